This design comes from an exercise in tuning for small area, a short achievable clock period and few clock cycles per item on the open sky130 flow, not from production work. At most, simulation tests tie the RTL to the original design; equivalence was not proved. The runs stand in the order in which they began. Some may have run side by side, so a run need not build on the results above it, and the first need not be the original design. The series may have gaps, and a smaller design here may also do less where the tests do not look. No functional check of the RTL was part of runs 4 and 7 to 9. Power is estimated from default activity; no workload was simulated.

File: flow/config.mk
export PLATFORM = sky130hd
export DESIGN_NAME = bigreg_muldiv
export DESIGN_NICKNAME = bigreg_muldiv
export VERILOG_FILES = /design/flow/design.v
export SDC_FILE = /design/flow/constraint.sdc
export NUM_CORES = 4
export LEC_CHECK = 0
export CAP_MARGIN = 20
export CORE_MARGIN = 2
export CORE_UTILIZATION = 40
export SLEW_MARGIN = 20
File: flow/constraint.sdc
create_clock -name core_clock -period 10.0 [get_ports {clk}]
set_input_delay 2.0000 -clock core_clock [delete_from_list [all_inputs] [get_ports {clk}]]
set_output_delay 2.0000 -clock core_clock [all_outputs]
set_load 0.01 [all_outputs]
File: flow/run.sh
#!/bin/bash
# synth_recipe.tcl (not shown) runs the flow's synth.tcl, then flattens the netlist and writes it again
# the make line also repeats each setting of config.mk as NAME=value (left out here)
make -C /OpenROAD-flow-scripts/flow DESIGN_CONFIG=/design/flow/config.mk WORK_HOME=/design/flow/orfs CLKGATE_MAP_FILE= SYNTH_SCRIPT=/design/flow/synth_recipe.tcl finish
File: flow/design.v
module bigreg_muldiv (
    input  wire         clk,
    input  wire         rst,       
    input  wire         start,     
    input  wire         op,        
    input  wire [127:0] a,         
    input  wire [127:0] b,         
    output wire         ready,
    output reg          done,
    output wire [255:0] result
);
    localparam OP_MUL = 1'b0;
    localparam OP_DIV = 1'b1;
    reg         busy;
    reg         op_r;
    reg [8:0]   count;       
    reg [127:0] opnd;        
    reg [255:0] acc;         
    reg [127:0] rem;         
    assign ready  = !busy;
    assign result = acc;
    wire [128:0] mul_sum = {1'b0, acc[255:128]} + (acc[0] ? {1'b0, opnd} : 129'd0);
    wire [128:0] div_shift = {rem, acc[255]};
    wire [129:0] div_diff  = {1'b0, div_shift} - {2'b00, opnd};
    wire         div_fits  = !div_diff[129];
    always @(posedge clk) begin
        if (rst) begin
            busy  <= 1'b0;
            done  <= 1'b0;
            count <= 9'd0;
        end else begin
            done <= 1'b0;
            if (!busy) begin
                if (start) begin
                    busy  <= 1'b1;
                    op_r  <= op;
                    opnd  <= b;
                    rem   <= 128'd0;
                    if (op == OP_MUL) begin
                        acc   <= {128'd0, a};
                        count <= 9'd128;
                    end else begin
                        acc   <= {a, 128'd0};
                        count <= 9'd256;
                    end
                end
            end else begin
                if (op_r == OP_MUL) begin
                    acc <= {mul_sum, acc[127:1]};
                end else begin
                    acc <= {acc[254:0], div_fits};
                    if (div_fits)
                        rem <= div_diff[127:0];
                    else
                        rem <= div_shift[127:0];
                end
                count <= count - 9'd1;
                if (count == 9'd1) begin
                    busy <= 1'b0;
                    done <= 1'b1;
                end
            end
        end
    end
endmodule
==> results of run 1 <==
## sequential cells by signal, summed over array words and instances (netlist names)
signal / count
done: 1
busy: 1
op_r: 1
count: 9
opnd: 128
rem: 128
acc: 256
## logic make-up after synthesis
family | after synthesis | synth area share (%)
DFF | 524 | 38.7
xor gates and xnor gates | 240 | 5.21
and+or+nand+nor | 1452 | 16.6
AOI/OAI and AO/OA | 1532 | 22.7
buffers and inverters | 489 | 5.30
muxes | 135 | 3.37
adders and majority gates | 260 | 8.10
## per-stage QoR
step | setup slack [ps] | utilization [%] | cells
2_1_floorplan | 749 | - | 4632
3_3_place_gp | 4250 | 46.0 | 6192
3_5_place_dp | 4210 | 46.0 | 6192
6_report | 4140 | 48.3 | 6319
5_1_grt | 3720 | 48.3 | 6316
4_1_cts | 4190 | 48.3 | 6315
## power breakdown
part / total, uW / switching (uW) / internal, uW / leakage (uW)
Combinational: 2110 / 1280 / 825 / 0.0128
Sequential: 2790 / 163 / 2630 / 0.00503
Clock: 2530 / 1060 / 1470 / 0.00109
## worst min-delay path: stages, from the launching register on
cell and delay [ps]:
dfxtp_1 300, o21ai_0 60, a21oi_1 60
## layout make-up
type / count / area share (%)
inverters: 207 / 1.62
flip-flops and latches: 524 / 32.4
multi-input cells: 3619 / 46.9
clock buffers: 82 / 3.72
well taps: 1298 / 3.36
repair buffers: 544 / 11.1
clock inverters: 41 / 0.909
diodes: 4 / 0.0207
## worst max-delay path by stage
stage | endpoint | from | depth (start not counted)
after floorplan | acc[0] | start | 2
after global placement | acc[252] | acc[0] | 16
after detailed placement | acc[252] | acc[0] | 16
after CTS | acc[252] | acc[0] | 16
after global routing | acc[226] | acc[0] | 16
final | acc[240] | acc[0] | 16
## per-layer routing
layer / track usage (%) / part of all wire (%)
met1: 38.7 / 42
met2: 47.7 / 46
met3: 4.82 / 7.6
met4: 11.4 / 3.9
met5: 0 / 0.0071
## cell usage after synthesis, drive strengths merged (7+ instances only)
cell type	count	area, sq um
a21boi	15	113
a221oi	12	105
nand2b	20	125
nor2	272	1030
buf	61	339
mux2i	133	1330
and2	143	900
xnor2	141	1230
and3	9	56.3
a21o	134	1010
nand4	122	769
a21oi	551	2770
o21bai	67	503
o21a	42	315
o21ai	462	2310
nand3	49	250
edfxtp	513	15400
nand2	682	2570
ha	258	3230
o41ai	10	103
a31oi	39	274
o31ai	20	164
nor4	15	93.8
and4	13	114
a211oi	26	218
o22ai	7	43.8
xor2	99	867
inv	207	777
o211ai	19	148
dfxtp	11	220
or3	17	109
a22oi	67	503
nor2b	27	169
clkbuf	218	988
nor3	59	305
==> reports/qor.yml, run 1 <==
status: "no timing/DRC/antenna violations"
min_path_type: "flop to flop"
p_total_uw: 7420
cts_resized: 0
nets: 5483
viasPerCell: 5.86
slowest_delay_ps: 980
cts_tree: "built"
tightest_slew_ps: 1150
yosys_warnings: 1
tns_ps: 0
worstReg2RegEnd: "acc[240]"
reg2regPathDepth: 16
area_growth_pct: 19.7
die_h_um: 322
first_global_vias: 35800
netlist_instances: 4632
p_leak_uw: 0.0189
wl_um: 156000
clk_pin_slew_ps: 60
start_util_pct: 40.3
maxSlewViolCount: 0
hold_depth: 2
syn_area_sq_um: 40300
cp-start-kind: "flop"
grt_max_degree: 108
rsz0062_at_grt: "no"
drc: 0
seqCellArea_sq_um: 15600
final_common_cell: "nand2_1"
cts_max_level: 3
place_area_sq_um: 46000
numCtsBuffers: 67
syn_nets: 5152
finalHoldViolations: 0
worstSetupEndpointType: "flop"
chipWidth_um: 322
min_to: "count[4]"
fin_crit_ps: 5860
layout-drive-gt1-share_pct: 3.83
cp_slowest_cell: "o21ai_0"
synth-main-ff-cell: "edfxtp_1"
grt_pass1_wl_um: 230000
gr-total-overflow: 0
multiInputGateArea_sq_um: 22600
dr.pass1.iters: 6
crit_fanout: 76
ant_nets: 0
ys_seq_area_share_pct: 38.7
ff2ff_setup_slack_ps: 4140
ir_drop_v: 0.0000979
syn_avg_cell_area_sq_um: 8.71
crit_type: "flop to flop"
mostFrequentLayoutCells: "677 x nand2_1, 547 x a21oi_1, 517 x clkdlybuf4s50_1"
hold_slack_ps: 466
p_per_area_nw_per_um2: 154
ctsHoldBuffers: 0
period_share_pct: 58.6
track_usage_pct: 29.2
ys_types: 98
max_freq_mhz: 171
fp.coreArea_sq_um: 100000
hold_start: "count[4]"
wl_per_cell_um: 24.7
path_common_cell: "o21ai_0"
synth_edf_count: 513
cts.path.max_buffers: 3
setup_viol: 0
worstPathArrival_ps: 6240
rr_startpoint: "acc[0]"
cap_violations: 0
clkSinkCount: 524
design_area_sq_um: 48300
worstPathCellList: "buf_4 -> and2_1 -> ha_1 -> a21oi_1 -> nor3b_1 -> o21ai_0 -> o21ai_0 -> a21bo_2 -> a41oi_1 -> o21ai_0 -> a41o_1 -> a31oi_1 -> o21bai_1 -> a21oi_1 -> xor2_1 -> o21ai_0"
portBuffers: 517
n_fill_cell: 9679
skew_ps: 34.6
critical_path_required_ps: 10380
synthArstFlopShare_pct: 0
drt_iter0_drc: 3590
dp_hpwl_um: 121000
dr_total_vias: 37100
ioPinCount: 518
gp_congestion: 1.01
relSlewSlack_pct: 22.7
dieArea_sq_um: 103000
clk_latency_ps: 660
clockRootBuffer: "clkbuf_16"
antenna_found_initial: 5
path_buf_inv: 1
num_rows: 116
critPathTopFamily: "compound AO/OA/AOI/OAI gates"
ys_ff_latch: 524
cts_setup_buffers: 0
Testbench counts, summed over its fixed seeds: cycles 75,912, items 384.
==> inputs of run 2 (changes only) <==
==> flow/design.v (replaced) <==
module bigreg_muldiv (
    input  wire         clk,
    input  wire         rst,       
    input  wire         start,     
    input  wire         op,        
    input  wire [127:0] a,         
    input  wire [127:0] b,         
    output wire         ready,
    output reg          done,
    output wire [255:0] result
);
    reg         busy;
    reg         op_r;        
    reg         lead;        
    reg [8:0]   cnt;         
    reg [127:0] opnd;        
    reg [255:0] acc;
    reg [128:0] rem;         
    assign ready  = !busy;
    assign result = acc;
    wire sign = rem[128];
    wire mbit = acc[255];
    wire [128:0] ax  = op_r ? {rem[127:0], acc[255]} : {1'b0, acc[126:0], 1'b0};
    wire [128:0] ay  = op_r ? ({1'b0, opnd} ^ {129{~sign}}) : ({1'b0, opnd} & {129{mbit}});
    wire         cin = op_r & ~sign;
    wire [128:0] sum = ax + ay + {128'd0, cin};
    wire bz = ~|opnd;
    wire q  = ~sum[128] | bz;
    wire [127:0] above;      
    assign above[127] = 1'b0;
    genvar j;
    generate
        for (j = 0; j < 127; j = j + 1) begin : g_above
            assign above[j] = |opnd[127:j+1];
        end
    endgenerate
    wire [135:0] dx     = {rem[127:0], acc[255:248]};
    wire         dsmall = ~|dx[135:128] & ~|(dx[127:0] & ~above);
    wire more8 = |cnt[8:3];
    wire skip  = more8 & (op_r ? (lead & dsmall & ~bz & ~sign) : ~|acc[255:248]);
    wire [8:0] cnt_n = cnt - (skip ? 9'd8 : 9'd1);
    always @(posedge clk) begin
        if (rst) begin
            busy <= 1'b0;
            done <= 1'b0;
        end else begin
            done <= 1'b0;
            if (!busy) begin
                busy <= start;
            end else if (cnt_n == 9'd0) begin
                busy <= 1'b0;
                done <= 1'b1;
            end
        end
        if (!busy) begin
            op_r <= op;
            opnd <= b;
            lead <= 1'b1;
            cnt  <= op ? 9'd256 : 9'd128;
            acc  <= {a, 128'd0};
            rem  <= 129'd0;
        end else begin
            cnt <= cnt_n;
            if (skip) begin
                acc <= {acc[247:0], 8'd0};
                rem <= {rem[120:0], acc[255:248]};
            end else begin
                lead <= 1'b0;
                rem  <= sum;
                if (op_r)
                    acc <= {acc[254:0], q};
                else
                    acc <= {acc[254:127] + {127'd0, sum[128]}, sum[127:0]};
            end
        end
    end
endmodule
==> reports/qor.yml, run 2 <==
status: "no timing/DRC/antenna violations"
skew_ps: 25.9
worstPathArrival_ps: 9450
net-switching-power_uw: 5440
ant_nets: 0
setup_viol: 0
netlist.area_leader.share_pct: 22.0
numCtsBuffers: 66
finalWorstSetupSlack_ps: 1070
crit_fanout: 187
clk_pin_slew_ps: 60
gr-total-overflow: 0
first_global_vias: 34700
cp_slowest_cell: "nor4_2"
slowest_delay_ps: 740
max_freq_mhz: 112
grt_max_degree: 212
wl_um: 156000
drc: 0
hold_depth: 2
viasPerCell: 5.92
die_h_um: 305
fp.coreArea_sq_um: 89900
dr.pass1.iters: 6
clockPowerShare_pct: 20.2
ctsHoldBuffers: 0
p_per_area_nw_per_um2: 271
hold_start: "lead"
relSlewSlack_pct: 17.9
clockRootBuffer: "clkbuf_16"
drt_iter0_drc: 3429
wl_per_cell_um: 25.6
mostFrequentLayoutCells: "567 x nor2_1, 530 x nand2_1, 517 x clkdlybuf4s50_1"
cts_resized: 0
path_common_cell: "a21oi_1"
cap_violations: 0
worstReg2RegEnd: "acc[236]"
yosysMostFrequentCell: "nor2_1"
rr_startpoint: "op_r"
portBuffers: 517
antenna_found_initial: 8
dp_hpwl_um: 121000
synth.area.top_cells: "dfxtp_1 22%, edfxtp_1 11%, mux2_2 7.6%, xnor2_1 6.3%, nor2_1 5.9%"
syn_area_sq_um: 36200
syn_nets: 4925
dr_total_vias: 36200
maxSlewViolCount: 0
largest-register: "acc"
synth_edf_count: 129
clk_latency_ps: 640
nets: 5274
p_leak_uw: 0.0164
yosys_warnings: 1
yosysTopAreaCell: "dfxtp_1"
tightest_slew_ps: 1230
ys_seq_area_share_pct: 32.7
grt_pass1_wl_um: 228000
dieArea_sq_um: 92900
ys_ff_latch: 526
track_usage_pct: 32.3
seqPwrFrac_pct: 30.0
cp-start-kind: "flop"
clkSinkCount: 526
num_rows: 110
synth_common_cells: "569 x nor2_1, 531 x nand2_1, 413 x a21oi_1, 397 x dfxtp_1, 346 x o21ai_0"
cts_max_level: 3
n_fill_cell: 8889
netSwitchingFraction_pct: 45.6
netlist_instances: 4531
min_path_type: "flop to flop"
synth-main-ff-cell: "dfxtp_1"
ioPinCount: 518
cts.path.max_buffers: 3
ys_types: 87
ff2ff_setup_slack_ps: 1070
largestRegisters: "acc x256, rem x129, opnd x128"
start_util_pct: 40.3
layout-drive-gt1-share_pct: 8.74
tns_ps: 0
critical_path_required_ps: 10510
synthArstFlopShare_pct: 0
worstSetupEndpointType: "flop"
reg2regPathDepth: 29
combPwrFrac_pct: 49.8
chipWidth_um: 305
rsz0062_at_grt: "no"
pre_cts_slack_ps: 1100
area_growth_pct: 22.0
crit_type: "flop to flop"
fin_crit_ps: 8930
period_share_pct: 89.3
final_common_cell: "nor2_1"
cts_tree: "built"
syn_avg_cell_area_sq_um: 7.99
cts_setup_buffers: 0
p_int_uw: 6500
ir_drop_v: 0.000198
gp_congestion: 0.988
largest_reg_flops: 256
min_to: "lead"
finalHoldViolations: 0
-- run 2: cell types whose count changed in the layout (fill, tap and decap cells not counted), moves of 121 or more --
cell	previous run	this run
inv_1	206	85
dfxtp_1	10	396
a21oi_1	547	413
ha_1	258	132
xnor2_1	141	262
nor2_1	265	567
nand2_1	677	530
mux2_2	1	245
edfxtp_1	513	129
-- run 2: layer usage --
metal | wire [um] | GRT usage, % | vias to the layer above
li1 | - | - | 16900
met1 | 66800 | 42.5 | 17300
met2 | 71000 | 52.7 | 1648
met3 | 11400 | 5.54 | 337
met4 | 6990 | 12.7 | 8
met5 | 70 | 0 | -
-- run 2: cell families (layout without fill, tap and decap cells) --
logic type                 after synthesis  after routing  share of synthesized area (%)
adders and majority gates              134            134                           4.68
AOI/OAI and AO/OA                     1135           1135                           18.5
and+or+nand+nor                       1695           1695                           21.5
muxes                                  293            293                           8.95
other                                    0              4                              0
DFF                                    526            526                           32.7
xor gates and xnor gates               384            384                           9.29
buffers and inverters                  364            766                           4.36
-- run 2: critical path, delay by kind of cell, from the launching register on --
family / cells / cell delay, ps
multiplexers: 2 / 720
adder cells (fa/ha/maj): 3 / 730
AO/OA/AOI/OAI: 11 / 2590
buffers and inverters: 3 / 840
AND/OR/NAND/NOR: 8 / 2550
XOR/XNOR: 2 / 410
flip-flops: 1 / 530
-- run 2: power by group through the flow --
stage               Combinational (uW)  Sequential (uW)  Clock (uW)
finish                            5950             3580        2410
global route                      6460             3610        2530
CTS                               5850             3550        2440
detailed placement                5810             3590           0
global placement                  5790             3610           0
floorplan                         3860             3260           0
-- run 2: worst max-delay path by stage --
stage / start / to / slack [ps] / cells after the start
after floorplan: op_r / acc[240] / 2500 / 33
after global placement: op_r / acc[244] / 1150 / 32
after detailed placement: op_r / acc[236] / 1100 / 32
after CTS: op_r / acc[236] / 1010 / 32
after global routing: op_r / acc[228] / 430 / 32
final: op_r / acc[236] / 1070 / 29
-- run 2: through the flow --
step | hold WS (ps) | area, sq um | utilization, % | std cells | total power (uW)
final | 441 | 44100 | 49.1 | 6113 | 11900
after CTS | 444 | 44100 | 49.1 | 6109 | 11800
after global placement | 435 | 42000 | 46.7 | 5988 | 9400
after detailed placement | 435 | 42000 | 46.7 | 5988 | 9400
after floorplan | 416 | 36200 | - | 4531 | 7120
after global routing | 492 | 44100 | 49.1 | 6109 | 12600
-- run 2: layout make-up --
cell class	count	area (sq um)	area share (%)
inverters	88	343	0.777
diodes	4	10.0	0.0227
clock buffers	96	1890	4.27
clock inverters	25	254	0.575
repair buffers	557	5530	12.5
flip-flops and latches	526	11800	26.8
multi-input cells	3641	22800	51.7
well taps	1176	1470	3.33
Testbench counts for the RTL of run 2, summed over its fixed seeds: cycles 47,996, items 384.
==> inputs of run 3 (changes only) <==
--- a/flow/config.mk
+++ b/flow/config.mk
@@ -8,4 +8,5 @@
 export CAP_MARGIN = 20
 export CORE_MARGIN = 2
 export CORE_UTILIZATION = 40
+export SETUP_SLACK_MARGIN = 4.5
 export SLEW_MARGIN = 20
==> reports/qor.yml, run 3 <==
drc: 0
p_per_area_nw_per_um2: 263
chipWidth_um: 305
combPwrFrac_pct: 51.1
first_global_vias: 36000
yosys.area_share.adder_pct: 4.68
largest_reg_flops: 256
synthXorXnorAreaFrac_pct: 9.29
min_to: "lead"
tightest_slew_ps: 1150
fp.coreArea_sq_um: 89900
wl_um: 163000
crit_type: "flop to flop"
synth_common_cells: "569 x nor2_1, 531 x nand2_1, 413 x a21oi_1, 397 x dfxtp_1, 346 x o21ai_0"
synth_compound_area_share_pct: 18.5
worstSetupEndpointType: "flop"
slowest_delay_ps: 440
clkSinkCount: 526
relSlewSlack_pct: 22.9
cts_max_level: 3
viasPerCell: 6.02
largest-register: "acc"
clk_pin_slew_ps: 60
syn_avg_cell_area_sq_um: 7.99
final_common_cell: "nor2_1"
worstReg2RegEnd: "acc[244]"
rr_startpoint: "op_r"
maxSlewViolCount: 0
dieArea_sq_um: 92900
clockRootBuffer: "clkbuf_16"
final_core_util_pct: 52.7
grt_pass1_wl_um: 238000
synth-simple-area-share_pct: 21.5
cp-start-kind: "flop"
largestRegisters: "acc x256, rem x129, opnd x128"
synth-main-ff-cell: "dfxtp_1"
synthArstFlopShare_pct: 0
hold_start: "lead"
gp_congestion: 1.03
place_area_sq_um: 42200
start_util_pct: 40.3
mostFrequentLayoutCells: "535 x nor2_1, 517 x clkdlybuf4s50_1, 510 x nand2_1"
min_path_type: "flop to flop"
yosys_warnings: 1
clockPowerShare_pct: 19.9
ys_ff_latch: 526
syn_nets: 4925
hold_depth: 2
synthMuxAreaShare_pct: 8.95
ant_nets: 0
netlist_instances: 4531
antenna_found_initial: 13
netlist.area_leader.share_pct: 22.0
yosysMostFrequentCell: "nor2_1"
p_leak_uw: 0.0179
period_share_pct: 67.0
tns_ps: 0
ys_types: 87
ir_drop_v: 0.000175
num_rows: 110
hold_slack_ps: 456
wl_per_cell_um: 26.2
ys_seq_area_share_pct: 32.7
fin_crit_ps: 6700
layout-drive-gt1-share_pct: 15.1
finalHoldViolations: 0
track_usage_pct: 33.6
dr.pass1.iters: 6
ioPinCount: 518
status: "no timing/DRC/antenna violations"
gr-total-overflow: 0
portBuffers: 517
p_total_uw: 12500
skew_ps: 28.5
die_h_um: 305
nets: 5404
area_growth_pct: 31.0
cp_slowest_cell: "edfxtp_1"
seqPwrFrac_pct: 29.0
dr_total_vias: 37600
numCtsBuffers: 67
crit_fanout: 7
path_common_cell: "nand4_1"
synth.area.top_cells: "dfxtp_1 22%, edfxtp_1 11%, mux2_2 7.6%, xnor2_1 6.3%, nor2_1 5.9%"
ff2ff_setup_slack_ps: 3300
net-switching-power_uw: 5690
clk_latency_ps: 630
synth_comb_area_leader: "simple AND/OR/NAND/NOR gates"
drt_iter0_drc: 4259
syn_area_sq_um: 36200
cts_tree: "built"
worstPathArrival_ps: 7210
yosysTopAreaCell: "dfxtp_1"
design_area_sq_um: 47400
netSwitchingFraction_pct: 45.6
grt_max_degree: 123
synth_edf_count: 129
cap_violations: 0
rsz0062_at_grt: "yes"
cts.path.max_buffers: 3
p_int_uw: 6770
setup_viol: 0
critical_path_required_ps: 10510
ctsHoldBuffers: 0
dp_hpwl_um: 122000
reg2regPathDepth: 35
max_freq_mhz: 149
[run 3: cell counts after synthesis]
Identical to the previous run, type by type.
[run 3: how the worst max path moves through the flow]
| stage | startpoint | endpoint | cells after the start |
|---|---|---|---|
| 2_1_floorplan | op_r | acc[240] | 33 |
| 3_3_place_gp | op_r | acc[240] | 29 |
| 3_5_place_dp | op_r | acc[232] | 29 |
| 4_1_cts | op_r | acc[250] | 35 |
| 5_1_grt | op_r | acc[244] | 35 |
| 6_report | op_r | acc[244] | 35 |
[run 3: repair_timing]
| item | in CTS | in global routing |
|---|---|---|
| setup endpoints to repair | 379 | 163 |
| cloned | 10 | 0 |
| pin swaps | 79 | 66 |
| hold endpoints to repair | 0 | 0 |
| setup buffers | 87 | 33 |
| resized for setup | 294 | 174 |
[run 3: stage by stage]
stage | std cells | setup slack [ps]
floorplan | 4531 | 3660
global placement | 5987 | 1800
detailed placement | 5987 | 1660
CTS | 6207 | 3270
global route | 6243 | 2990
finish | 6246 | 3300
[run 3: cell families (layout without fill, tap and decap cells)]
logic type,count (synthesis),after routing
other cells,0,6
mux,293,293
flops,526,526
simple gates,1695,1698
xor+xnor,384,384
fa+ha+maj,134,134
buf+inv,364,894
compound gates,1135,1135
[run 3: power groups by stage]
stage | Clock [uW] | Combinational [uW] | Sequential [uW]
2_1_floorplan | 0 | 3890 | 3260
3_3_place_gp | 0 | 5830 | 3610
3_5_place_dp | 0 | 5840 | 3590
4_1_cts | 2510 | 6120 | 3560
5_1_grt | 2590 | 6870 | 3630
6_report | 2480 | 6370 | 3610
[run 3: final cells by class]
cell class                 instances  area [sq um]
inverter                          88           350
tap                             1176          1470
clock inverter                    33           318
sequential                       526         11800
clock buffer                      90          1890
timing repair buffer             683          7060
fill                            8565         42500
multi-input combinational       3644         24500
antenna                            6          15.0
[run 3: critical path: cells and delay by family (launching register included)]
kind	cells	cell delay, ps
adder cells (fa/ha/maj)	4	820
AND/OR/NAND/NOR	12	2090
multiplexers	1	270
XOR/XNOR	3	470
buffers and inverters	6	760
flip-flops	1	440
AO/OA/AOI/OAI	9	1690
[run 3: per-layer routing]
metal  routed length, um  track usage (%)  share of wire (%)  vias up
met5                 118                0              0.072        -
met1               67500             43.8                 41    18100
li1                    -                -                  -    17200
met4                8260             15.2                5.1       16
met3               13100             5.90                8.0      382
met2               74400             54.3                 46     1939
==> inputs of run 4 (changes only) <==
==> flow/design.v (replaced) <==
module bigreg_muldiv (
    input  wire         clk,
    input  wire         rst,       
    input  wire         start,     
    input  wire         op,        
    input  wire [127:0] a,         
    input  wire [127:0] b,         
    output wire         ready,
    output reg          done,
    output wire [255:0] result
);
    localparam PH_NORM = 2'd0;
    localparam PH_SRT  = 2'd1;
    localparam PH_FIN  = 2'd2;
    reg         busy;
    reg         op_r;        
    reg [1:0]   ph;          
    reg [8:0]   cnt;
    reg [127:0] opnd;        
    reg [255:0] acc;
    reg [131:0] rem;         
    reg [2:0]   qreg;        
    assign ready  = !busy;
    assign result = acc;
    wire cnt_is1 = (cnt == 9'd1);
    wire bx2 = acc[255];
    wire bx1 = acc[254];
    wire bx0 = acc[253] & ~cnt_is1;      
    wire m_neg = bx2 & ~(bx1 & bx0);
    wire m_s1  = bx1 ^ bx0;
    wire m_s2  = (bx2 & ~bx1 & ~bx0) | (~bx2 & bx1 & bx0);
    wire signed [6:0] ry = rem[131:125];
    reg  signed [6:0] th2, th1, th0, thm1;
    always @* begin
        case (opnd[126:124])
            3'd0: begin th2 = 7'sd13; th1 = 7'sd5;  th0 = -7'sd5;  thm1 = -7'sd13; end
            3'd1: begin th2 = 7'sd15; th1 = 7'sd6;  th0 = -7'sd6;  thm1 = -7'sd15; end
            3'd2: begin th2 = 7'sd16; th1 = 7'sd6;  th0 = -7'sd6;  thm1 = -7'sd16; end
            3'd3: begin th2 = 7'sd18; th1 = 7'sd7;  th0 = -7'sd7;  thm1 = -7'sd18; end
            3'd4: begin th2 = 7'sd20; th1 = 7'sd8;  th0 = -7'sd8;  thm1 = -7'sd20; end
            3'd5: begin th2 = 7'sd21; th1 = 7'sd8;  th0 = -7'sd8;  thm1 = -7'sd21; end
            3'd6: begin th2 = 7'sd23; th1 = 7'sd9;  th0 = -7'sd9;  thm1 = -7'sd23; end
            default: begin th2 = 7'sd25; th1 = 7'sd10; th0 = -7'sd10; thm1 = -7'sd25; end
        endcase
    end
    wire ge2  = (ry >= th2);
    wire ge1  = (ry >= th1);
    wire ge0  = (ry >= th0);
    wire gem1 = (ry >= thm1);
    wire d_pos = ge1;                    
    wire d_s2  = ge2 | ~gem1;
    wire d_s1  = (ge1 & ~ge2) | (gem1 & ~ge0);
    wire [2:0] qd = ge2 ? 3'b010 : ge1 ? 3'b001 : ge0 ? 3'b000 : gem1 ? 3'b111 : 3'b110;
    wire neg = op_r ? d_pos : m_neg;
    wire s1  = op_r ? d_s1  : m_s1;
    wire s2  = op_r ? d_s2  : m_s2;
    wire [128:0] mag = ({129{s1}} & {1'b0, opnd}) | ({129{s2}} & {opnd, 1'b0});
    wire [128:0] ax  = op_r ? rem[129:1] : {acc[126:0], 2'b00};
    wire [130:0] sum1 = {1'b0, ax, 1'b1} + {1'b0, mag ^ {129{neg}}, neg};
    wire [128:0] sm   = sum1[129:1];
    wire         cout = sum1[130];
    wire m_inc = cout & ~neg;            
    wire m_dec = ~cout & neg;
    wire bz   = ~|opnd;
    wire corr = (ph == PH_FIN) & (rem[131] | bz);
    wire [2:0] qa = qreg - {2'b00, corr};   
    wire bw = qa[2];
    wire [127:0] zl;     
    wire [127:0] zu;     
    wire [127:0] ou;     
    assign zl[0] = 1'b1;
    assign zu[0] = 1'b1;
    assign ou[0] = 1'b1;
    genvar j;
    generate
        for (j = 1; j < 128; j = j + 1) begin : g_pre
            assign zl[j] = zl[j-1] & ~acc[j-1];
            assign zu[j] = zu[j-1] & ~acc[127+j-1];
            assign ou[j] = ou[j-1] & acc[127+j-1];
        end
    endgenerate
    wire up_dec = op_r ? (bw & zl[127]) : m_dec;
    wire up_inc = ~op_r & m_inc;
    wire [255:0] stp;
    assign stp[1:0] = op_r ? qa[1:0] : sm[1:0];
    generate
        for (j = 0; j < 127; j = j + 1) begin : g_lo
            assign stp[j+2] = op_r ? (acc[j] ^ (bw & zl[j])) : sm[j+2];
        end
        for (j = 0; j < 127; j = j + 1) begin : g_hi
            assign stp[j+129] = acc[j+127] ^ ((up_dec & zu[j]) | (up_inc & ou[j]));
        end
    endgenerate
    wire top_same = (&acc[255:247]) | ~|acc[255:247];
    wire mskip = ~op_r & top_same & (cnt >= 9'd5);
    wire sb8 = ~|opnd[127:120];
    wire sb1 = ~sb8 & ~opnd[127];
    wire sa8 = ~|rem[127:120] & (cnt >= 9'd8);
    wire nshift = sb8 | sb1 | sa8;
    wire [8:0] cnt_norm = cnt + (sb8 ? 9'd8 : {8'd0, sb1}) - (sa8 ? 9'd8 : 9'd0);
    always @(posedge clk) begin
        if (rst) begin
            busy <= 1'b0;
            done <= 1'b0;
        end else begin
            done <= 1'b0;
            if (!busy) begin
                busy <= start;
            end else if (op_r ? (ph == PH_FIN) : (cnt == (mskip ? 9'd4 : 9'd1))) begin
                busy <= 1'b0;
                done <= 1'b1;
            end
        end
        if (!busy) begin
            op_r <= op;
            ph   <= PH_NORM;
            cnt  <= op ? 9'd128 : 9'd64;
            opnd <= b;
            acc  <= op ? 256'd0 : {a, b & {128{a[127]}}};
            rem  <= {4'd0, a};
            qreg <= 3'd0;
        end else begin
            acc <= mskip ? {acc[247:0], 8'd0} : stp;
            if (!op_r) begin
                cnt <= cnt - (mskip ? 9'd4 : 9'd1);
            end else begin
                case (ph)
                    PH_NORM: begin
                        if (bz) begin
                            ph <= PH_FIN;
                        end else if (nshift) begin
                            if (sb8) opnd <= {opnd[119:0], 8'd0};
                            else if (sb1) opnd <= {opnd[126:0], 1'b0};
                            if (sa8) rem <= {rem[123:0], 8'd0};
                            cnt <= cnt_norm;
                        end else begin
                            if (!cnt[0]) rem <= {rem[130:0], 1'b0};
                            cnt <= (cnt + 9'd1) >> 1;
                            ph  <= PH_SRT;
                        end
                    end
                    PH_SRT: begin
                        rem  <= {sm, rem[0], 2'b00};
                        qreg <= qd;
                        cnt  <= cnt - 9'd1;
                        if (cnt == 9'd0) ph <= PH_FIN;
                    end
                    default: ;
                endcase
            end
        end
    end
endmodule
--- a/flow/config.mk
+++ b/flow/config.mk
@@ -8,5 +8,5 @@
 export CAP_MARGIN = 20
 export CORE_MARGIN = 2
 export CORE_UTILIZATION = 40
-export SETUP_SLACK_MARGIN = 4.5
+export SETUP_SLACK_MARGIN = 5.0
 export SLEW_MARGIN = 20
==> reports/qor.yml, run 4 <==
ys_seq_area_share_pct: 29.9
grt_max_degree: 175
drc: 0
ys_ff_latch: 533
finalWorstSetupSlack_ps: 2610
crit_fanout: 8
antenna_found_initial: 13
p_per_area_nw_per_um2: 259
syn_avg_cell_area_sq_um: 7.85
largestRegisters: "acc x256, rem x132, opnd x128"
tns_ps: 0
final_common_cell: "nand2_1"
path_buf_inv: 8
grt_pass1_wl_um: 311000
ys_types: 88
netlist_instances: 5676
dieArea_sq_um: 114000
largest-register: "acc"
dr_total_vias: 50400
tightest_slew_ps: 1210
yosys_warnings: 1
wl_per_cell_um: 28.4
synth_common_cells: "761 x nand2_1, 503 x o21ai_0, 459 x nor2_1, 354 x clkbuf_1, 311 x a21oi_1"
netlist.area_leader.share_pct: 17.9
wl_um: 223000
ioPinCount: 518
ir_drop_v: 0.000122
track_usage_pct: 36.5
cts_max_level: 3
area_growth_pct: 38.7
start_util_pct: 40.3
syn_area_sq_um: 44600
hold_start: "qreg[0]"
fin_crit_ps: 7390
layout-drive-gt1-share_pct: 21.5
cts_tree: "built"
rr_startpoint: "opnd[126]"
gp_congestion: 0.968
critical_path_required_ps: 10500
synthArstFlopShare_pct: 0
clk_latency_ps: 680
finalHoldViolations: 0
synth-main-ff-cell: "dfxtp_1"
use_met3_pct: 9.94
slowest_delay_ps: 520
die_h_um: 338
dp_hpwl_um: 158000
status: "no timing/DRC/antenna violations"
first_global_vias: 45800
rsz0062_at_grt: "yes"
portBuffers: 517
viasPerCell: 6.41
period_share_pct: 73.9
setup_viol: 0
yosysMostFrequentCell: "nand2_1"
cp-start-kind: "flop"
nets: 6744
crit_type: "flop to flop"
maxSlewViolCount: 0
worstSetupEndpointType: "flop"
num_rows: 122
critPathTopFamily: "compound AO/OA/AOI/OAI gates"
worstPathArrival_ps: 7890
grt-busiest-layer: "met2"
startpoint: "opnd[126]"
ant_nets: 0
p_leak_uw: 0.0233
clk_pin_slew_ps: 70
relSlewSlack_pct: 18.6
drt_iter0_drc: 7103
dr.pass1.iters: 9
grt_util_met2_pct: 54.1
clockRootBuffer: "clkbuf_16"
chipWidth_um: 338
fp.coreArea_sq_um: 111000
synth_edf_count: 266
gr-total-overflow: 0
clkSinkCount: 533
synth.area.top_cells: "edfxtp_1 18%, dfxtp_1 12%, nand2_1 6.4%, xnor2_1 5.8%, o21ai_0 5.6%"
fin_cells: 7857
mostFrequentLayoutCells: "739 x nand2_1, 517 x clkdlybuf4s50_1, 411 x nor2_1"
yosysTopAreaCell: "edfxtp_1"
cts.path.max_buffers: 3
largest_reg_flops: 256
grtUsageMet1_pct: 50.5
numCtsBuffers: 71
cp_slowest_cell: "edfxtp_1"
max_freq_mhz: 135
min_path_type: "flop to flop"
cap_violations: 0
syn_nets: 6113
skew_ps: 35.2
dp.cells: 7340
pre_cts_slack_ps: 1220
-- run 4: tightest hold or removal path, stage by stage (launching register included) --
cell	delay, ps
dfxtp_1	330
nor2_1	110
a211oi_1	60
-- run 4: final cells by class --
type / count / area, sq um
multi-input combinational: 4529 / 33900
antenna: 4 / 10.0
sequential: 533 / 13300
timing repair buffer: 964 / 9660
clock buffer: 100 / 2020
fill: 10100 / 48700
tap: 1488 / 1860
clock inverter: 31 / 270
inverter: 208 / 796
-- run 4: path summary, 6_finish.rpt --
check	endpoint	slack, ps	cells after the start
worst max register to register	acc[220]	2610	34
worst min-delay path	qreg[0]	540	2
worst max-delay path	acc[220]	2610	34
worst min register to register	qreg[0]	540	2
-- run 4: per-layer routing --
layer,part of all wire (%),wire [um]
met1,41,90400
met2,43,95500
met3,12,27200
met4,4.4,9810
met5,0.079,177
-- run 4: what timing repair did --
item,4_1_cts,5_1_grt
pin swaps,163,425
setup endpoints to repair,385,378
endpoints found under the hold margin,0,0
gates resized for setup,343,744
hold buffers,0,0
gates cloned,6,11
setup buffers,192,173
-- run 4: power by group --
part	total [uW]	switching, uW	internal [uW]	leakage (uW)
clock	2630	1120	1510	0.00110
sequential	3570	852	2720	0.00494
combinational	9830	5460	4370	0.0172
-- run 4: kinds of logic after synthesis --
kind of cell / count (synthesis) / share of synthesized area (%)
XOR/XNOR: 474 / 9.32
AND/OR/NAND/NOR: 1835 / 18.8
buffers and inverters: 617 / 5.25
AO/OA/AOI/OAI: 1889 / 28.0
flip-flops: 533 / 29.9
multiplexers: 151 / 3.76
adder cells (fa/ha/maj): 177 / 4.99
-- run 4: per-stage QoR --
step	instance area, sq um	power, uW	hold WS, ps	utilization, %
floorplan	45600	7990	469	-
global placement	51600	10500	483	46.7
detailed placement	51600	10500	492	46.7
CTS	57200	14200	522	51.8
global route	61800	16600	580	55.9
finish	61800	16000	538	55.9
==> inputs of run 5 (changes only) <==
--- a/flow/design.v
+++ b/flow/design.v
@@ -65,21 +65,45 @@
     wire corr = (ph == PH_FIN) & (rem[131] | bz);
     wire [2:0] qa = qreg - {2'b00, corr};   
     wire bw = qa[2];
-    wire [127:0] zl;     
-    wire [127:0] zu;     
-    wire [127:0] ou;     
-    assign zl[0] = 1'b1;
-    assign zu[0] = 1'b1;
-    assign ou[0] = 1'b1;
-    genvar j;
+    wire [127:0] px [0:2];
+    assign px[0] = ~{1'b0, acc[126:0]};
+    assign px[1] = ~{1'b0, acc[253:127]};
+    assign px[2] =  {1'b0, acc[253:127]};
+    wire [127:0] pz [0:2];
+    genvar j, pk, pm, pl;
     generate
-        for (j = 1; j < 128; j = j + 1) begin : g_pre
-            assign zl[j] = zl[j-1] & ~acc[j-1];
-            assign zu[j] = zu[j-1] & ~acc[127+j-1];
-            assign ou[j] = ou[j-1] & acc[127+j-1];
+        for (pk = 0; pk < 3; pk = pk + 1) begin : g_pf
+            wire [127:0] r;
+            wire [15:0]  bt;
+            wire [15:0]  t0, t1, t2, t3, t4;
+            for (pm = 0; pm < 16; pm = pm + 1) begin : g_blk
+                assign r[8*pm] = 1'b1;
+                for (pl = 1; pl < 8; pl = pl + 1) begin : g_r
+                    assign r[8*pm+pl] = r[8*pm+pl-1] & px[pk][8*pm+pl-1];
+                end
+                assign bt[pm] = r[8*pm+7] & px[pk][8*pm+7];
+            end
+            assign t0 = bt;
+            for (pm = 0; pm < 16; pm = pm + 1) begin : g_sk
+                assign t1[pm] = ((pm / 1) % 2 == 1) ? (t0[pm] & t0[(pm / 1) * 1 - 1]) : t0[pm];
+                assign t2[pm] = ((pm / 2) % 2 == 1) ? (t1[pm] & t1[(pm / 2) * 2 - 1]) : t1[pm];
+                assign t3[pm] = ((pm / 4) % 2 == 1) ? (t2[pm] & t2[(pm / 4) * 4 - 1]) : t2[pm];
+                assign t4[pm] = ((pm / 8) % 2 == 1) ? (t3[pm] & t3[(pm / 8) * 8 - 1]) : t3[pm];
+            end
+            for (pm = 0; pm < 128; pm = pm + 1) begin : g_out
+                if (pm < 8) begin : g_first
+                    assign pz[pk][pm] = r[pm];
+                end else begin : g_rest
+                    assign pz[pk][pm] = t4[pm / 8 - 1] & r[pm];
+                end
+            end
         end
     endgenerate
-    wire up_dec = op_r ? (bw & zl[127]) : m_dec;
+    wire [127:0] zl = pz[0];
+    wire [127:0] zu = pz[1];
+    wire [127:0] ou = pz[2];
+    wire         zl_all = zl[127];
+    wire up_dec = op_r ? (bw & zl_all) : m_dec;
     wire up_inc = ~op_r & m_inc;
     wire [255:0] stp;
     assign stp[1:0] = op_r ? qa[1:0] : sm[1:0];
--- a/flow/config.mk
+++ b/flow/config.mk
@@ -8,5 +8,4 @@
 export CAP_MARGIN = 20
 export CORE_MARGIN = 2
 export CORE_UTILIZATION = 40
-export SETUP_SLACK_MARGIN = 5.0
 export SLEW_MARGIN = 20
==> reports/qor.yml, run 5 <==
die_h_um: 343
chipWidth_um: 343
hold_start: "qreg[0]"
viasPerCell: 6.52
grt_pass1_wl_um: 329000
ys_ff_latch: 533
synth-main-ff-cell: "dfxtp_1"
netlist.area_leader.share_pct: 17.4
pre_cts_slack_ps: 1510
p_total_uw: 14000
drc: 0
cts.path.max_buffers: 3
cp_slowest_cell: "o311a_4"
clockRootBuffer: "clkbuf_16"
syn_avg_cell_area_sq_um: 7.67
dr.pass1.iters: 9
p_per_area_nw_per_um2: 258
ant_nets: 0
mostFrequentLayoutCells: "871 x nand2_1, 517 x clkdlybuf4s50_1, 491 x o21ai_0"
reg2regPathDepth: 25
fin_crit_ps: 8690
dr_total_vias: 50700
track_usage_pct: 37.6
clk_latency_ps: 680
dp_hpwl_um: 176000
rsz0062_at_grt: "no"
netlist_instances: 5982
gp_congestion: 0.995
fp.coreArea_sq_um: 114000
rr_startpoint: "cnt[5]"
ir_drop_v: 0.000124
nets: 6637
cts_tree: "built"
clk_pin_slew_ps: 60
first_global_vias: 47000
layout-drive-gt1-share_pct: 6.67
cts_setup_buffers: 0
synth_common_cells: "875 x nand2_1, 492 x o21ai_0, 419 x nor2_1, 411 x clkbuf_1, 406 x a21oi_1"
wl_per_cell_um: 29.7
cts_max_level: 3
relSlewSlack_pct: 16.6
synth.area.top_cells: "edfxtp_1 17%, dfxtp_1 12%, nand2_1 7.2%, o21ai_0 5.4%, xor2_1 5.4%"
finalHoldViolations: 0
tns_ps: 0
start_util_pct: 40.2
status: "no timing/DRC/antenna violations"
final_core_util_pct: 47.7
grt_max_degree: 176
dieArea_sq_um: 117000
worstPathArrival_ps: 9100
portBuffers: 517
tightest_slew_ps: 1240
synth_edf_count: 266
crit_type: "flop to flop"
wl_um: 231000
cts_resized: 0
ctsHoldBuffers: 0
ys_types: 106
max_freq_mhz: 115
ys_seq_area_share_pct: 29.1
ioPinCount: 518
hold_depth: 2
gr-total-overflow: 0
worstSetupEndpointType: "flop"
worstReg2RegEnd: "rem[104]"
syn_nets: 6419
area_growth_pct: 18.4
min_to: "qreg[0]"
numCtsBuffers: 69
period_share_pct: 86.9
critical_path_required_ps: 10410
final_common_cell: "nand2_1"
drt_iter0_drc: 7569
setup_viol: 0
largest_reg_flops: 256
slowest_delay_ps: 910
skew_ps: 34.8
cap_violations: 0
synthArstFlopShare_pct: 0
hold_slack_ps: 520
cp-start-kind: "flop"
crit_fanout: 53
yosysMostFrequentCell: "nand2_1"
ff2ff_setup_slack_ps: 1310
maxSlewViolCount: 0
finalWorstSetupSlack_ps: 1310
antenna_found_initial: 13
largest-register: "acc"
largestRegisters: "acc x256, rem x132, opnd x128"
syn_area_sq_um: 45900
num_rows: 124
min_path_type: "flop to flop"
clkSinkCount: 533
yosysTopAreaCell: "edfxtp_1"
p_leak_uw: 0.0203
yosys_warnings: 1
## run 5: changes by cell type after synthesis, sizes merged, moves of 73 or more
cell / change
nand2: +114
xor2: +103
a21oi: +96
nand3: +89
a311o: -82
xnor2: -73
## run 5: cell families after synthesis
| kind of cell | Yosys count | synth area share [%] |
|---|---|---|
| xor gates and xnor gates | 504 | 9.62 |
| buffers and inverters | 636 | 5.26 |
| and+or+nand+nor | 2053 | 20.8 |
| DFF | 533 | 29.1 |
| AOI/OAI and AO/OA | 1919 | 26.6 |
| muxes | 160 | 3.83 |
| adders and majority gates | 177 | 4.84 |
## run 5: area by class of cell
type / count / area (sq um)
Tap cell: 1512 / 1890
Antenna cell: 4 / 10.0
Multi-Input combinational cell: 4813 / 30300
Sequential cell: 533 / 13300
Timing Repair Buffer: 605 / 5900
Clock inverter: 30 / 238
Clock buffer: 97 / 1960
Fill cell: 11400 / 59700
Inverter: 178 / 673
## run 5: routing by layer
| metal | part of all wire [%] | vias to the layer above | global-route usage (%) |
|---|---|---|---|
| met5 | 0.021 | - | 0 |
| met4 | 5.7 | 8 | 18.1 |
| met3 | 12 | 611 | 8.74 |
| met2 | 43 | 3352 | 55.9 |
| met1 | 40 | 24400 | 51.1 |
| li1 | - | 22400 | - |
## run 5: worst max-delay path by stage
stage                          from  endpoint  slack [ps]
after floorplan           opnd[124]   opnd[0]        2620
after CTS                    cnt[5]  rem[104]        1470
after global routing         cnt[5]  rem[104]         840
final                        cnt[5]  rem[104]        1310
after detailed placement     cnt[5]  rem[104]        1510
after global placement       cnt[5]  rem[104]        1120
## run 5: power by group
part,leakage (uW),internal (uW),switching [uW],total (uW)
clock,0.00109,1430,1110,2550
combinational,0.0143,2830,5120,7950
sequential,0.00494,2720,820,3540
total,0.0203,6980,7060,14000
## run 5: worst max-delay path, delay by kind of cell, from the launching register on
kind	cells	cell delay, ps
and+or+nand+nor	10	2280
DFF	1	510
muxes	1	180
buffers and inverters	1	130
adders and majority gates	3	990
AOI/OAI and AO/OA	9	4130
xor gates and xnor gates	1	160
## run 5: through the flow
stage	instance area [sq um]	cells
after floorplan	45900	5982
after global placement	52100	7639
after detailed placement	52100	7641
after CTS	54300	7768
after global routing	54300	7770
final	54400	7772
Testbench counts for the RTL of run 5, summed over its fixed seeds: cycles 24,732, items 384.
==> inputs of run 6 (changes only) <==
--- a/flow/config.mk
+++ b/flow/config.mk
@@ -8,4 +8,5 @@
 export CAP_MARGIN = 20
 export CORE_MARGIN = 2
 export CORE_UTILIZATION = 40
+export SETUP_SLACK_MARGIN = 3
 export SLEW_MARGIN = 20
==> reports/qor.yml, run 6 <==
rsz0062_at_grt: "no"
wl_met1_um: 96900
final_common_cell: "nand2_1"
wl_um: 242000
fin_cells: 7860
n_fill_cell: 11300
yosysTopAreaCell: "edfxtp_1"
slowest_delay_ps: 460
skew_ps: 36.6
p_leak_uw: 0.0210
nets: 6726
first_global_vias: 47500
seqCellArea_sq_um: 13300
syn_area_sq_um: 45900
yosysMostFrequentCell: "nand2_1"
grt_max_degree: 172
wl_met2_um: 103000
yosys_warnings: 1
synth_edf_count: 266
viasPerCell: 6.58
rr_startpoint: "cnt[7]"
finalWorstSetupSlack_ps: 3130
layout-drive-gt1-share_pct: 11.1
wl_met3_um: 29300
synth.area.top_cells: "edfxtp_1 17%, dfxtp_1 12%, nand2_1 7.2%, o21ai_0 5.4%, xor2_1 5.4%"
cts_max_level: 3
crit_fanout: 43
maxSlewViolCount: 0
synth_common_cells: "875 x nand2_1, 492 x o21ai_0, 419 x nor2_1, 411 x clkbuf_1, 406 x a21oi_1"
netlist_instances: 5982
p_per_area_nw_per_um2: 262
startpoint: "cnt[7]"
hold_start: "qreg[0]"
ys_types: 106
critical_path_required_ps: 10510
dp_hpwl_um: 182000
dieArea_sq_um: 117000
area_growth_pct: 22.8
netlist.area_leader.share_pct: 17.4
setup_viol: 0
gp_congestion: 1.05
routed.top_layer: "met5"
cts.path.max_buffers: 3
antenna_found_initial: 8
syn_nets: 6419
synth-main-ff-cell: "dfxtp_1"
cts_tree: "built"
drc: 0
cap_violations: 0
largestRegisters: "acc x256, rem x132, opnd x128"
synthArstFlopShare_pct: 0
track_usage_pct: 39.1
clk_latency_ps: 680
largest_reg_flops: 256
wl_per_cell_um: 30.7
grt_pass1_wl_um: 340000
ioPinCount: 518
clk_pin_slew_ps: 60
mostFrequentLayoutCells: "866 x nand2_1, 517 x clkdlybuf4s50_1, 470 x o21ai_0"
ant_nets: 0
dr_total_vias: 51700
min_path_type: "flop to flop"
portBuffers: 517
ir_drop_v: 0.000122
numCtsBuffers: 69
ys_ff_latch: 533
fp.coreArea_sq_um: 114000
dp.cells: 7643
start_util_pct: 40.2
clockRootBuffer: "clkbuf_16"
relSlewSlack_pct: 18.3
ys_seq_area_share_pct: 29.1
multiInputGateArea_sq_um: 31500
tns_ps: 0
worstSetupEndpointType: "flop"
gr-total-overflow: 0
fin_crit_ps: 6870
worstPathArrival_ps: 7380
die_h_um: 343
chipWidth_um: 343
crit_type: "flop to flop"
dr.pass1.iters: 9
final_core_util_pct: 49.4
status: "no timing/DRC/antenna violations"
syn_avg_cell_area_sq_um: 7.67
drt_iter0_drc: 7674
period_share_pct: 68.7
tightest_slew_ps: 1220
largest-register: "acc"
cp_slowest_cell: "edfxtp_1"
num_rows: 124
clkSinkCount: 533
pre_cts_slack_ps: 1360
finalHoldViolations: 0
cp-start-kind: "flop"
max_freq_mhz: 146
-- run 6: changes by cell type in the layout (fill, tap and decap cells not counted), sizes merged --
cell / change
clkbuf: +3
inv: -2
o311a: +2
and3: +1
buf: +84
-- run 6: final cells by class --
cell class	instances	area share, %
Multi-Input combinational cell	4816	55.8
Sequential cell	533	23.7
Timing Repair Buffer	691	12.0
Clock buffer	98	3.52
Tap cell	1512	3.36
Inverter	178	1.19
Clock inverter	28	0.417
Antenna cell	4	0.0178
-- run 6: cells by family after synthesis --
kind of cell	count (synthesis)	synth area share, %
buf+inv	636	5.26
flops	533	29.1
compound gates	1919	26.6
mux	160	3.83
simple gates	2053	20.8
xor+xnor	504	9.62
fa+ha+maj	177	4.84
-- run 6: where the power goes --
part / switching, uW / leakage, uW / internal (uW)
clock: 1130 / 0.00108 / 1440
combinational: 5460 / 0.0150 / 3180
sequential: 838 / 0.00494 / 2720
total: 7430 / 0.0210 / 7340
-- run 6: path summary, 6_finish.rpt --
path	endpoint	slack, ps	depth (start not counted)
setup / recovery	rem[101]	3130	26
hold / removal	qreg[0]	510	2
setup reg to reg	rem[101]	3130	26
hold reg to reg	qreg[0]	510	2
-- run 6: through the flow --
step           power [uW]  hold WS [ps]  instance area (sq um)
2_1_floorplan        8140           475                  45900
5_1_grt             15400           565                  56300
6_report            14800           510                  56300
3_3_place_gp        11400           494                  52100
4_1_cts             14000           508                  55000
3_5_place_dp        11300           500                  52200
-- run 6: what timing repair did --
item,4_1_cts,5_1_grt
cloned,3,3
setup buffers,32,49
hold buffers,0,0
setup endpoints to repair,307,251
pin swaps,12,49
hold endpoints to repair,0,0
gates resized for setup,69,217
-- run 6: critical path, delay by kind of cell, from the launching register on --
family / cells / cell delay [ps]
AO/OA/AOI/OAI: 13 / 2950
XOR/XNOR: 2 / 680
adder cells (fa/ha/maj): 3 / 800
buffers and inverters: 2 / 330
flip-flops: 1 / 460
AND/OR/NAND/NOR: 6 / 1420
-- run 6: layer usage --
metal,up-vias,global-route usage [%]
li1,22600,-
met1,25000,53.0
met2,3600,58.9
met3,580,9.67
met4,12,16.5
met5,-,0.761
==> inputs of run 7 (changes only) <==
--- a/flow/design.v
+++ b/flow/design.v
@@ -22,38 +22,61 @@
     reg [2:0]   qreg;        
     assign ready  = !busy;
     assign result = acc;
-    wire cnt_is1 = (cnt == 9'd1);
-    wire bx2 = acc[255];
-    wire bx1 = acc[254];
-    wire bx0 = acc[253] & ~cnt_is1;      
-    wire m_neg = bx2 & ~(bx1 & bx0);
-    wire m_s1  = bx1 ^ bx0;
-    wire m_s2  = (bx2 & ~bx1 & ~bx0) | (~bx2 & bx1 & bx0);
-    wire signed [6:0] ry = rem[131:125];
-    reg  signed [6:0] th2, th1, th0, thm1;
-    always @* begin
-        case (opnd[126:124])
-            3'd0: begin th2 = 7'sd13; th1 = 7'sd5;  th0 = -7'sd5;  thm1 = -7'sd13; end
-            3'd1: begin th2 = 7'sd15; th1 = 7'sd6;  th0 = -7'sd6;  thm1 = -7'sd15; end
-            3'd2: begin th2 = 7'sd16; th1 = 7'sd6;  th0 = -7'sd6;  thm1 = -7'sd16; end
-            3'd3: begin th2 = 7'sd18; th1 = 7'sd7;  th0 = -7'sd7;  thm1 = -7'sd18; end
-            3'd4: begin th2 = 7'sd20; th1 = 7'sd8;  th0 = -7'sd8;  thm1 = -7'sd20; end
-            3'd5: begin th2 = 7'sd21; th1 = 7'sd8;  th0 = -7'sd8;  thm1 = -7'sd21; end
-            3'd6: begin th2 = 7'sd23; th1 = 7'sd9;  th0 = -7'sd9;  thm1 = -7'sd23; end
-            default: begin th2 = 7'sd25; th1 = 7'sd10; th0 = -7'sd10; thm1 = -7'sd25; end
-        endcase
-    end
-    wire ge2  = (ry >= th2);
-    wire ge1  = (ry >= th1);
-    wire ge0  = (ry >= th0);
-    wire gem1 = (ry >= thm1);
-    wire d_pos = ge1;                    
-    wire d_s2  = ge2 | ~gem1;
-    wire d_s1  = (ge1 & ~ge2) | (gem1 & ~ge0);
-    wire [2:0] qd = ge2 ? 3'b010 : ge1 ? 3'b001 : ge0 ? 3'b000 : gem1 ? 3'b111 : 3'b110;
-    wire neg = op_r ? d_pos : m_neg;
-    wire s1  = op_r ? d_s1  : m_s1;
-    wire s2  = op_r ? d_s2  : m_s2;
+    reg sel_neg, sel_s1, sel_s2;
+    function [2:0] booth;            
+        input x2, x1, x0;
+        begin
+            booth[2] = x2 & ~(x1 & x0);
+            booth[1] = x1 ^ x0;
+            booth[0] = (x2 & ~x1 & ~x0) | (~x2 & x1 & x0);
+        end
+    endfunction
+    function [2:0] qds;              
+        input [6:0] y;
+        input [2:0] di;
+        reg signed [6:0] ys, t2, t1, t0, tm1;
+        reg g2, g1, g0, gm1;
+        begin
+            ys = y;
+            case (di)
+                3'd0: begin t2 = 7'sd13; t1 = 7'sd4; t0 = -7'sd5; tm1 = -7'sd13; end
+                3'd1: begin t2 = 7'sd14; t1 = 7'sd5; t0 = -7'sd5; tm1 = -7'sd15; end
+                3'd2: begin t2 = 7'sd16; t1 = 7'sd5; t0 = -7'sd5; tm1 = -7'sd16; end
+                3'd3: begin t2 = 7'sd17; t1 = 7'sd6; t0 = -7'sd6; tm1 = -7'sd18; end
+                3'd4: begin t2 = 7'sd19; t1 = 7'sd6; t0 = -7'sd6; tm1 = -7'sd19; end
+                3'd5: begin t2 = 7'sd20; t1 = 7'sd7; t0 = -7'sd7; tm1 = -7'sd20; end
+                3'd6: begin t2 = 7'sd22; t1 = 7'sd7; t0 = -7'sd7; tm1 = -7'sd22; end
+                default: begin t2 = 7'sd23; t1 = 7'sd8; t0 = -7'sd8; tm1 = -7'sd24; end
+            endcase
+            g2  = (ys >= t2);
+            g1  = (ys >= t1);
+            g0  = (ys >= t0);
+            gm1 = (ys >= tm1);
+            qds[2] = g1;
+            qds[1] = (g1 & ~g2) | (gm1 & ~g0);
+            qds[0] = g2 | ~gm1;
+        end
+    endfunction
+    wire [2:0] qdig = sel_s2 ? (sel_neg ? 3'b010 : 3'b110) :
+                      sel_s1 ? (sel_neg ? 3'b001 : 3'b111) : 3'b000;
+    wire [10:0] st_at = rem[129:119];
+    wire [10:0] st_b1 = {1'b0, opnd[127:118]};
+    wire [10:0] st_b2 = opnd[127:117];
+    wire [10:0] st_p2 = st_at + ~st_b2;
+    wire [10:0] st_p1 = st_at + ~st_b1;
+    wire [10:0] st_m1 = st_at + st_b1;
+    wire [10:0] st_m2 = st_at + st_b2;
+    wire [2:0] qn_p2 = qds(st_p2[10:4], opnd[126:124]);
+    wire [2:0] qn_p1 = qds(st_p1[10:4], opnd[126:124]);
+    wire [2:0] qn_0  = qds(st_at[10:4], opnd[126:124]);
+    wire [2:0] qn_m1 = qds(st_m1[10:4], opnd[126:124]);
+    wire [2:0] qn_m2 = qds(st_m2[10:4], opnd[126:124]);
+    wire [2:0] qn_srt = sel_s2 ? (sel_neg ? qn_p2 : qn_m2) :
+                        sel_s1 ? (sel_neg ? qn_p1 : qn_m1) : qn_0;
+    wire [2:0] qn_align = qds(cnt[0] ? rem[131:125] : rem[130:124], opnd[126:124]);
+    wire neg = sel_neg;
+    wire s1  = sel_s1;
+    wire s2  = sel_s2;
     wire [128:0] mag = ({129{s1}} & {1'b0, opnd}) | ({129{s2}} & {opnd, 1'b0});
     wire [128:0] ax  = op_r ? rem[129:1] : {acc[126:0], 2'b00};
     wire [130:0] sum1 = {1'b0, ax, 1'b1} + {1'b0, mag ^ {129{neg}}, neg};
@@ -143,13 +166,18 @@
             acc  <= op ? 256'd0 : {a, b & {128{a[127]}}};
             rem  <= {4'd0, a};
             qreg <= 3'd0;
+            {sel_neg, sel_s1, sel_s2} <= op ? 3'b000 : booth(a[127], a[126], a[125]);
         end else begin
             acc <= mskip ? {acc[247:0], 8'd0} : stp;
             if (!op_r) begin
                 cnt <= cnt - (mskip ? 9'd4 : 9'd1);
+                {sel_neg, sel_s1, sel_s2} <= mskip ?
+                    booth(acc[247], acc[246], acc[245] & (cnt != 9'd5)) :
+                    booth(acc[253], acc[252], acc[251] & (cnt != 9'd2));
             end else begin
                 case (ph)
                     PH_NORM: begin
+                        {sel_neg, sel_s1, sel_s2} <= 3'b000;
                         if (bz) begin
                             ph <= PH_FIN;
                         end else if (nshift) begin
@@ -161,11 +189,13 @@
                             if (!cnt[0]) rem <= {rem[130:0], 1'b0};
                             cnt <= (cnt + 9'd1) >> 1;
                             ph  <= PH_SRT;
+                            {sel_neg, sel_s1, sel_s2} <= qn_align;
                         end
                     end
                     PH_SRT: begin
                         rem  <= {sm, rem[0], 2'b00};
-                        qreg <= qd;
+                        qreg <= qdig;
+                        {sel_neg, sel_s1, sel_s2} <= qn_srt;
                         cnt  <= cnt - 9'd1;
                         if (cnt == 9'd0) ph <= PH_FIN;
                     end
==> reports/qor.yml, run 7 <==
worstPathCellList: "buf_6 -> a22oi_1 -> xnor2_1 -> ha_1 -> a21o_1 -> a31oi_1 -> a21oi_1 -> nor4_1 -> o21ai_0 -> a211oi_1 -> o21ai_0 -> a221oi_1 -> o41ai_1 -> buf_4 -> a31oi_1 -> a21oi_1 -> a221o_1 -> mux2_2 -> o21ai_0"
ioPinCount: 518
chipWidth_um: 352
skew_ps: 35.6
path_common_cell: "o21ai_0"
final_common_cell: "nand2_1"
synth_edf_count: 269
portBuffers: 517
netlist.area_leader.share_pct: 16.6
max_freq_mhz: 146
rsz0062_at_grt: "no"
cp_slowest_cell: "a211oi_1"
yosysTopAreaCell: "edfxtp_1"
largest-register: "acc"
period_share_pct: 68.5
synth_common_cells: "931 x nand2_1, 496 x o21ai_0, 457 x a21oi_1, 437 x clkbuf_1, 429 x nor2_1"
crit_type: "flop to flop"
viasPerCell: 6.50
clk_latency_ps: 680
min_path_type: "flop to flop"
path_buf_inv: 2
status: "no timing/DRC/antenna violations"
cap_violations: 0
wl_um: 245000
synth-main-ff-cell: "edfxtp_1"
crit_fanout: 94
ys_seq_area_share_pct: 27.6
p_per_area_nw_per_um2: 222
finalHoldViolations: 0
grt_pass1_wl_um: 349000
ctsHoldBuffers: 0
synthArstFlopShare_pct: 0
syn_area_sq_um: 48600
netlist_instances: 6327
cp-start-kind: "flop"
ir_drop_v: 0.000151
ant_nets: 0
drt_iter0_drc: 7427
dr_total_vias: 53400
dr.pass1.iters: 9
cts.path.max_buffers: 3
first_global_vias: 49300
dieArea_sq_um: 124000
largest_reg_flops: 256
yosys_warnings: 1
p_leak_uw: 0.0221
maxSlewViolCount: 0
track_usage_pct: 37.5
fp.coreArea_sq_um: 120000
largestRegisters: "acc x256, rem x132, opnd x128"
wl_per_cell_um: 29.8
numCtsBuffers: 71
tns_ps: 0
syn_nets: 6883
nets: 7091
worstPathArrival_ps: 7420
pre_cts_slack_ps: 2030
ys_types: 89
die_h_um: 352
grt_max_degree: 145
worstSetupEndpointType: "flop"
slowest_delay_ps: 860
mostFrequentLayoutCells: "928 x nand2_1, 517 x clkdlybuf4s50_1, 495 x o21ai_0"
fin_crit_ps: 6850
area_growth_pct: 18.2
syn_avg_cell_area_sq_um: 7.67
clockRootBuffer: "clkbuf_16"
ys_ff_latch: 536
finalWorstSetupSlack_ps: 3150
synth.area.top_cells: "edfxtp_1 17%, dfxtp_1 11%, ha_1 7.6%, nand2_1 7.2%, xnor2_1 6.3%"
critical_path_required_ps: 10570
clk_pin_slew_ps: 60
drc: 0
critPathTopFamily: "compound AO/OA/AOI/OAI gates"
layout-drive-gt1-share_pct: 6.34
start_util_pct: 40.4
cts_max_level: 3
antenna_found_initial: 21
tightest_slew_ps: 1380
relSlewSlack_pct: 7.67
gr-total-overflow: 0
setup_viol: 0
num_rows: 127
gp_congestion: 1.03
yosysMostFrequentCell: "nand2_1"
cts_tree: "built"
clkSinkCount: 536
dp_hpwl_um: 184000
## run 7: cell count changes in the layout (fill, tap and decap cells not counted), moves of 24 or more
cell	change
ha_1	+179
xnor2_1	+131
xor2_1	-105
a21oi_1	+75
buf_4	-67
nand2_1	+62
ha_2	-51
nand2b_1	+45
a21o_1	+36
o21ai_1	-36
o21ai_0	+25
nor2b_1	+24
## run 7: metal layers
metal	global-route usage (%)	vias up	share of wire (%)
met4	17.2	18	5.0
met2	53.7	3494	41
met5	0	-	0.043
li1	-	23600	-
met1	51.8	25800	41
met3	10.6	600	13
## run 7: area by class of cell
cell class | instances | area [sq um]
inverters | 192 | 727
fillers | 12100 | 62700
clock buffers | 99 | 2040
diodes | 16 | 40.0
well taps | 1612 | 2020
multi-input cells | 5121 | 32900
repair buffers | 613 | 6010
clock inverters | 32 | 282
flip-flops and latches | 536 | 13400
## run 7: final timing paths
check | slack, ps | from | depth (start not counted) | to
worst min-delay path | 520 | rem[130] | 2 | rem[130]
worst max register to register | 3150 | sel_s1 | 19 | rem[129]
worst min register to register | 520 | rem[130] | 2 | rem[130]
worst max-delay path | 3150 | sel_s1 | 19 | rem[129]
## run 7: tightest hold or removal path: cells and delay by family (launching register included)
family | cells | cell delay [ps]
compound gates | 2 | 130
flops | 1 | 360
## run 7: through the flow
stage	area [sq um]	utilization [%]	hold WS (ps)	cells	total power [uW]
finish	57400	47.8	521	8221	12700
floorplan	48600	-	446	6327	7320
global route	57400	47.7	539	8207	13300
detailed placement	54800	45.6	498	8059	9790
CTS	57200	47.6	520	8192	12500
global placement	54800	45.6	471	8058	9800
## run 7: logic make-up (layout without fill, tap and decap cells)
group | Yosys count | in the layout | synth area share (%)
other cells | 0 | 16 | 0
fa+ha+maj | 296 | 296 | 7.64
compound gates | 1956 | 1956 | 25.6
xor+xnor | 526 | 526 | 9.49
mux | 162 | 162 | 3.68
simple gates | 2180 | 2181 | 20.7
buf+inv | 671 | 936 | 5.23
flops | 536 | 536 | 27.6
## run 7: repair_timing
item | in CTS | in global routing
cloned | 0 | 1
resized for setup | 8 | 13
setup buffers | 2 | 11
pin swaps | 0 | 2
endpoints found under the setup margin | 128 | 105
## run 7: power by group
group | internal [uW] | switching, uW
registers | 2700 | 800
clock network | 1530 | 1130
logic | 2500 | 4060
total | 6730 | 5990
==> inputs of run 8 (changes only) <==
--- a/flow/design.v
+++ b/flow/design.v
@@ -82,8 +82,6 @@
     wire [130:0] sum1 = {1'b0, ax, 1'b1} + {1'b0, mag ^ {129{neg}}, neg};
     wire [128:0] sm   = sum1[129:1];
     wire         cout = sum1[130];
-    wire m_inc = cout & ~neg;            
-    wire m_dec = ~cout & neg;
     wire bz   = ~|opnd;
     wire corr = (ph == PH_FIN) & (rem[131] | bz);
     wire [2:0] qa = qreg - {2'b00, corr};   
@@ -126,8 +124,9 @@
     wire [127:0] zu = pz[1];
     wire [127:0] ou = pz[2];
     wire         zl_all = zl[127];
-    wire up_dec = op_r ? (bw & zl_all) : m_dec;
-    wire up_inc = ~op_r & m_inc;
+    wire up_dec0 = op_r ? (bw & zl_all) : neg;       
+    wire up_dec1 = op_r & bw & zl_all;               
+    wire up_inc1 = ~op_r & ~neg;
     wire [255:0] stp;
     assign stp[1:0] = op_r ? qa[1:0] : sm[1:0];
     generate
@@ -135,7 +134,9 @@
             assign stp[j+2] = op_r ? (acc[j] ^ (bw & zl[j])) : sm[j+2];
         end
         for (j = 0; j < 127; j = j + 1) begin : g_hi
-            assign stp[j+129] = acc[j+127] ^ ((up_dec & zu[j]) | (up_inc & ou[j]));
+            wire hv0 = acc[j+127] ^ (up_dec0 & zu[j]);
+            wire hv1 = acc[j+127] ^ ((up_dec1 & zu[j]) | (up_inc1 & ou[j]));
+            assign stp[j+129] = cout ? hv1 : hv0;
         end
     endgenerate
     wire top_same = (&acc[255:247]) | ~|acc[255:247];
--- a/flow/config.mk
+++ b/flow/config.mk
@@ -8,5 +8,5 @@
 export CAP_MARGIN = 20
 export CORE_MARGIN = 2
 export CORE_UTILIZATION = 40
-export SETUP_SLACK_MARGIN = 3
+export SETUP_SLACK_MARGIN = 4
 export SLEW_MARGIN = 20
==> reports/qor.yml, run 8 <==
synthArstFlopShare_pct: 0
cts.path.max_buffers: 3
ctsHoldBuffers: 0
cts_tree: "built"
synth.area.top_cells: "edfxtp_1 17%, dfxtp_1 11%, ha_1 7.6%, nand2_1 6.7%, xnor2_1 6.2%"
largest_reg_flops: 256
dr_total_vias: 53300
combPwrFrac_pct: 52.9
ys_types: 94
yosysTopAreaCell: "edfxtp_1"
clk_latency_ps: 670
fp.coreArea_sq_um: 121000
antenna_found_initial: 5
portBuffers: 517
cp_slowest_cell: "or3b_2"
setup_viol: 0
n_fill_cell: 12200
wl_met3_um: 22000
cp-start-kind: "flop"
synth_common_cells: "864 x nand2_1, 552 x o21ai_0, 457 x nor2_1, 437 x a21oi_1, 410 x clkbuf_1"
wl_met2_um: 105000
path_common_cell: "o21ai_0"
grt_max_degree: 139
die_h_um: 353
syn_avg_cell_area_sq_um: 7.68
critical_path_required_ps: 10580
cap_violations: 0
p_leak_uw: 0.0221
finalHoldViolations: 0
seqPwrFrac_pct: 26.9
chipWidth_um: 353
mostFrequentLayoutCells: "856 x nand2_1, 544 x o21ai_0, 517 x clkdlybuf4s50_1"
dr.pass1.iters: 8
wl_met1_um: 94100
grt_pass1_wl_um: 343000
start_util_pct: 40.1
num_rows: 128
ir_drop_v: 0.000135
track_usage_pct: 36.5
dieArea_sq_um: 125000
syn_nets: 6901
ioPinCount: 518
clockPowerShare_pct: 20.2
net-switching-power_uw: 6040
final_core_util_pct: 48.2
largestRegisters: "acc x256, rem x132, opnd x128"
worstPathArrival_ps: 6630
drt_iter0_drc: 6930
drc: 0
worstSetupEndpointType: "flop"
yosys_warnings: 1
path_buf_inv: 2
netlist.area_leader.share_pct: 16.6
clk_pin_slew_ps: 60
gp_congestion: 1.03
crit_type: "flop to flop"
slowest_delay_ps: 480
clkSinkCount: 536
max_freq_mhz: 165
worstPathCellList: "buf_8 -> buf_12 -> mux2_2 -> ha_1 -> a21oi_1 -> o21ai_0 -> a211oi_1 -> o21ai_0 -> o32a_1 -> a2111o_1 -> a31oi_2 -> o21ai_0 -> o21ai_0 -> a21oi_1 -> o21ai_0 -> or3b_2 -> a21oi_1"
tightest_slew_ps: 1120
relSlewSlack_pct: 25.1
period_share_pct: 60.4
crit_fanout: 59
min_path_type: "flop to flop"
status: "no timing/DRC/antenna violations"
yosysMostFrequentCell: "nand2_1"
rsz0062_at_grt: "yes"
wl_um: 240000
ys_seq_area_share_pct: 27.5
tns_ps: 0
maxSlewViolCount: 0
ant_nets: 0
nets: 7160
first_global_vias: 49900
p_int_uw: 6700
skew_ps: 29.6
wl_per_cell_um: 28.9
fin_crit_ps: 6040
hold_slack_ps: 498
gr-total-overflow: 0
syn_area_sq_um: 48700
netSwitchingFraction_pct: 47.4
dp_hpwl_um: 180000
ys_ff_latch: 536
critPathTopFamily: "compound AO/OA/AOI/OAI gates"
clockRootBuffer: "clkbuf_16"
cts_max_level: 3
viasPerCell: 6.42
layout-drive-gt1-share_pct: 7.76
final_common_cell: "nand2_1"
largest-register: "acc"
numCtsBuffers: 71
synth-main-ff-cell: "edfxtp_1"
p_per_area_nw_per_um2: 218
netlist_instances: 6345
area_growth_pct: 20.0
synth_edf_count: 269
routed.top_layer: "met5"
[run 8: per-layer routing]
metal	vias up	GRT usage, %
met4	4	24.8
met3	699	6.08
met5	-	0
li1	23900	-
met1	25500	47.0
met2	3171	56.1
[run 8: power by group through the flow]
stage	combinational [uW]	sequential, uW	clock [uW]
finish	6740	3430	2570
global route	7230	3450	2660
CTS	6520	3390	2580
detailed placement	6430	3430	0
global placement	6430	3440	0
floorplan	4190	3150	0
[run 8: layout make-up]
cell class / instances / area, sq um / area share [%]
Antenna cell: 3 / 7.51 / 0.0128
Clock buffer: 104 / 2020 / 3.46
Tap cell: 1625 / 2030 / 3.48
Inverter: 194 / 734 / 1.26
Multi-Input combinational cell: 5155 / 33600 / 57.4
Clock inverter: 28 / 231 / 0.396
Timing Repair Buffer: 646 / 6440 / 11.0
Sequential cell: 536 / 13400 / 23.0
[run 8: worst min-delay path, delay by kind of cell (launching register included)]
family / cells / cell delay, ps
AOI/OAI and AO/OA: 1 / 60
DFF: 1 / 320
and+or+nand+nor: 1 / 80
[run 8: what timing repair did]
item	in CTS	in global routing
setup buffers	15	37
endpoints found under the setup margin	222	152
gates resized for setup	70	94
cloned	1	3
pin swaps	5	27
[run 8: worst paths after layout]
kind | startpoint | end | slack, ps | cells past startpoint
worst max-delay path | op_r | rem[131] | 3960 | 17
worst max register to register | op_r | rem[131] | 3960 | 17
worst min-delay path | qreg[0] | qreg[0] | 500 | 2
worst min register to register | qreg[0] | qreg[0] | 500 | 2
[run 8: cell families (layout without fill, tap and decap cells)]
logic type               Yosys count  in the layout  share of synthesized area (%)
buffers and inverters            654            972                           5.07
XOR/XNOR                         514            514                           9.24
adder cells (fa/ha/maj)          301            301                           7.72
multiplexers                     152            152                           3.47
AND/OR/NAND/NOR                 2115           2115                           20.0
flip-flops                       536            536                           27.5
AO/OA/AOI/OAI                   2073           2073                           26.9
other                              0              3                              0
[run 8: stage by stage]
step	instances	area, sq um	setup slack (ps)	total power, uW
floorplan	6345	48700	4010	7340
global route	8289	58500	3790	13300
detailed placement	8100	54900	2380	9850
global placement	8100	54900	2500	9860
finish	8291	58500	3960	12700
CTS	8248	57700	3960	12500
==> inputs of run 9 (changes only) <==
--- a/flow/config.mk
+++ b/flow/config.mk
@@ -7,6 +7,7 @@
 export LEC_CHECK = 0
 export CAP_MARGIN = 20
 export CORE_MARGIN = 2
-export CORE_UTILIZATION = 40
-export SETUP_SLACK_MARGIN = 4
+export CORE_UTILIZATION = 55
+export SETUP_SLACK_MARGIN = 4.5
 export SLEW_MARGIN = 20
+export TNS_END_PERCENT = 10
==> reports/qor.yml, run 9 <==
rr_startpoint: "opnd[58]"
crit_fanout: 7
tns_ps: 0
skew_ps: 28.9
area_growth_pct: 19.5
netSwitchingFraction_pct: 47.3
drt_iter0_drc: 9375
synth_common_cells: "864 x nand2_1, 552 x o21ai_0, 457 x nor2_1, 437 x a21oi_1, 410 x clkbuf_1"
finalHoldViolations: 0
yosysTopAreaCell: "edfxtp_1"
p_per_area_nw_per_um2: 219
first_global_vias: 50500
status: "no timing/DRC/antenna violations"
maxSlewViolCount: 0
antenna_found_initial: 10
p_leak_uw: 0.0221
cts_tree: "built"
setup_viol: 0
relSlewSlack_pct: 24.4
numCtsBuffers: 67
slowest_delay_ps: 540
period_share_pct: 59.6
worstPathCellList: "nor4_4 -> nand4_1 -> nor4_4 -> a31oi_2 -> nor3b_2 -> ha_2 -> ha_4 -> xnor2_4 -> or4b_4 -> buf_4 -> nor3_2 -> nand3_4 -> nor3_2 -> nand2b_2 -> or3_1 -> nor4_1 -> xor2_1 -> a222oi_1 -> o21ai_0"
ant_nets: 0
worstSetupEndpointType: "flop"
hold_start: "rem[130]"
ys_ff_latch: 536
gp_congestion: 1.06
syn_nets: 6901
netlist.area_leader.share_pct: 16.6
final_common_cell: "nand2_1"
cp-start-kind: "flop"
critical_path_required_ps: 10490
tightest_slew_ps: 1130
fp.coreArea_sq_um: 88100
dieArea_sq_um: 91000
syn_area_sq_um: 48700
cts_max_level: 3
mostFrequentLayoutCells: "857 x nand2_1, 540 x o21ai_0, 517 x clkdlybuf4s50_1"
combPwrFrac_pct: 53.2
largest-register: "acc"
chipWidth_um: 302
fin_cells: 7848
layout-drive-gt1-share_pct: 8.29
rsz0062_at_grt: "yes"
nets: 7175
wl_per_cell_um: 29.3
p_int_uw: 6710
ys_seq_area_share_pct: 27.5
crit_type: "flop to flop"
p_total_uw: 12700
yosys_warnings: 1
clockPowerShare_pct: 20.0
num_rows: 109
synth.area.top_cells: "edfxtp_1 17%, dfxtp_1 11%, ha_1 7.6%, nand2_1 6.7%, xnor2_1 6.2%"
clk_pin_slew_ps: 60
dr_total_vias: 54900
cts.path.max_buffers: 3
pre_cts_slack_ps: 1850
portBuffers: 517
largestRegisters: "acc x256, rem x132, opnd x128"
largest_reg_flops: 256
finalWorstSetupSlack_ps: 4040
cap_violations: 0
synth-main-ff-cell: "edfxtp_1"
clk_latency_ps: 660
syn_avg_cell_area_sq_um: 7.68
drc: 0
grt_pass1_wl_um: 328000
start_util_pct: 55.3
viasPerCell: 7.00
wl_um: 230000
netlist_instances: 6345
dp.cells: 7629
cp_slowest_cell: "or3_1"
grt_max_degree: 188
ys_types: 94
min_path_type: "flop to flop"
track_usage_pct: 47.7
seqPwrFrac_pct: 26.8
dp_hpwl_um: 164000
synthArstFlopShare_pct: 0
clockRootBuffer: "clkbuf_16"
clkSinkCount: 536
max_freq_mhz: 168
ir_drop_v: 0.000188
ioPinCount: 518
yosysMostFrequentCell: "nand2_1"
fin_crit_ps: 5960
worstPathArrival_ps: 6440
startpoint: "opnd[58]"
gr-total-overflow: 0
dr.pass1.iters: 8
net-switching-power_uw: 6030
synth_edf_count: 269
die_h_um: 302
==> run 9: cell counts after synthesis <==
No cell type changed its count.
==> run 9: final timing paths <==
check                   to  slack [ps]  cells past startpoint
setup / recovery  acc[118]        4040                     19
hold / removal    rem[130]         530                      2
setup reg to reg  acc[118]        4040                     19
hold reg to reg   rem[130]         530                      2
==> run 9: stage by stage <==
stage	hold WS (ps)	cell area, sq um	util (%)
finish	526	58200	66.1
global route	537	58200	66.1
CTS	507	57600	65.4
detailed placement	479	54300	61.7
global placement	476	54300	61.7
floorplan	446	48800	-
==> run 9: power groups by stage <==
| stage | Combinational [uW] | Sequential, uW | Clock [uW] |
|---|---|---|---|
| 2_1_floorplan | 4190 | 3150 | 0 |
| 6_report | 6780 | 3410 | 2550 |
| 3_3_place_gp | 6270 | 3380 | 0 |
| 4_1_cts | 6470 | 3350 | 2530 |
| 3_5_place_dp | 6310 | 3380 | 0 |
| 5_1_grt | 7200 | 3420 | 2600 |
==> run 9: layout make-up <==
type                       count  area, sq um
clock buffer                  98         1870
antenna                        9         22.5
tap                         1165         1460
inverter                     194          733
multi-input combinational   5157        33800
sequential                   536        13400
timing repair buffer         663         6610
clock inverter                26          322
fill                        7693        29900
==> run 9: critical path, delay by kind of cell (launching register included) <==
family / cells / cell delay [ps]
compound gates: 3 / 660
xor+xnor: 2 / 200
buf+inv: 1 / 160
fa+ha+maj: 2 / 380
flops: 1 / 430
simple gates: 11 / 3930
==> run 9: metal layers <==
metal	vias up	global-route usage [%]	wire [um]
met1	25600	59.8	82500
met4	2	35.8	21700
met3	1040	11.0	28900
met2	4345	71.2	96500
li1	23900	-	-
met5	-	0	12
==> run 9: logic make-up after synthesis <==
logic type                 Yosys count  synth area share [%]
and+or+nand+nor                   2115                  20.0
AOI/OAI and AO/OA                 2073                  26.9
buffers and inverters              654                  5.07
DFF                                536                  27.5
xor gates and xnor gates           514                  9.24
adders and majority gates          301                  7.72
muxes                              152                  3.47
==> run 9: timing repair <==
item                                   4_1_cts  5_1_grt
pin swaps                                   32       16
setup endpoints to repair                  296      220
endpoints found under the hold margin        0        0
setup buffers                               51       25
resized for setup                          121       65
gates cloned                                 5        5
hold buffers                                 0        0
==> inputs of run 10 (changes only) <==
--- a/flow/design.v
+++ b/flow/design.v
@@ -20,6 +20,8 @@
     reg [255:0] acc;
     reg [131:0] rem;         
     reg [2:0]   qreg;        
+    reg         xmul;        
+    reg         bz;          
     assign ready  = !busy;
     assign result = acc;
     reg sel_neg, sel_s1, sel_s2;
@@ -78,11 +80,10 @@
     wire s1  = sel_s1;
     wire s2  = sel_s2;
     wire [128:0] mag = ({129{s1}} & {1'b0, opnd}) | ({129{s2}} & {opnd, 1'b0});
-    wire [128:0] ax  = op_r ? rem[129:1] : {acc[126:0], 2'b00};
+    wire [128:0] ax  = rem[129:1] | ({acc[126:0], 2'b00} & {129{xmul}});
     wire [130:0] sum1 = {1'b0, ax, 1'b1} + {1'b0, mag ^ {129{neg}}, neg};
     wire [128:0] sm   = sum1[129:1];
     wire         cout = sum1[130];
-    wire bz   = ~|opnd;
     wire corr = (ph == PH_FIN) & (rem[131] | bz);
     wire [2:0] qa = qreg - {2'b00, corr};   
     wire bw = qa[2];
@@ -165,7 +166,9 @@
             cnt  <= op ? 9'd128 : 9'd64;
             opnd <= b;
             acc  <= op ? 256'd0 : {a, b & {128{a[127]}}};
-            rem  <= {4'd0, a};
+            rem  <= op ? {4'd0, a} : 132'd0;
+            xmul <= !op;
+            bz   <= ~|b;
             qreg <= 3'd0;
             {sel_neg, sel_s1, sel_s2} <= op ? 3'b000 : booth(a[127], a[126], a[125]);
         end else begin
--- a/flow/config.mk
+++ b/flow/config.mk
@@ -8,6 +8,6 @@
 export CAP_MARGIN = 20
 export CORE_MARGIN = 2
 export CORE_UTILIZATION = 55
-export SETUP_SLACK_MARGIN = 4.5
+export SETUP_SLACK_MARGIN = 5
 export SLEW_MARGIN = 20
 export TNS_END_PERCENT = 10
==> reports/qor.yml, run 10 <==
tightest_slew_ps: 1220
antenna_found_initial: 19
die_h_um: 305
design_area_sq_um: 59400
p_leak_uw: 0.0228
fp.coreArea_sq_um: 89900
netlist_instances: 6489
ys_seq_area_share_pct: 27.2
cp-start-kind: "flop"
fin_cells: 7997
place_area_sq_um: 55500
final_core_util_pct: 66.1
gp_congestion: 1.07
wl_per_cell_um: 32.3
tns_ps: 0
dieArea_sq_um: 93000
worstPathCellList: "or3_1 -> nor4_1 -> nor4b_1 -> a41oi_2 -> nor3_2 -> inv_2 -> nor2_4 -> buf_4 -> a22oi_1 -> o21ai_0"
final_common_cell: "nand2_1"
yosysTopAreaCell: "edfxtp_1"
chipWidth_um: 305
nets: 7307
numCtsBuffers: 66
min_path_type: "flop to flop"
ctsHoldBuffers: 0
relSlewSlack_pct: 18.7
fin_crit_ps: 5160
maxSlewViolCount: 0
drt_iter0_drc: 11200
dp_hpwl_um: 187000
drc: 0
synth_common_cells: "920 x nand2_1, 520 x a21oi_1, 492 x o21ai_0, 439 x nor2_1, 415 x clkbuf_1"
clockRootBuffer: "clkbuf_16"
area_growth_pct: 19.2
setup_viol: 0
yosys_warnings: 1
ys_types: 96
netlist.area_leader.share_pct: 16.6
yosysMostFrequentCell: "nand2_1"
syn_nets: 7045
ant_nets: 0
ir_drop_v: 0.000192
cp_slowest_cell: "buf_4"
dr.pass1.iters: 12
synth-main-ff-cell: "edfxtp_1"
syn_area_sq_um: 49800
max_freq_mhz: 194
largest_reg_flops: 256
rsz0062_at_grt: "yes"
num_rows: 110
cts.path.max_buffers: 3
layout-drive-gt1-share_pct: 6.80
syn_avg_cell_area_sq_um: 7.68
dp.cells: 7792
cts_max_level: 3
synth_edf_count: 275
largestRegisters: "acc x256, rem x132, opnd x128"
gr-total-overflow: 0
clk_latency_ps: 660
synthArstFlopShare_pct: 0
path_buf_inv: 2
worstSetupEndpointType: "flop"
track_usage_pct: 52.4
grt_pass1_wl_um: 367000
dr_total_vias: 59700
critPathTopFamily: "simple AND/OR/NAND/NOR gates"
period_share_pct: 51.6
grt_max_degree: 123
cts_tree: "built"
portBuffers: 517
crit_fanout: 72
wl_um: 259000
cap_violations: 0
critical_path_required_ps: 10550
ioPinCount: 518
clk_pin_slew_ps: 60
start_util_pct: 55.4
largest-register: "acc"
crit_type: "flop to flop"
finalHoldViolations: 0
worstPathArrival_ps: 5720
viasPerCell: 7.47
skew_ps: 47.7
first_global_vias: 54600
ys_ff_latch: 538
synth.area.top_cells: "edfxtp_1 17%, dfxtp_1 11%, ha_1 7.4%, nand2_1 6.9%, xnor2_1 5.8%"
status: "no timing/DRC/antenna violations"
clkSinkCount: 538
mostFrequentLayoutCells: "908 x nand2_1, 517 x clkdlybuf4s50_1, 510 x a21oi_1"
p_per_area_nw_per_um2: 241
slowest_delay_ps: 890
-- run 10: report_power, final --
part	total [uW]	leakage [uW]	switching (uW)	internal, uW
sequential	3650	0.00505	894	2760
clock	2590	0.00109	1110	1490
combinational	8040	0.0166	5090	2950
total	14300	0.0228	7090	7200
-- run 10: cells by family (layout without fill, tap and decap cells) --
kind of cell / after synthesis / after routing / share of synthesized area [%]
muxes: 65 / 65 / 1.33
DFF: 538 / 538 / 27.2
adders and majority gates: 299 / 299 / 7.51
xor gates and xnor gates: 486 / 486 / 8.55
buffers and inverters: 612 / 923 / 4.67
AOI/OAI and AO/OA: 2271 / 2274 / 29.9
and+or+nand+nor: 2218 / 2220 / 20.9
other: 0 / 16 / 0
-- run 10: final cells by class --
type | instances | area [sq um]
clock inverter | 37 | 373
multi-input combinational | 5344 | 34900
fill | 7737 | 30500
tap | 1176 | 1470
antenna | 16 | 40.0
sequential | 538 | 13500
clock buffer | 85 | 1870
inverter | 140 | 531
timing repair buffer | 661 | 6610
-- run 10: what timing repair did --
action,4_1_cts,5_1_grt
endpoints found under the setup margin,287,278
cloned,7,6
pin swaps,6,38
resized for setup,59,145
setup buffers,13,41
-- run 10: stage by stage --
| stage | hold WS, ps | worst slack [ps] | total power [uW] |
|---|---|---|---|
| 2_1_floorplan | 446 | 4610 | 8070 |
| 3_3_place_gp | 462 | 3610 | 10900 |
| 6_report | 488 | 4840 | 14300 |
| 3_5_place_dp | 475 | 3540 | 10900 |
| 5_1_grt | 501 | 4840 | 14700 |
| 4_1_cts | 484 | 4850 | 13600 |
-- run 10: worst register-to-register path: stages, from the launching register on --
cell and delay [ps]:
dfxtp_1 590, or3_1 490, nor4_1 290, nor4b_1 370, a41oi_2 210, nor3_2 340
inv_2 320, nor2_4 770, buf_4 890, a22oi_1 570, o21ai_0 230
-- run 10: worst paths after layout --
path             from       end  slack [ps]  cells past startpoint
max          acc[247]  acc[133]        4840                     10
min           qreg[1]   qreg[1]         490                      2
max reg2reg  acc[247]  acc[133]        4840                     10
min reg2reg   qreg[1]   qreg[1]         490                      2
-- run 10: metal layers --
metal,track usage (%),part of all wire [%],vias to the layer above
met5,0,0.027,-
met3,17.7,16,1565
met4,41.2,10,12
met2,75.1,40,5689
li1,-,-,24800
met1,64.2,34,27600
Testbench counts for the RTL of run 10, summed over its fixed seeds: cycles 24,732, items 384.

separate check: timing with driven ports:
Ports are ideal in the flow. The routed layouts listed here were re-timed in OpenROAD. Step 1 (the two cells are an assumption about what drives the block):
set clk [get_ports {clk}]
set_driving_cell -lib_cell sky130_fd_sc_hd__clkbuf_16 $clk
set_driving_cell -lib_cell sky130_fd_sc_hd__buf_2 [delete_from_list [all_inputs] $clk]
Step 2 also shifts input and output timing later by t, the mid clock arrival at the registers, as if the neighbouring blocks saw the same clock. Slacks: no drivers / after step 1 / after step 2; pairs: no drivers / after step 1.
| run | t (ns) | setup WS [ns] | worst slew at a driven data input, ns | cell pins on the clock port's net |
|---|---|---|---|---|
| run 1 | 0.710 | 4.136 / 4.136 / 4.136 | 0.13 | 1 |
| run 2 | 0.701 | 1.067 / 1.067 / 1.067 | 0.15 | 1 |
| run 3 | 0.688 | 3.300 / 3.300 / 3.300 | 0.12 | 1 |
| run 4 | 0.739 | 2.614 / 2.614 / 2.614 | 0.17 | 1 |
| run 5 | 0.740 | 1.310 / 1.310 / 1.310 | 0.14 | 1 |
| run 6 | 0.741 | 3.129 / 3.129 / 3.129 | 0.12 | 1 |
| run 7 | 0.732 | 3.153 / 3.153 / 3.153 | 0.18 | 1 |
| run 8 | 0.736 | 3.957 / 3.957 / 3.957 | 0.07 | 1 |
| run 9 | 0.722 | 4.043 / 4.043 / 4.043 | 0.09 | 1 |
| run 10 | 0.715 | 4.836 / 4.836 / 4.632 | 0.08 | 1 |
After both steps every run listed still meets setup and hold. For run 10, which loses most, drivers alone change the setup slack by 0.000 ns; drivers and shift together by -0.204 ns.
